Source: an optimization exercise on an open RTL-to-GDS flow (aim: small area, a short achievable clock period and few clock cycles). Production flows keep margins and buffers that such runs may drop.
In this exercise RTL edits were held to simulation tests only and were not proved equivalent to the original.
Order is by start time. A run may have started before the one above it ended, and the first run may already hold edits.
Some runs may be left out. An edit can pass the tests and still lose a function that they never use.

**design/flow/config.mk**
```make
export PLATFORM = sky130hd
export DESIGN_NAME = ds32_arith
export DESIGN_NICKNAME = ds32_arith
export VERILOG_FILES = /design/flow/design.v
export SDC_FILE = /design/flow/constraint.sdc
export NUM_CORES = 4
export LEC_CHECK = 0
export CAP_MARGIN = 20
export CORE_MARGIN = 2
export CORE_UTILIZATION = 40
export SLEW_MARGIN = 20
```
**design/flow/design.v**
```verilog
module ds32_div10 (
    input  wire [53:0] x,
    output wire [53:0] q
);
    wire [55:0] n  = {2'b00, x};
    wire [55:0] t0 = (n >> 1) + (n >> 2);
    wire [55:0] t1 = t0 + (t0 >> 4);
    wire [55:0] t2 = t1 + (t1 >> 8);
    wire [55:0] t3 = t2 + (t2 >> 16);
    wire [55:0] t4 = t3 + (t3 >> 32);
    wire [55:0] q0 = t4 >> 3;
    wire [55:0] r0 = n - ((q0 << 3) + (q0 << 1));
    assign q = q0[53:0] + {53'd0, (r0 > 56'd9)};
endmodule
module ds32_decode (
    input  wire [31:0]       w,
    output wire              s,
    output reg  [26:0]       m,
    output reg  signed [9:0] e
);
    wire [5:0]  E = w[30:25];
    wire [24:0] F = w[24:0];
    assign s = w[31];
    wire [5:0] z  = E - 6'd14;
    wire [1:0] bk = z % 3;
    wire [3:0] zq = z / 3;
    reg  [1:0]  d;
    reg  [24:0] t;
    always @* begin
        if (F >= 25'd30000000)      begin d = 2'd3; t = F - 25'd30000000; end
        else if (F >= 25'd20000000) begin d = 2'd2; t = F - 25'd20000000; end
        else if (F >= 25'd10000000) begin d = 2'd1; t = F - 25'd10000000; end
        else                        begin d = 2'd0; t = F; end
    end
    always @* begin
        if (E >= 6'd14 && E <= 6'd49) begin
            case (bk)
                2'd0:    m = {2'b00, F} + 27'd10000000;
                2'd1:    m = {2'b00, F} + 27'd40000000;
                default: m = {2'b00, F} + 27'd70000000;
            endcase
            e = $signed({6'd0, zq}) - 10'sd6;
        end else begin
            m = t[23:0] * 27'd10;
            if (E <= 6'd13)
                e = 10'sd3 * ($signed({4'd0, E}) - 10'sd16) + $signed({8'd0, d});
            else
                e = 10'sd3 * ($signed({4'd0, E}) - 10'sd48) + $signed({8'd0, d});
        end
    end
endmodule
module ds32_arith (
    input  wire        clk,
    input  wire        rst,
    input  wire        in_valid,
    output wire        in_ready,
    input  wire [1:0]  op,         
    input  wire [31:0] a,
    input  wire [31:0] b,
    output reg         out_valid,
    output reg  [31:0] result
);
    localparam OP_ADD = 2'd0, OP_SUB = 2'd1, OP_MUL = 2'd2, OP_DIV = 2'd3;
    localparam S_IDLE   = 3'd0,
               S_SETUP  = 3'd1,
               S_ALIGN  = 3'd2,
               S_ADDSUB = 3'd3,
               S_MULSHR = 3'd4,
               S_DIVIDE = 3'd5,
               S_NORM   = 3'd6;
    localparam [31:0] INF_MAG = 32'h7F800000;
    reg [2:0]  state;
    reg [1:0]  op_r;
    reg [31:0] a_r, b_r;
    reg              s_r;         
    reg signed [9:0] e_r;         
    reg [53:0]       m_r;         
    reg [30:0]       m1_r;        
    reg              s1_r, s2_r;  
    reg [27:0]       rem_r;       
    reg [5:0]        cnt;
    assign in_ready = (state == S_IDLE);
    wire              sa, sb;
    wire [26:0]       ma, mb;
    wire signed [9:0] ea, eb;
    ds32_decode u_da (.w(a_r), .s(sa), .m(ma), .e(ea));
    ds32_decode u_db (.w(b_r), .s(sb), .m(mb), .e(eb));
    wire [53:0] m_div10;
    ds32_div10 u_div10 (.x(m_r), .q(m_div10));
    wire              swap   = (eb > ea);
    wire              s1     = swap ? sb : sa;
    wire              s2     = swap ? sa : sb;
    wire [26:0]       m1     = swap ? mb : ma;
    wire [26:0]       m2     = swap ? ma : mb;
    wire signed [9:0] e1     = swap ? eb : ea;
    wire signed [9:0] e2     = swap ? ea : eb;
    wire              guard  = (ea != eb) && (s1 != s2);
    wire [30:0]       m1g    = guard ? m1 * 31'd10 : {4'd0, m1};
    wire signed [9:0] e1g    = guard ? e1 - 10'sd1 : e1;
    wire signed [9:0] gap    = e1g - e2;
    wire              sx     = sa ^ sb;
    wire signed [9:0] e_mul  = ea + eb;
    wire signed [9:0] e_div  = ea - eb;
    wire [53:0]       prod   = ma * mb;
    wire [53:0]       dvd    = ma * 54'd10000000;
    wire [27:0] rem_sh  = {rem_r[26:0], m_r[49]};
    wire        q_bit   = (rem_sh >= {1'b0, m1_r[26:0]});
    wire [27:0] rem_nxt = q_bit ? rem_sh - {1'b0, m1_r[26:0]} : rem_sh;
    reg  [31:0] enc_word;
    wire [26:0] fa0  = m_r[26:0] - 27'd10000000;
    wire [26:0] fa1  = m_r[26:0] - 27'd40000000;
    wire [26:0] fa2  = m_r[26:0] - 27'd70000000;
    wire [6:0]  u    = e_r[6:0] + 7'd48;    
    wire [4:0]  u_q3 = u / 3;
    wire [1:0]  u_r3 = u % 3;
    always @* begin
        if (e_r >= -10'sd6 && e_r <= 10'sd5) begin
            if (m_r >= 54'd70000000)
                enc_word = {s_r, 6'd34 + 6'd3 * e_r[5:0], fa2[24:0]};
            else if (m_r >= 54'd40000000)
                enc_word = {s_r, 6'd33 + 6'd3 * e_r[5:0], fa1[24:0]};
            else
                enc_word = {s_r, 6'd32 + 6'd3 * e_r[5:0], fa0[24:0]};
        end else begin
            if (e_r <= -10'sd7)
                enc_word = {s_r, 1'b0, u_q3, u_r3 * 25'd10000000 + m_div10[24:0]};
            else
                enc_word = {s_r, 1'b1, u_q3, u_r3 * 25'd10000000 + m_div10[24:0]};
        end
    end
    wire overflow = (e_r > 10'sd47) || (e_r == 10'sd47 && m_r > 54'd50000000);
    always @(posedge clk) begin
        if (rst) begin
            state     <= S_IDLE;
            out_valid <= 1'b0;
        end else begin
            out_valid <= 1'b0;
            case (state)
            S_IDLE: begin
                if (in_valid) begin
                    op_r  <= op;
                    a_r   <= a;
                    b_r   <= (op == OP_SUB) ? {~b[31], b[30:0]} : b;
                    state <= S_SETUP;
                end
            end
            S_SETUP: begin
                case (op_r)
                OP_MUL: begin
                    s_r <= sx;
                    if (e_mul < -10'sd48) begin
                        result    <= {sx, 31'd0};
                        out_valid <= 1'b1;
                        state     <= S_IDLE;
                    end else if (e_mul > 10'sd47) begin
                        result    <= {sx, INF_MAG[30:0]};
                        out_valid <= 1'b1;
                        state     <= S_IDLE;
                    end else begin
                        e_r   <= e_mul;
                        m_r   <= prod;
                        cnt   <= 6'd7;
                        state <= S_MULSHR;
                    end
                end
                OP_DIV: begin
                    s_r <= sx;
                    if (mb == 27'd0) begin
                        result    <= {sx, INF_MAG[30:0]};
                        out_valid <= 1'b1;
                        state     <= S_IDLE;
                    end else begin
                        e_r   <= e_div;
                        m_r   <= dvd;
                        m1_r  <= {4'd0, mb};
                        rem_r <= 28'd0;
                        cnt   <= 6'd50;
                        state <= S_DIVIDE;
                    end
                end
                default: begin  
                    s1_r  <= s1;
                    s2_r  <= s2;
                    m1_r  <= m1g;
                    e_r   <= e1g;
                    m_r   <= {27'd0, m2};
                    cnt   <= (gap > 10'sd9) ? 6'd9 : gap[5:0];
                    state <= S_ALIGN;
                end
                endcase
            end
            S_ALIGN: begin
                if (cnt != 6'd0) begin
                    m_r <= m_div10;
                    cnt <= cnt - 6'd1;
                end else begin
                    state <= S_ADDSUB;
                end
            end
            S_ADDSUB: begin
                if (s1_r == s2_r) begin
                    m_r <= {23'd0, m1_r} + m_r;
                    s_r <= s1_r;
                end else if ({23'd0, m1_r} > m_r) begin
                    m_r <= {23'd0, m1_r} - m_r;
                    s_r <= s1_r;
                end else if (m_r > {23'd0, m1_r}) begin
                    m_r <= m_r - {23'd0, m1_r};
                    s_r <= s2_r;
                end else begin
                    m_r <= 54'd0;
                    s_r <= 1'b0;
                end
                state <= S_NORM;
            end
            S_MULSHR: begin
                if (cnt != 6'd0) begin
                    m_r <= m_div10;
                    cnt <= cnt - 6'd1;
                end else begin
                    state <= S_NORM;
                end
            end
            S_DIVIDE: begin
                rem_r <= rem_nxt;
                m_r   <= {4'd0, m_r[48:0], q_bit};
                cnt   <= cnt - 6'd1;
                if (cnt == 6'd1)
                    state <= S_NORM;
            end
            S_NORM: begin
                if (m_r == 54'd0) begin
                    result    <= {s_r, 31'd0};
                    out_valid <= 1'b1;
                    state     <= S_IDLE;
                end else if (m_r > 54'd99999999) begin
                    m_r <= m_div10;
                    e_r <= e_r + 10'sd1;
                end else if (m_r < 54'd10000000 && e_r > -10'sd48) begin
                    m_r <= m_r * 54'd10;
                    e_r <= e_r - 10'sd1;
                end else if (e_r < -10'sd48) begin
                    m_r <= m_div10;
                    e_r <= e_r + 10'sd1;
                end else begin
                    result    <= overflow ? {s_r, INF_MAG[30:0]} : enc_word;
                    out_valid <= 1'b1;
                    state     <= S_IDLE;
                end
            end
            default: state <= S_IDLE;
            endcase
        end
    end
endmodule
```
**design/flow/run.sh**
```bash
#!/bin/bash
# synth_recipe.tcl (not shown) runs the flow's synth.tcl, then flattens the netlist and writes it again
# the make line also repeats each setting of config.mk as NAME=value (left out here)
make -C /OpenROAD-flow-scripts/flow DESIGN_CONFIG=/design/flow/config.mk WORK_HOME=/design/flow/orfs CLKGATE_MAP_FILE= SYNTH_SCRIPT=/design/flow/synth_recipe.tcl finish
```
**design/flow/constraint.sdc**
```tcl
create_clock -name core_clock -period 26.0 [get_ports {clk}]
set_input_delay 5.2000 -clock core_clock [delete_from_list [all_inputs] [get_ports {clk}]]
set_output_delay 5.2000 -clock core_clock [all_outputs]
set_load 0.01 [all_outputs]
```
==> flow_summary_export.csv, run 1 <==
group,metric,value,unit
synthesis,synth_ff_type,"edfxtp_1",
drt,drtIter0Drc,7416,
grt,grt_pass1_wl,553000,um
critical_path,worstPathRequired,26.41,ns
critical_path,cp_slowest_cell,"or4_4",
clocking,cts.path.max_buffers,3,
synthesis,synth.distinct_cells,116,
hold_path,hold_depth,2,
clocking,cts_tree,"done",
grt,grt_overflow,0,
synthesis,synth_edf_count,229,
critical_path,startpoint_type,"flip-flop",
clocking,cts_root_buffer,"clkbuf_16",
timing,min_period,24.60,ns
place,port_buffers,102,
place,gp_congestion,1.01,
synthesis,yosysSeqAreaShare,8.00,%
synthesis,yosysTopAreaCell,"ha_1",
timing,timing.slew.headroom,18.4,%
synthesis,synth_warnings,2,
critical_path,reg2regPathDepth,120,
timing,hold_viol_final,0,
final_layout,final_util,45.3,%
synthesis,synth.top_cell.area_share,19.1,%
job,maxCapViolCount,0,
final_layout,drive_above_1_share,9.53,%
grt,antenna_found_initial,17,
drt,first_pass_iters,8,
floorplanning,die_area,0.221,sq mm
drt,drc,0,
final_layout,finalNonFillerCells,14400,
timing,tightest_slew,1.22,ns
floorplanning,initial_core_util,40.1,%
final_layout,area_delta_synth_final,12.8,%
synthesis,yosys-top-cells-count,"inv_1, ha_1, nand2_1",
synthesis,netlist_area,0.0870,sq mm
floorplanning,fp-row-count,171,
hold_path,hold_end,"rem_r[4]",
clocking,path_clk_slew,0.07,ns
drt,vias_per_cell,5.89,
synthesis,async_reset_ff_share,0,%
synthesis,avgSynthCellArea,7.85,sq um
grt,grt_pass1_vias,84900,
timing,min_period_over_period,94.6,%
floorplanning,coreArea,0.217,sq mm
hold_path,hold_start,"rem_r[3]",
clocking,clock_latency,0.69,ns
final_layout,multiInputGateArea,0.0741,sq mm
hold_path,hold_path_class,"reg -> reg",
critical_path,cp_max_fo,5,
clocking,cts.sinks,233,
final_layout,seq_area,0.00696,sq mm
synthesis,synth_area_leaders,"ha_1, fa_1, edfxtp_1",
grt,grt.total_usage,33.1,%
timing,skew,0.0595,ns
place,dp_hpwl,307000,um
synthesis,synth_most_common_cell,"inv_1",
floorplanning,io_pins,103,
timing,slew_violations,0,
clocking,ctsHoldBuffers,0,
critical_path,reg2reg_slack,1.40,ns
drt,ant_nets,0,
outcome,outcome,"finished clean",
synthesis,netlist_instances,11100,
synthesis,synth_seq_cells,233,
critical_path,crit_arrival,25.01,ns
critical_path,cpMostUsedCell,"a21o_1",
grt,grt_max_degree,67,
place,place_inst,14400,
critical_path,crit_type,"reg -> reg",
drt,wl_per_cell,26.0,um
final_layout,layout.nets,13800,
critical_path,timing.rr.end,"result[23]",
timing,fmax,40.6,MHz
critical_path,slowest_delay,0.58,ns
drt,num_vias,85100,
critical_path,rr_startpoint,"m_r[2]",
final_layout,nFillCells,21900,
critical_path,critPathCaptureType,"flip-flop",
drt,routed_wl,375000,um
floorplanning,die_h,470,um
floorplanning,die_x,470,um
clocking,cts_buffers,38,
timing,setup_viol,0,
clocking,cts-htree-levels,2,
==> per-layer routing <==
layer / GRT usage (%) / share of wire, % / vias to the layer above
met1: 42.4 / 41 / 41800
li1: - / - / 38900
met5: 0 / 0.034 / -
met2: 54.2 / 45 / 3579
met4: 16.4 / 5.9 / 20
met3: 5.11 / 7.4 / 805
==> worst max-delay path: cells and delay by family, from the launching register on <==
| family | cells | cell delay, ns |
|---|---|---|
| muxes | 1 | 0.31 |
| AOI/OAI and AO/OA | 60 | 11.08 |
| and+or+nand+nor | 32 | 6.27 |
| xor gates and xnor gates | 6 | 1.12 |
| DFF | 1 | 0.39 |
| buffers and inverters | 9 | 1.30 |
| adders and majority gates | 12 | 3.87 |
==> kinds of logic after synthesis <==
group,count (synthesis),share of synthesized area [%]
fa+ha+maj,2136,37.6
compound gates,2746,20.3
xor+xnor,778,7.89
flops,233,8.00
mux,102,1.20
buf+inv,1885,8.15
other cells,1,0.00431
simple gates,3205,16.8
==> state kept, by name (all words and copies together), names as in the netlist <==
name       cells
m_r           54
rem_r         27
s1_r           1
result        32
state          3
op_r           2
s2_r           1
b_r           32
a_r           32
m1_r          31
out_valid      1
s_r            1
cnt            6
e_r           10
==> final cells by class <==
type,count,area share (%)
flip-flops and latches,233,7.09
inverters,1442,5.51
diodes,11,0.0280
repair buffers,869,6.96
clock buffers,44,1.00
well taps,2854,3.64
multi-input cells,8971,75.5
clock inverters,24,0.311
==> worst max-delay path by stage <==
stage / slack [ns] / start / to / cells after the start
2_1_floorplan: 1.78 / m_r[1] / result[24] / 119
5_1_grt: -0.14 / m_r[1] / result[23] / 118
4_1_cts: 0.06 / m_r[1] / result[24] / 122
3_3_place_gp: 0.36 / m_r[1] / result[24] / 125
3_5_place_dp: 0.13 / m_r[1] / result[24] / 122
6_report: 1.40 / m_r[2] / result[23] / 120
==> cells in the final DEF (no fill, tap or decap), types with 81 or more instances in the layout <==
master           count
buf_4              762
and2_1             135
o21bai_1           115
nor2b_1            101
o21ai_0            528
a21o_1             269
a31oi_1             81
nand2b_1           105
fa_1               801
o211ai_1            82
ha_1              1326
o21a_1              85
nor2_1             811
xor2_1             219
xnor2_1            538
nand3_1            195
inv_1             1425
mux2i_1             82
nand2_1           1253
nor3_1             153
clkdlybuf4s50_1    102
nand4_1             83
edfxtp_1           229
a211oi_1            99
a21oi_1            820
==> through the flow <==
stage               hold slack [ns]  area (sq um)  TNS, ns  worst slack (ns)
floorplan                     0.542         87000        0              1.78
global placement              0.576         96300        0             0.362
detailed placement            0.584         96300        0             0.134
CTS                           0.596         97600        0            0.0586
global route                  0.624         98200   -0.192            -0.143
finish                        0.598         98200        0              1.40
==> repair_timing <==
item | in CTS | in global routing
gates cloned | 0 | 0
setup buffers | 0 | 14
resized for setup | 1 | 78
setup endpoints to repair | 1 | 50
pin swaps | 0 | 33
Testbench counts, summed over its fixed seeds: cycles 337,105.
Power of run 1 is left out: the tool's default activity adds up to more than one toggle a clock period on the data nets, which glitch-free logic cannot reach.
==> run 2, diff against run 1 <==
==> design/flow/design.v (replaced) <==
module ds32_div10 #(parameter W = 31) (
    input  wire [W-1:0] x,
    output wire [W-1:0] q
);
    assign q = x / 10;
endmodule
module ds32_decode (
    input  wire [31:0]       w,
    output wire              s,
    output reg  [26:0]       m,
    output reg  signed [8:0] e
);
    wire [5:0]  E = w[30:25];
    wire [24:0] F = w[24:0];
    assign s = w[31];
    wire regA = (E >= 6'd14) && (E <= 6'd49);
    wire [5:0] z = E - 6'd14;
    reg  [1:0] bk;
    reg  [3:0] zq;
    always @* begin
        bk = z % 3;
        zq = z / 3;
    end
    reg  [1:0]  d;
    reg  [23:0] t;
    always @* begin
        if (F >= 25'd30000000)      begin d = 2'd3; t = F - 25'd30000000; end
        else if (F >= 25'd20000000) begin d = 2'd2; t = F - 25'd20000000; end
        else if (F >= 25'd10000000) begin d = 2'd1; t = F - 25'd10000000; end
        else                        begin d = 2'd0; t = F[23:0]; end
    end
    always @* begin
        if (regA) begin
            case (bk)
                2'd0:    m = {2'b00, F} + 27'd10000000;
                2'd1:    m = {2'b00, F} + 27'd40000000;
                default: m = {2'b00, F} + 27'd70000000;
            endcase
            e = $signed({5'd0, zq}) - 9'sd6;
        end else begin
            m = {t, 3'b000} + {2'b00, t, 1'b0};
            if (E <= 6'd13)
                e = 9'sd3 * ($signed({3'd0, E}) - 9'sd16) + $signed({7'd0, d});
            else
                e = 9'sd3 * ($signed({3'd0, E}) - 9'sd48) + $signed({7'd0, d});
        end
    end
endmodule
module ds32_arith (
    input  wire        clk,
    input  wire        rst,
    input  wire        in_valid,
    output wire        in_ready,
    input  wire [1:0]  op,         
    input  wire [31:0] a,
    input  wire [31:0] b,
    output reg         out_valid,
    output reg  [31:0] result
);
    localparam OP_ADD = 2'd0, OP_SUB = 2'd1, OP_MUL = 2'd2, OP_DIV = 2'd3;
    localparam S_IDLE  = 4'd0,
               S_SETUP = 4'd1,
               S_ALIGN = 4'd2,
               S_MUL0  = 4'd3,
               S_MULS  = 4'd4,
               S_MULF  = 4'd5,
               S_DPRE  = 4'd6,
               S_DIVD  = 4'd7,
               S_NORM  = 4'd8;
    localparam [30:0] INF_MAG = 31'h7F800000;
    reg [3:0]  state;
    reg [1:0]  op_r;
    reg [31:0] a_r, b_r;
    reg              s_r;         
    reg              s1_r, s2_r;  
    reg signed [9:0] e_r;         
    reg [30:0]       m_r;         
    reg [30:0]       m1_r;        
    reg [26:0]       y_r;         
    reg [26:0]       x_r;         
    reg [3:0]        dg_r;        
    reg [3:0]        cnt;
    reg              first;       
    wire              sa, sb;
    wire [26:0]       ma, mb;
    wire signed [8:0] ea, eb;
    ds32_decode u_da (.w(a_r), .s(sa), .m(ma), .e(ea));
    ds32_decode u_db (.w(b_r), .s(sb), .m(mb), .e(eb));
    wire              swap   = (eb > ea);
    wire              s1     = swap ? sb : sa;
    wire              s2     = swap ? sa : sb;
    wire [26:0]       m1     = swap ? mb : ma;
    wire [26:0]       m2     = swap ? ma : mb;
    wire signed [9:0] e1     = swap ? eb : ea;
    wire signed [9:0] e2     = swap ? ea : eb;
    wire              guard  = (ea != eb) && (s1 != s2);
    wire [30:0]       m1g    = guard ? {m1, 3'b000} + {3'b000, m1, 1'b0} : {4'd0, m1};
    wire signed [9:0] e1g    = guard ? e1 - 10'sd1 : e1;
    wire signed [9:0] gap    = e1g - e2;
    wire              far    = (gap > 10'sd8);
    wire              sx     = sa ^ sb;
    wire signed [9:0] e_mul  = ea + eb;
    wire signed [9:0] e_div  = ea - eb;
    wire [30:0]       mb10   = {mb, 3'b000} + {3'b000, mb, 1'b0};
    wire              dpre   = (mb10 <= {4'd0, ma});
    wire [26:0] y_q;
    ds32_div10 #(.W(27)) u_ydiv (.x(y_r), .q(y_q));
    wire [3:0]  y_d = y_r[3:0] - {y_q[2:0], 1'b0} - {y_q[0], 3'b000};
    wire [30:0] x_dg   = (dg_r[3] ? {1'b0, x_r, 3'b000} : (dg_r[2] ? {2'b0, x_r, 2'b00} : 31'd0))
                       + (dg_r[1] ? {3'b0, x_r, 1'b0} : 31'd0)
                       + (dg_r[0] ? {4'b0, x_r} : 31'd0);
    wire [30:0] m_in   = (state == S_MULS) ? m_r + x_dg : m_r;
    wire [30:0] m_q;
    ds32_div10 #(.W(31)) u_mdiv (.x(m_in), .q(m_q));
    wire [31:0] add_s  = {1'b0, m1_r} + {5'd0, y_r};
    wire [31:0] add_d  = {1'b0, m1_r} - {5'd0, y_r};
    wire        add_z  = (add_d == 32'd0);
    wire [30:0] dv_v   = first ? m1_r : {m1_r[27:0], 3'b000} + {m1_r[29:0], 1'b0};
    wire [31:0] dz8    = {2'b0, x_r, 3'b000};
    wire [31:0] dz4    = {3'b0, x_r, 2'b00};
    wire [31:0] dz2    = {4'b0, x_r, 1'b0};
    wire [31:0] dz1    = {5'b0, x_r};
    wire [31:0] dt3    = {1'b0, dv_v} - dz8;
    wire        dq3    = ~dt3[31];
    wire [31:0] dv3    = dq3 ? dt3 : {1'b0, dv_v};
    wire [31:0] dt2    = dv3 - dz4;
    wire        dq2    = ~dt2[31];
    wire [31:0] dv2    = dq2 ? dt2 : dv3;
    wire [31:0] dt1    = dv2 - dz2;
    wire        dq1    = ~dt1[31];
    wire [31:0] dv1    = dq1 ? dt1 : dv2;
    wire [31:0] dt0    = dv1 - dz1;
    wire        dq0    = ~dt0[31];
    wire [31:0] dv0    = dq0 ? dt0 : dv1;
    wire [3:0]  dd     = {dq3, dq2, dq1, dq0};
    wire [30:0] x10    = {1'b0, x_r, 3'b000} + {3'b000, x_r, 1'b0};
    wire m_zero  = (m_r == 31'd0);
    wire m_big   = (m_r > 31'd99999999);
    wire m_small = (m_r < 31'd10000000) && (e_r > -10'sd48);
    wire e_low   = (e_r < -10'sd48);
    wire n_done  = m_zero || !(m_big || m_small || e_low);
    reg  [31:0] enc_word;
    wire [26:0] fa0  = m_r[26:0] - 27'd10000000;
    wire [26:0] fa1  = m_r[26:0] - 27'd40000000;
    wire [26:0] fa2  = m_r[26:0] - 27'd70000000;
    wire [6:0]  u    = e_r[6:0] + 7'd48;    
    reg  [4:0]  u_q3;
    reg  [1:0]  u_r3;
    always @* begin
        u_q3 = u / 3;
        u_r3 = u % 3;
    end
    wire [5:0]  e3   = e_r[5:0] + {e_r[4:0], 1'b0};
    always @* begin
        if (e_r >= -10'sd6 && e_r <= 10'sd5) begin
            if (m_r >= 31'd70000000)
                enc_word = {s_r, 6'd34 + e3, fa2[24:0]};
            else if (m_r >= 31'd40000000)
                enc_word = {s_r, 6'd33 + e3, fa1[24:0]};
            else
                enc_word = {s_r, 6'd32 + e3, fa0[24:0]};
        end else begin
            enc_word = {s_r, ~e_r[9], u_q3, (u_r3 == 2'd2 ? 25'd20000000 : u_r3 == 2'd1 ? 25'd10000000 : 25'd0) + m_q[24:0]};
        end
    end
    wire overflow = (e_r > 10'sd47) || (e_r == 10'sd47 && m_r > 31'd50000000);
    assign in_ready = (state == S_IDLE) || (state == S_NORM && n_done);
    always @(posedge clk) begin
        if (rst) begin
            state     <= S_IDLE;
            out_valid <= 1'b0;
        end else begin
            out_valid <= 1'b0;
            if (in_ready && in_valid) begin
                op_r  <= op;
                a_r   <= a;
                b_r   <= (op == OP_SUB) ? {~b[31], b[30:0]} : b;
            end
            case (state)
            S_IDLE: begin
                if (in_valid) state <= S_SETUP;
            end
            S_SETUP: begin
                case (op_r)
                OP_MUL: begin
                    s_r <= sx;
                    if (e_mul < -10'sd48) begin
                        result    <= {sx, 31'd0};
                        out_valid <= 1'b1;
                        state     <= S_IDLE;
                    end else if (e_mul > 10'sd47) begin
                        result    <= {sx, INF_MAG};
                        out_valid <= 1'b1;
                        state     <= S_IDLE;
                    end else begin
                        e_r   <= e_mul;
                        x_r   <= ma;
                        y_r   <= mb;
                        m_r   <= 31'd0;
                        state <= S_MUL0;
                    end
                end
                OP_DIV: begin
                    s_r <= sx;
                    if (mb == 27'd0) begin
                        result    <= {sx, INF_MAG};
                        out_valid <= 1'b1;
                        state     <= S_IDLE;
                    end else begin
                        e_r   <= e_div;
                        x_r   <= mb;
                        m1_r  <= {4'd0, ma};
                        m_r   <= 31'd0;
                        cnt   <= 4'd8;
                        first <= 1'b1;
                        state <= dpre ? S_DPRE : S_DIVD;
                    end
                end
                default: begin  
                    s1_r  <= s1;
                    s2_r  <= s2;
                    m1_r  <= m1g;
                    e_r   <= e1g;
                    y_r   <= far ? 27'd0 : m2;
                    cnt   <= far ? 4'd0 : gap[3:0];
                    state <= S_ALIGN;
                end
                endcase
            end
            S_ALIGN: begin
                if (cnt != 4'd0) begin
                    y_r <= y_q;
                    cnt <= cnt - 4'd1;
                end else begin
                    if (s1_r == s2_r) begin
                        m_r <= add_s[30:0];
                        s_r <= s1_r;
                    end else if (add_d[31]) begin
                        m_r <= -add_d[30:0];
                        s_r <= s2_r;
                    end else begin
                        m_r <= add_d[30:0];
                        s_r <= add_z ? 1'b0 : s1_r;
                    end
                    state <= S_NORM;
                end
            end
            S_MUL0: begin
                dg_r  <= y_d;
                y_r   <= y_q;
                cnt   <= 4'd7;
                state <= S_MULS;
            end
            S_MULS: begin
                m_r  <= m_q;
                dg_r <= y_d;
                y_r  <= y_q;
                cnt  <= cnt - 4'd1;
                if (cnt == 4'd1) state <= S_MULF;
            end
            S_MULF: begin
                if (y_r[0]) m_r <= m_r + {x_r, 3'b000} + {x_r, 1'b0};
                else        m_r <= m_r + x_dg;
                state <= S_NORM;
            end
            S_DPRE: begin
                if (x10 <= m1_r) begin
                    x_r <= x10[26:0];
                    e_r <= e_r + 10'sd1;
                end else begin
                    state <= S_DIVD;
                end
            end
            S_DIVD: begin
                m1_r  <= dv0[30:0];
                m_r   <= {m_r[27:0], 3'b000} + {m_r[29:0], 1'b0} + {27'd0, dd};
                first <= 1'b0;
                cnt   <= cnt - 4'd1;
                if (cnt == 4'd1) state <= S_NORM;
            end
            S_NORM: begin
                if (m_zero) begin
                    result    <= {s_r, 31'd0};
                    out_valid <= 1'b1;
                    state     <= in_valid ? S_SETUP : S_IDLE;
                end else if (m_big) begin
                    m_r <= m_q;
                    e_r <= e_r + 10'sd1;
                end else if (m_small) begin
                    m_r <= {m_r[27:0], 3'b000} + {m_r[29:0], 1'b0};
                    e_r <= e_r - 10'sd1;
                end else if (e_low) begin
                    m_r <= m_q;
                    e_r <= e_r + 10'sd1;
                end else begin
                    result    <= overflow ? {s_r, INF_MAG} : enc_word;
                    out_valid <= 1'b1;
                    state     <= in_valid ? S_SETUP : S_IDLE;
                end
            end
            default: state <= S_IDLE;
            endcase
        end
    end
endmodule
==> run 2 against run 1 <==
  * Global-route usage decreased by 7.1 points
  * Cell count is 39% lower
  * Synthesized cell count down 36%
  * Critical path type unchanged
==> flow_summary_export.csv, run 2 <==
group,metric,value,unit
synthesis,synth.top_cell.area_share,15.2,%
drt,drc,0,
timing,whs,0.622,ns
critical_path,startpoint_type,"flip-flop",
drt,wl_per_cell,20.7,um
critical_path,critPathCaptureType,"flip-flop",
synthesis,avgSynthCellArea,7.45,sq um
drt,vias_per_cell,6.00,
timing,setup_tns,0,ns
timing,skew,0.0375,ns
floorplanning,die_x,368,um
hold_path,hold_start,"b_r[31]",
grt,met1_usage,34.1,%
synthesis,synth.distinct_cells,130,
critical_path,worstPathRequired,26.33,ns
floorplanning,fp-row-count,133,
final_layout,seq_area,0.00719,sq mm
drt,routed_wl,183000,um
grt,grtUsageMet3,2.42,%
outcome,outcome,"finished clean",
timing,tightest_slew,1.38,ns
timing,timing.slew.headroom,6.90,%
timing,slew_violations,0,
grt,met2_usage,43.2,%
floorplanning,coreArea,0.131,sq mm
floorplanning,io_pins,103,
critical_path,slowest_delay,0.55,ns
critical_path,crit_type,"reg -> reg",
critical_path,cp_slowest_cell,"or3_2",
hold_path,hold_end,"s2_r",
clocking,cts_buffers,38,
critical_path,timing.rr.end,"m1_r[27]",
synthesis,yosysSeqAreaShare,13.6,%
synthesis,synth_area_leaders,"ha_1, edfxtp_1, xnor2_1",
synthesis,yosys-top-cells-count,"a21oi_1, nand2_1, nor2_1",
critical_path,rr_startpoint,"m1_r[2]",
floorplanning,die_area,0.135,sq mm
timing,fmax,41.4,MHz
critical_path,cp_max_fo,18,
place,gp_congestion,1.02,
grt,grt.busiest_layer,"met2",
final_layout,drive_above_1_share,4.73,%
job,maxCapViolCount,0,
final_layout,multiInputGateArea,0.0428,sq mm
final_layout,area_delta_synth_final,8.11,%
critical_path,cpMostUsedCell,"a21o_1",
synthesis,synth_warnings,2,
clocking,cts.sinks,241,
hold_path,hold_depth,2,
final_layout,layout_top_registers,"a_r x32, b_r x32, result x32",
critical_path,reg2regPathDepth,137,
grt,antenna_found_initial,3,
synthesis,async_reset_ff_share,0,%
timing,setup_viol,0,
grt,grt_max_degree,68,
synthesis,synth_seq_cells,241,
timing,min_period_over_period,93.0,%
synthesis,netlist_instances,7099,
timing,hold_viol_final,0,
final_layout,layout.nets,7848,
grt,grt.total_usage,26.0,%
clocking,path_clk_slew,0.06,ns
synthesis,synth_ff_type,"edfxtp_1",
drt,drtIter0Drc,4900,
critical_path,reg2reg_slack,1.82,ns
clocking,clock_latency,0.63,ns
synthesis,synth_edf_count,236,
clocking,cts_tree,"done",
floorplanning,die_h,368,um
grt,grt_pass1_wl,283000,um
hold_path,hold_path_class,"reg -> reg",
clocking,cts_root_buffer,"clkbuf_16",
synthesis,synth_most_common_cell,"a21oi_1",
place,port_buffers,102,
synthesis,yosysTopAreaCell,"ha_1",
drt,num_vias,52900,
clocking,cts.path.max_buffers,3,
final_layout,nFillCells,13200,
place,dp_hpwl,147000,um
floorplanning,initial_core_util,40.3,%
drt,ant_nets,0,
final_layout,layout_common_cells,"a21oi_1, nand2_1, ha_1, nor2_1, inv_1",
synthesis,netlist_area,0.0529,sq mm
grt,grt_overflow,0,
clocking,cts-htree-levels,2,
drt,first_pass_iters,6,
critical_path,crit_arrival,24.51,ns
grt,grt_pass1_vias,50100,
final_layout,final_common_cell,"a21oi_1",
timing,min_period,24.18,ns
-- run 2: changes by cell type after synthesis, sizes merged, moves of 46 or more --
| cell | previous run | this run |
|---|---|---|
| xor2 | 226 | 143 |
| o21bai | 116 | 212 |
| o21a | 85 | 39 |
| fa | 801 | 100 |
| nor2 | 819 | 646 |
| xnor2 | 552 | 461 |
| ha | 1328 | 642 |
| nand3 | 198 | 120 |
| clkbuf | 388 | 264 |
| a21oi | 859 | 778 |
| and3 | 80 | 33 |
| inv | 1433 | 492 |
| nand2 | 1257 | 663 |
| a21o | 269 | 169 |
-- run 2: worst max-delay path by stage --
stage,from,end,cells past startpoint
after floorplan,m1_r[0],m1_r[27],138
after global placement,m1_r[2],m1_r[27],136
after detailed placement,m1_r[0],m1_r[27],137
after CTS,m1_r[0],m1_r[27],137
after global routing,m1_r[2],m1_r[5],139
final,m1_r[2],m1_r[27],137
-- run 2: what timing repair did --
item / CTS / global route
setup endpoints to repair: 0 / 32
resized for setup: 0 / 28
hold buffers: 0 / 0
setup buffers: 0 / 8
-- run 2: metal layers --
layer	up-vias	share of wire, %
li1	25700	-
met1	25000	44
met2	1840	46
met3	339	5.8
met4	4	5.0
met5	-	0.014
-- run 2: layout make-up --
class / instances / area share [%]
Antenna cell: 3 / 0.0131
Clock buffer: 45 / 1.73
Clock inverter: 22 / 0.377
Inverter: 499 / 3.28
Multi-Input combinational cell: 6044 / 74.8
Sequential cell: 241 / 12.6
Tap cell: 1755 / 3.84
Timing Repair Buffer: 213 / 3.34
-- run 2: kinds of logic (layout without fill, tap and decap cells) --
kind of cell | after synthesis | in the layout | share of synthesized area (%)
compound gates | 2484 | 2484 | 30.4
xor+xnor | 606 | 606 | 10.1
fa+ha+maj | 746 | 746 | 19.1
buf+inv | 814 | 779 | 5.90
flops | 241 | 241 | 13.6
mux | 146 | 146 | 2.87
other cells | 0 | 3 | 0
simple gates | 2062 | 2062 | 18.0
-- run 2: critical path: cells and delay by family, from the launching register on --
| kind | cells | cell delay [ns] |
|---|---|---|
| AO/OA/AOI/OAI | 91 | 15.50 |
| adder cells (fa/ha/maj) | 6 | 1.75 |
| XOR/XNOR | 1 | 0.15 |
| buffers and inverters | 3 | 0.46 |
| multiplexers | 3 | 0.95 |
| AND/OR/NAND/NOR | 33 | 4.62 |
| flip-flops | 1 | 0.45 |
-- run 2: through the flow --
stage	worst slack [ns]	instances	util, %	cell area [sq um]
2_1_floorplan	2.46	7099	-	52900
3_3_place_gp	0.470	8743	42.5	55800
3_5_place_dp	0.373	8743	42.5	55800
4_1_cts	0.205	8810	43.4	57000
5_1_grt	-0.0382	8819	43.5	57100
6_report	1.82	8822	43.5	57200
Testbench counts for the RTL of run 2, summed over its fixed seeds: cycles 145,565.
Power of run 2 is left out for the same reason.
==> run 3, diff against run 2 <==
==> design/flow/design.v (replaced) <==
module ds32_div10 #(parameter W = 31) (
    input  wire [W-1:0] x,
    output wire [W-1:0] q
);
    assign q = x / 10;
endmodule
module ds32_decode (
    input  wire [31:0]       w,
    output wire              s,
    output reg  [26:0]       m,
    output reg  signed [8:0] e
);
    wire [5:0]  E = w[30:25];
    wire [24:0] F = w[24:0];
    assign s = w[31];
    wire regA = (E >= 6'd14) && (E <= 6'd49);
    wire [5:0] z = E - 6'd14;
    reg  [1:0] bk;
    reg  [3:0] zq;
    always @* begin
        bk = z % 3;
        zq = z / 3;
    end
    reg  [1:0]  d;
    reg  [23:0] t;
    always @* begin
        if (F >= 25'd30000000)      begin d = 2'd3; t = F - 25'd30000000; end
        else if (F >= 25'd20000000) begin d = 2'd2; t = F - 25'd20000000; end
        else if (F >= 25'd10000000) begin d = 2'd1; t = F - 25'd10000000; end
        else                        begin d = 2'd0; t = F[23:0]; end
    end
    always @* begin
        if (regA) begin
            case (bk)
                2'd0:    m = {2'b00, F} + 27'd10000000;
                2'd1:    m = {2'b00, F} + 27'd40000000;
                default: m = {2'b00, F} + 27'd70000000;
            endcase
            e = $signed({5'd0, zq}) - 9'sd6;
        end else begin
            m = {t, 3'b000} + {2'b00, t, 1'b0};
            if (E <= 6'd13)
                e = 9'sd3 * ($signed({3'd0, E}) - 9'sd16) + $signed({7'd0, d});
            else
                e = 9'sd3 * ($signed({3'd0, E}) - 9'sd48) + $signed({7'd0, d});
        end
    end
endmodule
module ds32_arith (
    input  wire        clk,
    input  wire        rst,
    input  wire        in_valid,
    output wire        in_ready,
    input  wire [1:0]  op,         
    input  wire [31:0] a,
    input  wire [31:0] b,
    output reg         out_valid,
    output reg  [31:0] result
);
    localparam OP_ADD = 2'd0, OP_SUB = 2'd1, OP_MUL = 2'd2, OP_DIV = 2'd3;
    localparam C_IDLE  = 3'd0,
               C_ALIGN = 3'd1,
               C_MUL0  = 3'd2,
               C_MULS  = 3'd3,
               C_MULF  = 3'd4,
               C_DPRE  = 3'd5,
               C_DIVD  = 3'd6,
               C_PASS  = 3'd7;
    localparam [30:0] INF_MAG = 31'h7F800000;
    reg [2:0]        cstate;
    reg              s_r;         
    reg              s1_r, s2_r;  
    reg              inf_r;       
    reg signed [9:0] e_r;         
    reg [30:0]       m_r;         
    reg [30:0]       m1_r;        
    reg [26:0]       y_r;         
    reg [26:0]       x_r;         
    reg [3:0]        dg_r;        
    reg [3:0]        cnt;
    reg              first;       
    reg              n_valid;
    reg              ns_r;
    reg              ninf_r;
    reg signed [9:0] ne_r;
    reg [30:0]       nm_r;
    wire [31:0]       b_in = (op == OP_SUB) ? {~b[31], b[30:0]} : b;
    wire              sa, sb;
    wire [26:0]       ma, mb;
    wire signed [8:0] ea, eb;
    ds32_decode u_da (.w(a),    .s(sa), .m(ma), .e(ea));
    ds32_decode u_db (.w(b_in), .s(sb), .m(mb), .e(eb));
    wire              swap   = (eb > ea);
    wire              s1     = swap ? sb : sa;
    wire              s2     = swap ? sa : sb;
    wire [26:0]       m1     = swap ? mb : ma;
    wire [26:0]       m2     = swap ? ma : mb;
    wire signed [9:0] e1     = swap ? eb : ea;
    wire signed [9:0] e2     = swap ? ea : eb;
    wire              guard  = (ea != eb) && (s1 != s2);
    wire [30:0]       m1g    = guard ? {m1, 3'b000} + {3'b000, m1, 1'b0} : {4'd0, m1};
    wire signed [9:0] e1g    = guard ? e1 - 10'sd1 : e1;
    wire signed [9:0] gap    = e1g - e2;
    wire              far    = (gap > 10'sd8);
    wire              sx     = sa ^ sb;
    wire signed [9:0] e_mul  = ea + eb;
    wire signed [9:0] e_div  = ea - eb;
    wire [30:0]       mb10   = {mb, 3'b000} + {3'b000, mb, 1'b0};
    wire              dpre   = (mb10 <= {4'd0, ma});
    wire [26:0] y_q;
    ds32_div10 #(.W(27)) u_ydiv (.x(y_r), .q(y_q));
    wire [3:0]  y_d = y_r[3:0] - {y_q[2:0], 1'b0} - {y_q[0], 3'b000};
    wire [30:0] x_dg   = (dg_r[3] ? {1'b0, x_r, 3'b000} : (dg_r[2] ? {2'b0, x_r, 2'b00} : 31'd0))
                       + (dg_r[1] ? {3'b0, x_r, 1'b0} : 31'd0)
                       + (dg_r[0] ? {4'b0, x_r} : 31'd0);
    wire [30:0] m_acc  = m_r + x_dg;
    wire [30:0] m_q;
    ds32_div10 #(.W(31)) u_mdiv (.x(m_acc), .q(m_q));
    wire [30:0] m_fin  = y_r[0] ? m_r + {x_r, 3'b000} + {x_r, 1'b0} : m_acc;
    wire [31:0] add_s  = {1'b0, m1_r} + {5'd0, y_r};
    wire [31:0] add_d  = {1'b0, m1_r} - {5'd0, y_r};
    wire        add_z  = (add_d == 32'd0);
    reg  [30:0] add_m;
    reg         add_sg;
    always @* begin
        if (s1_r == s2_r) begin
            add_m = add_s[30:0]; add_sg = s1_r;
        end else if (add_d[31]) begin
            add_m = -add_d[30:0]; add_sg = s2_r;
        end else begin
            add_m = add_d[30:0]; add_sg = add_z ? 1'b0 : s1_r;
        end
    end
    wire [30:0] dv_v   = first ? m1_r : {m1_r[27:0], 3'b000} + {m1_r[29:0], 1'b0};
    wire [31:0] dt3    = {1'b0, dv_v} - {2'b0, x_r, 3'b000};
    wire        dq3    = ~dt3[31];
    wire [31:0] dv3    = dq3 ? dt3 : {1'b0, dv_v};
    wire [31:0] dt2    = dv3 - {3'b0, x_r, 2'b00};
    wire        dq2    = ~dt2[31];
    wire [31:0] dv2    = dq2 ? dt2 : dv3;
    wire [31:0] dt1    = dv2 - {4'b0, x_r, 1'b0};
    wire        dq1    = ~dt1[31];
    wire [31:0] dv1    = dq1 ? dt1 : dv2;
    wire [31:0] dt0    = dv1 - {5'b0, x_r};
    wire        dq0    = ~dt0[31];
    wire [31:0] dv0    = dq0 ? dt0 : dv1;
    wire [3:0]  dd     = {dq3, dq2, dq1, dq0};
    wire [30:0] q_fin  = {m_r[27:0], 3'b000} + {m_r[29:0], 1'b0} + {27'd0, dd};
    wire [30:0] x10    = {1'b0, x_r, 3'b000} + {3'b000, x_r, 1'b0};
    wire [30:0] n_q;
    ds32_div10 #(.W(31)) u_ndiv (.x(nm_r), .q(n_q));
    wire m_zero  = (nm_r == 31'd0);
    wire m_big   = (nm_r > 31'd99999999);
    wire m_small = (nm_r < 31'd10000000) && (ne_r > -10'sd48);
    wire e_low   = (ne_r < -10'sd48);
    wire n_done  = n_valid && (ninf_r || m_zero || !(m_big || m_small || e_low));
    reg  [31:0] enc_word;
    wire [26:0] fa0  = nm_r[26:0] - 27'd10000000;
    wire [26:0] fa1  = nm_r[26:0] - 27'd40000000;
    wire [26:0] fa2  = nm_r[26:0] - 27'd70000000;
    wire [6:0]  u    = ne_r[6:0] + 7'd48;    
    reg  [4:0]  u_q3;
    reg  [1:0]  u_r3;
    always @* begin
        u_q3 = u / 3;
        u_r3 = u % 3;
    end
    wire [5:0]  e3   = ne_r[5:0] + {ne_r[4:0], 1'b0};
    always @* begin
        if (ne_r >= -10'sd6 && ne_r <= 10'sd5) begin
            if (nm_r >= 31'd70000000)
                enc_word = {ns_r, 6'd34 + e3, fa2[24:0]};
            else if (nm_r >= 31'd40000000)
                enc_word = {ns_r, 6'd33 + e3, fa1[24:0]};
            else
                enc_word = {ns_r, 6'd32 + e3, fa0[24:0]};
        end else begin
            enc_word = {ns_r, ~ne_r[9], u_q3, (u_r3 == 2'd2 ? 25'd20000000 : u_r3 == 2'd1 ? 25'd10000000 : 25'd0) + n_q[24:0]};
        end
    end
    wire overflow = (ne_r > 10'sd47) || (ne_r == 10'sd47 && nm_r > 31'd50000000);
    wire c_fin  = (cstate == C_ALIGN && cnt == 4'd0) || (cstate == C_MULF) ||
                  (cstate == C_DIVD && cnt == 4'd1) || (cstate == C_PASS);
    wire n_free = !n_valid || n_done;
    wire hand   = c_fin && n_free;
    assign in_ready = (cstate == C_IDLE) || hand;
    wire take   = in_ready && in_valid;
    reg [30:0] h_m;
    reg        h_s;
    always @* begin
        case (cstate)
            C_ALIGN: begin h_m = add_m; h_s = add_sg; end
            C_MULF:  begin h_m = m_fin; h_s = s_r; end
            C_DIVD:  begin h_m = q_fin; h_s = s_r; end
            default: begin h_m = 31'd0; h_s = s_r; end
        endcase
    end
    always @(posedge clk) begin
        if (rst) begin
            cstate    <= C_IDLE;
            n_valid   <= 1'b0;
            out_valid <= 1'b0;
        end else begin
            out_valid <= n_done;
            if (n_done)
                result <= ninf_r ? {ns_r, INF_MAG} : m_zero ? {ns_r, 31'd0} : overflow ? {ns_r, INF_MAG} : enc_word;
            if (hand) begin
                n_valid <= 1'b1;
                nm_r    <= h_m;
                ns_r    <= h_s;
                ne_r    <= e_r;
                ninf_r  <= (cstate == C_PASS) && inf_r;
            end else if (n_done) begin
                n_valid <= 1'b0;
            end else if (n_valid) begin
                if (m_big || e_low) begin
                    nm_r <= n_q;
                    ne_r <= ne_r + 10'sd1;
                end else begin
                    nm_r <= {nm_r[27:0], 3'b000} + {nm_r[29:0], 1'b0};
                    ne_r <= ne_r - 10'sd1;
                end
            end
            if (take) begin
                case (op)
                OP_MUL: begin
                    s_r <= sx;
                    if (e_mul < -10'sd48 || e_mul > 10'sd47) begin
                        inf_r  <= (e_mul > 10'sd47);
                        cstate <= C_PASS;
                    end else begin
                        e_r    <= e_mul;
                        x_r    <= ma;
                        y_r    <= mb;
                        m_r    <= 31'd0;
                        cstate <= C_MUL0;
                    end
                end
                OP_DIV: begin
                    s_r <= sx;
                    if (mb == 27'd0) begin
                        inf_r  <= 1'b1;
                        cstate <= C_PASS;
                    end else begin
                        e_r    <= e_div;
                        x_r    <= mb;
                        m1_r   <= {4'd0, ma};
                        m_r    <= 31'd0;
                        cnt    <= 4'd8;
                        first  <= 1'b1;
                        cstate <= dpre ? C_DPRE : C_DIVD;
                    end
                end
                default: begin  
                    s1_r   <= s1;
                    s2_r   <= s2;
                    m1_r   <= m1g;
                    e_r    <= e1g;
                    y_r    <= far ? 27'd0 : m2;
                    cnt    <= far ? 4'd0 : gap[3:0];
                    cstate <= C_ALIGN;
                end
                endcase
            end else if (hand) begin
                cstate <= C_IDLE;
            end else begin
                case (cstate)
                C_ALIGN: begin
                    if (cnt != 4'd0) begin
                        y_r <= y_q;
                        cnt <= cnt - 4'd1;
                    end
                end
                C_MUL0: begin
                    dg_r   <= y_d;
                    y_r    <= y_q;
                    cnt    <= 4'd7;
                    cstate <= C_MULS;
                end
                C_MULS: begin
                    m_r  <= m_q;
                    dg_r <= y_d;
                    y_r  <= y_q;
                    cnt  <= cnt - 4'd1;
                    if (cnt == 4'd1) cstate <= C_MULF;
                end
                C_DPRE: begin
                    if (x10 <= m1_r) begin
                        x_r <= x10[26:0];
                        e_r <= e_r + 10'sd1;
                    end else begin
                        cstate <= C_DIVD;
                    end
                end
                C_DIVD: begin
                    if (cnt != 4'd1) begin
                        m1_r  <= dv0[30:0];
                        m_r   <= q_fin;
                        first <= 1'b0;
                        cnt   <= cnt - 4'd1;
                    end
                end
                default: ;
                endcase
            end
        end
    end
endmodule
--- a/design/flow/config.mk
+++ b/design/flow/config.mk
@@ -5,6 +5,8 @@
 export SDC_FILE = /design/flow/constraint.sdc
 export NUM_CORES = 4
 export LEC_CHECK = 0
+export ABC_AREA = 1
+export ABC_CLOCK_PERIOD_IN_PS = 10000
 export CAP_MARGIN = 20
 export CORE_MARGIN = 2
 export CORE_UTILIZATION = 40
==> run 3 against run 2 <==
  * Global-route usage increased by 1.8 points
  * Critical endpoint is now m1_r[14]
  * Via count grew 9.5%
  * Worst setup slack better by 3.8 ns
  * Wire length increased by 10%
  * Area after synthesis rose by 3.2%
  * Worst hold slack got worse by 0.067 ns
  * Largest cell class unchanged
  * Die area rose by 3.2%
  * Register-to-register slack improved by 3.8 ns
  * Critical path depth shrank 26
  * Sequential share of layout area shrank 1.5 points
  * Non-clock buffer count shrank 46
  * Clock skew shrank 0.012 ns
==> flow_summary_export.csv, run 3 <==
group,metric,value,unit
timing,fmax,49.1,MHz
timing,setup_tns,0,ns
final_layout,area_delta_synth_final,7.61,%
final_layout,max_flop_register,"result",
synthesis,avgSynthCellArea,6.34,sq um
floorplanning,io_pins,103,
critical_path,startpoint_type,"flip-flop",
drt,num_vias,57900,
timing,slew_violations,0,
final_layout,final_common_cell,"nand2_1",
clocking,cts-htree-levels,1,
clocking,ctsHoldBuffers,0,
final_layout,drive_above_1_share,6.70,%
synthesis,synth_area_leaders,"ha_1, nand2_1, edfxtp_1",
clocking,cts_root_buffer,"clkbuf_16",
floorplanning,coreArea,0.135,sq mm
timing,min_period,20.37,ns
clocking,clock_latency,0.66,ns
synthesis,synth_ff_type,"edfxtp_1",
floorplanning,fp-row-count,135,
grt,grt.total_usage,27.8,%
floorplanning,die_h,373,um
synthesis,yosysTopAreaCell,"ha_1",
timing,rsz0062_at_grt,"no",
final_layout,seq_area,0.00653,sq mm
final_layout,layout_common_cells,"nand2_1, inv_1, a21oi_1, o21ai_0, ha_1",
synthesis,async_reset_ff_share,0,%
clocking,cts_tree,"done",
synthesis,yosysSeqAreaShare,12.0,%
synthesis,yosys-top-cells-count,"nand2_1, inv_1, a21oi_1",
place,gp_congestion,0.976,
synthesis,netlist_area,0.0546,sq mm
timing,timing.slew.headroom,25.0,%
critical_path,worstPathRequired,26.37,ns
job,maxCapViolCount,0,
critical_path,cp_slowest_cell,"nor3_2",
critical_path,cpMostUsedCell,"nand2_1",
synthesis,netlist_instances,8611,
clocking,cts.sinks,219,
grt,grt_overflow,0,
final_layout,nFillCells,14400,
grt,grt_pass1_wl,310000,um
floorplanning,die_x,373,um
drt,drc,0,
final_layout,layout.nets,9470,
final_layout,multiInputGateArea,0.0422,sq mm
drt,vias_per_cell,5.56,
critical_path,critPathCaptureType,"flip-flop",
place,dp_hpwl,168000,um
critical_path,crit_type,"reg -> reg",
floorplanning,initial_core_util,40.3,%
final_layout,largest_reg_flops,32,
clocking,cts-resized-gates,0,
drt,first_pass_iters,6,
timing,hold_viol_final,0,
synthesis,synth_edf_count,214,
clocking,cts_buffers,31,
drt,ant_nets,0,
grt,grt_max_degree,69,
critical_path,cp_max_fo,55,
clocking,cts.path.max_buffers,3,
drt,routed_wl,201000,um
critical_path,slowest_delay,0.70,ns
synthesis,synth_warnings,2,
synthesis,synth.distinct_cells,80,
outcome,outcome,"finished clean",
synthesis,synth.top_cell.area_share,16.1,%
drt,wl_per_cell,19.3,um
timing,skew,0.0256,ns
hold_path,hold_path_class,"reg -> reg",
clocking,path_clk_slew,0.07,ns
grt,antenna_found_initial,8,
timing,tightest_slew,1.11,ns
grt,grt_pass1_vias,54500,
timing,setup_viol,0,
synthesis,synth_most_common_cell,"nand2_1",
timing,min_period_over_period,78.3,%
clocking,postCtsSetupBuffers,0,
place,port_buffers,102,
drt,drtIter0Drc,4504,
floorplanning,die_area,0.139,sq mm
critical_path,cpLargestDelayFamily,"compound AO/OA/AOI/OAI gates",
synthesis,synth_seq_cells,219,
critical_path,crit_arrival,20.74,ns
critical_path,crit_buf_inv,18,
run 3: final timing paths:
kind | endpoint | slack (ns) | cells after the start | from
max reg2reg | m1_r[14] | 5.63 | 111 | m1_r[2]
min | out_valid | 0.55 | 2 | n_valid
max | m1_r[14] | 5.63 | 111 | m1_r[2]
min reg2reg | out_valid | 0.55 | 2 | n_valid
run 3: cell type report:
type | count | share of cell area, %
Tap cell | 1781 | 3.80
Multi-Input combinational cell | 6825 | 71.9
Clock buffer | 39 | 1.41
Sequential cell | 219 | 11.1
Antenna cell | 5 | 0.0213
Clock inverter | 19 | 0.494
Inverter | 1355 | 8.67
Timing Repair Buffer | 167 | 2.64
run 3: worst register-to-register path: cells and delay by family, from the launching register on:
family / cells / cell delay (ns)
buffers and inverters: 18 / 3.36
AO/OA/AOI/OAI: 47 / 9.72
AND/OR/NAND/NOR: 40 / 4.31
flip-flops: 1 / 0.49
adder cells (fa/ha/maj): 6 / 2.21
run 3: layer usage:
layer  GRT usage [%]  vias up  share of wire, %
met5               0        -            0.0065
met4            13.6        2               5.4
met1            36.2    27000                44
li1                -    28900                 -
met3            2.65      342               6.0
met2            46.0     1755                45
run 3: stage by stage:
step | hold slack, ns | cells | setup WS [ns] | util [%] | instance area, sq um
after floorplan | 0.400 | 8611 | 8.79 | - | 54600
after global placement | 0.562 | 10300 | 6.01 | 42.5 | 57500
after detailed placement | 0.565 | 10300 | 5.91 | 42.5 | 57500
after CTS | 0.560 | 10400 | 5.81 | 43.3 | 58700
after global routing | 0.601 | 10400 | 3.31 | 43.3 | 58700
final | 0.555 | 10400 | 5.63 | 43.3 | 58700
run 3: logic make-up (layout without fill, tap and decap cells):
family	Yosys count	after routing	share of synthesized area (%)
and+or+nand+nor	3526	3526	28.4
AOI/OAI and AO/OA	2037	2037	21.6
buffers and inverters	1567	1580	10.9
adders and majority gates	802	802	19.8
xor gates and xnor gates	459	459	7.41
DFF	219	219	12.0
muxes	1	1	0.0183
other	0	5	0
Testbench counts for the RTL of run 3, summed over its fixed seeds: cycles 105,510.
Power of run 3 is left out for the same reason.
==> run 4, diff against run 3 <==
==> design/flow/design.v (replaced) <==
module ds32_div10 #(parameter W = 31) (
    input  wire [W-1:0] x,
    output wire [W-1:0] q
);
    assign q = x / 10;
endmodule
module ds32_div100 #(parameter W = 27) (
    input  wire [W-1:0] x,
    output wire [W-1:0] q
);
    assign q = x / 100;
endmodule
module ds32_mod10 #(parameter W = 27) (
    input  wire [W-1:0] x,
    output reg  [3:0]   r
);
    wire [31:0] xp = {{(32-W){1'b0}}, x};
    wire [4:0]  s01 = xp[3:0]   + xp[7:4];
    wire [4:0]  s23 = xp[11:8]  + xp[15:12];
    wire [4:0]  s45 = xp[19:16] + xp[23:20];
    wire [4:0]  s67 = xp[27:24] + xp[31:28];
    wire [5:0]  s03 = s01 + s23;
    wire [5:0]  s47 = s45 + s67;
    wire [6:0]  s   = s03 + s47;
    reg  [2:0]  r5;
    always @* begin
        r5 = s % 5;
        r  = (r5[0] == x[0]) ? {1'b0, r5} : {1'b0, r5} + 4'd5;
    end
endmodule
module ds32_decode (
    input  wire [31:0]       w,
    output wire              s,
    output reg  [26:0]       m,
    output reg  signed [8:0] e,
    output wire [23:0]       tm,     
    output wire              rb      
);
    wire [5:0]  E = w[30:25];
    wire [24:0] F = w[24:0];
    assign s = w[31];
    wire regA = (E >= 6'd14) && (E <= 6'd49);
    assign rb = ~regA;
    wire [5:0] z = E - 6'd14;
    reg  [1:0] bk;
    reg  [3:0] zq;
    always @* begin
        bk = z % 3;
        zq = z / 3;
    end
    reg  [1:0]  d;
    reg  [23:0] t;
    always @* begin
        if (F >= 25'd30000000)      begin d = 2'd3; t = F - 25'd30000000; end
        else if (F >= 25'd20000000) begin d = 2'd2; t = F - 25'd20000000; end
        else if (F >= 25'd10000000) begin d = 2'd1; t = F - 25'd10000000; end
        else                        begin d = 2'd0; t = F[23:0]; end
    end
    assign tm = t;
    always @* begin
        if (regA) begin
            case (bk)
                2'd0:    m = {2'b00, F} + 27'd10000000;
                2'd1:    m = {2'b00, F} + 27'd40000000;
                default: m = {2'b00, F} + 27'd70000000;
            endcase
            e = $signed({5'd0, zq}) - 9'sd6;
        end else begin
            m = {t, 3'b000} + {2'b00, t, 1'b0};
            if (E <= 6'd13)
                e = 9'sd3 * ($signed({3'd0, E}) - 9'sd16) + $signed({7'd0, d});
            else
                e = 9'sd3 * ($signed({3'd0, E}) - 9'sd48) + $signed({7'd0, d});
        end
    end
endmodule
module ds32_arith (
    input  wire        clk,
    input  wire        rst,
    input  wire        in_valid,
    output wire        in_ready,
    input  wire [1:0]  op,         
    input  wire [31:0] a,
    input  wire [31:0] b,
    output reg         out_valid,
    output reg  [31:0] result
);
    localparam OP_ADD = 2'd0, OP_SUB = 2'd1, OP_MUL = 2'd2, OP_DIV = 2'd3;
    localparam C_IDLE  = 4'd0,
               C_ALIGN = 4'd1,
               C_MULA  = 4'd9,
               C_MUL1  = 4'd2,
               C_MULS  = 4'd3,
               C_MULF  = 4'd4,
               C_DPRE  = 4'd5,
               C_DMUL  = 4'd6,
               C_DIVD  = 4'd7,
               C_PASS  = 4'd8;
    localparam [30:0] INF_MAG = 31'h7F800000;
    reg              v0;
    reg [1:0]        op0;
    reg [31:0]       a0, b0;
    reg [3:0]        cstate;
    reg              s_r;         
    reg              s1_r, s2_r;  
    reg              inf_r;       
    reg signed [9:0] e_r;         
    reg [30:0]       m_r;         
    reg [30:0]       m1_r;        
    reg [26:0]       y_r;         
    reg [26:0]       x_r;         
    reg [28:0]       z3_r;        
    reg [29:0]       z5_r;        
    reg [29:0]       z7_r;        
    reg [30:0]       z9_r;        
    reg [30:0]       pd_r;        
    reg [3:0]        dg_r;        
    reg [3:0]        cnt;
    reg              n_valid;
    reg              ns_r;
    reg              ninf_r;
    reg signed [9:0] ne_r;
    reg [30:0]       nm_r;
    reg              f_valid;
    reg              fs_r, finf_r, fzero_r;
    reg signed [9:0] fe_r;
    reg [26:0]       fm_r;
    reg [23:0]       fq_r;
    wire              sa, sb;
    wire [26:0]       ma, mb;
    wire signed [8:0] ea, eb;
    wire [23:0]       ta, tb;
    wire              rba, rbb;
    ds32_decode u_da (.w(a0), .s(sa), .m(ma), .e(ea), .tm(ta), .rb(rba));
    ds32_decode u_db (.w(b0), .s(sb), .m(mb), .e(eb), .tm(tb), .rb(rbb));
    wire              swap   = (eb > ea);
    wire              s1     = swap ? sb : sa;
    wire              s2     = swap ? sa : sb;
    wire [26:0]       m1     = swap ? mb : ma;
    wire [26:0]       m2     = swap ? ma : mb;
    wire signed [9:0] e1     = swap ? eb : ea;
    wire signed [9:0] e2     = swap ? ea : eb;
    wire              guard  = (ea != eb) && (s1 != s2);
    wire [30:0]       m1g    = guard ? {m1, 3'b000} + {3'b000, m1, 1'b0} : {4'd0, m1};
    wire signed [9:0] e1g    = guard ? e1 - 10'sd1 : e1;
    wire signed [9:0] gap    = e1g - e2;
    wire              far    = (gap > 10'sd8);
    wire              sx     = sa ^ sb;
    wire signed [9:0] e_mul  = ea + eb;
    wire signed [9:0] e_div  = ea - eb;
    wire              mul_sw = ~rbb & rba;
    wire [26:0]       mul_x  = mul_sw ? mb : ma;
    wire [26:0]       mul_y  = rbb ? {3'd0, tb} : rba ? {3'd0, ta} : mb;
    wire [3:0]        mul_n  = (rbb | rba) ? 4'd6 : 4'd7;
    wire [26:0]       zs     = (cstate == C_DPRE || cstate == C_DMUL) ? x_r : mb;
    wire [28:0]       zs3    = {zs, 1'b0} + {2'b0, zs};
    wire [29:0]       zs5    = {zs, 2'b0} + {3'b0, zs};
    wire [29:0]       zs7    = {zs, 3'b0} - {3'b0, zs};
    wire [30:0]       zs9    = {1'b0, zs, 3'b0} + {4'b0, zs};
    wire [30:0]       zs10   = {zs5, 1'b0};
    wire              dpre   = (zs10 <= {4'd0, ma});
    wire [26:0] y_q;
    ds32_div10 #(.W(27)) u_ydiv (.x(y_r), .q(y_q));
    wire [26:0] y_q2;
    ds32_div100 #(.W(27)) u_ydiv2 (.x(y_r), .q(y_q2));
    wire [3:0]  y_d;
    ds32_mod10 #(.W(27)) u_yd (.x(y_r), .r(y_d));
    wire [30:0] x_dg   = (dg_r[3] ? {1'b0, x_r, 3'b000} : (dg_r[2] ? {2'b0, x_r, 2'b00} : 31'd0))
                       + (dg_r[1] ? {3'b0, x_r, 1'b0} : 31'd0)
                       + (dg_r[0] ? {4'b0, x_r} : 31'd0);
    wire [30:0] m_acc  = m_r + pd_r;
    wire [30:0] m_q;
    ds32_div10 #(.W(31)) u_mdiv (.x(m_acc), .q(m_q));
    wire [31:0] add_s  = {1'b0, m1_r} + {5'd0, y_r};
    wire [31:0] add_d  = {1'b0, m1_r} - {5'd0, y_r};
    wire        add_z  = (add_d == 32'd0);
    reg  [30:0] add_m;
    reg         add_sg;
    always @* begin
        if (s1_r == s2_r) begin
            add_m = add_s[30:0]; add_sg = s1_r;
        end else if (add_d[31]) begin
            add_m = -add_d[30:0]; add_sg = s2_r;
        end else begin
            add_m = add_d[30:0]; add_sg = add_z ? 1'b0 : s1_r;
        end
    end
    wire [31:0] vv  = {1'b0, m1_r};
    wire ge1 = vv >= {5'd0, x_r};
    wire ge2 = vv >= {4'd0, x_r, 1'b0};
    wire ge3 = vv >= {3'd0, z3_r};
    wire ge4 = vv >= {3'd0, x_r, 2'b0};
    wire ge5 = vv >= {2'd0, z5_r};
    wire ge6 = vv >= {2'd0, z3_r, 1'b0};
    wire ge7 = vv >= {2'd0, z7_r};
    wire ge8 = vv >= {2'd0, x_r, 3'b0};
    wire ge9 = vv >= {1'd0, z9_r};
    reg  [3:0]  dd;
    reg  [30:0] dz;
    always @* begin
        if (ge9)      begin dd = 4'd9; dz = z9_r; end
        else if (ge8) begin dd = 4'd8; dz = {1'b0, x_r, 3'b0}; end
        else if (ge7) begin dd = 4'd7; dz = {1'b0, z7_r}; end
        else if (ge6) begin dd = 4'd6; dz = {1'b0, z3_r, 1'b0}; end
        else if (ge5) begin dd = 4'd5; dz = {1'b0, z5_r}; end
        else if (ge4) begin dd = 4'd4; dz = {2'b0, x_r, 2'b0}; end
        else if (ge3) begin dd = 4'd3; dz = {2'b0, z3_r}; end
        else if (ge2) begin dd = 4'd2; dz = {3'b0, x_r, 1'b0}; end
        else if (ge1) begin dd = 4'd1; dz = {4'b0, x_r}; end
        else          begin dd = 4'd0; dz = 31'd0; end
    end
    wire [30:0] dw     = m1_r - dz;                     
    wire [30:0] dv_n   = {dw[27:0], 3'b000} + {dw[29:0], 1'b0};
    wire [30:0] q_fin  = {m_r[27:0], 3'b000} + {m_r[29:0], 1'b0} + {27'd0, dd};
    wire [30:0] n_q;
    ds32_div10 #(.W(31)) u_ndiv (.x(nm_r), .q(n_q));
    wire m_zero  = (nm_r == 31'd0);
    wire m_big   = (nm_r > 31'd99999999);
    wire m_small = (nm_r < 31'd10000000) && (ne_r > -10'sd48);
    wire e_low   = (ne_r < -10'sd48);
    wire n_done  = n_valid && (ninf_r || m_zero || !(m_big || m_small || e_low));
    reg  [31:0] enc_word;
    wire        fb2  = (fm_r >= 27'd70000000);
    wire        fb1  = (fm_r >= 27'd40000000);
    wire [26:0] fa   = fm_r - (fb2 ? 27'd70000000 : fb1 ? 27'd40000000 : 27'd10000000);
    wire [6:0]  u    = fe_r[6:0] + 7'd48;    
    reg  [4:0]  u_q3;
    reg  [1:0]  u_r3;
    always @* begin
        u_q3 = u / 3;
        u_r3 = u % 3;
    end
    wire [5:0]  e3   = fe_r[5:0] + {fe_r[4:0], 1'b0};
    always @* begin
        if (fe_r >= -10'sd6 && fe_r <= 10'sd5) begin
            enc_word = {fs_r, 6'd32 + e3 + {4'd0, fb2, fb1 & ~fb2}, fa[24:0]};
        end else begin
            enc_word = {fs_r, ~fe_r[9], u_q3, (u_r3 == 2'd2 ? 25'd20000000 : u_r3 == 2'd1 ? 25'd10000000 : 25'd0) + {1'b0, fq_r}};
        end
    end
    wire overflow = (fe_r > 10'sd47) || (fe_r == 10'sd47 && fm_r > 27'd50000000);
    wire c_fin   = (cstate == C_ALIGN && cnt == 4'd0) || (cstate == C_MULF) ||
                   (cstate == C_DIVD && cnt == 4'd1) || (cstate == C_PASS);
    wire n_free  = !n_valid || n_done;
    wire hand    = c_fin && n_free;
    wire c_ready = (cstate == C_IDLE) || hand;
    wire take0   = v0 && c_ready;
    assign in_ready = !v0 || c_ready;
    wire take    = in_ready && in_valid;
    reg [30:0] h_m;
    reg        h_s;
    always @* begin
        case (cstate)
            C_ALIGN: begin h_m = add_m; h_s = add_sg; end
            C_MULF:  begin h_m = m_acc; h_s = s_r; end
            C_DIVD:  begin h_m = q_fin; h_s = s_r; end
            default: begin h_m = 31'd0; h_s = s_r; end
        endcase
    end
    always @(posedge clk) begin
        if (rst) begin
            v0        <= 1'b0;
            cstate    <= C_IDLE;
            n_valid   <= 1'b0;
            f_valid   <= 1'b0;
            out_valid <= 1'b0;
        end else begin
            out_valid <= f_valid;
            if (f_valid)
                result <= finf_r ? {fs_r, INF_MAG} : fzero_r ? {fs_r, 31'd0} :
                          overflow ? {fs_r, INF_MAG} : enc_word;
            f_valid <= n_done;
            if (n_done) begin
                fs_r    <= ns_r;
                finf_r  <= ninf_r;
                fzero_r <= m_zero;
                fe_r    <= ne_r;
                fm_r    <= nm_r[26:0];
                fq_r    <= n_q[23:0];
            end
            if (hand) begin
                n_valid <= 1'b1;
                nm_r    <= h_m;
                ns_r    <= h_s;
                ne_r    <= e_r;
                ninf_r  <= (cstate == C_PASS) && inf_r;
            end else if (n_done) begin
                n_valid <= 1'b0;
            end else if (n_valid) begin
                if (m_big || e_low) begin
                    nm_r <= n_q;
                    ne_r <= ne_r + 10'sd1;
                end else begin
                    nm_r <= {nm_r[27:0], 3'b000} + {nm_r[29:0], 1'b0};
                    ne_r <= ne_r - 10'sd1;
                end
            end
            if (take) begin
                v0  <= 1'b1;
                op0 <= op;
                a0  <= a;
                b0  <= (op == OP_SUB) ? {~b[31], b[30:0]} : b;
            end else if (take0) begin
                v0  <= 1'b0;
            end
            if (take0) begin
                s_r   <= sx;
                s1_r  <= s1;
                s2_r  <= s2;
                inf_r <= (op0 == OP_DIV) | (e_mul > 10'sd47);
                m_r   <= 31'd0;
                z3_r  <= zs3;
                z5_r  <= zs5;
                z7_r  <= zs7;
                z9_r  <= zs9;
                case (op0)
                OP_MUL: begin
                    e_r  <= e_mul;
                    x_r  <= mul_x;
                    y_r  <= mul_y;
                    cnt  <= mul_n;
                    m1_r <= {4'd0, ma};
                end
                OP_DIV: begin
                    e_r  <= e_div;
                    x_r  <= mb;
                    y_r  <= mul_y;
                    cnt  <= 4'd8;
                    m1_r <= {4'd0, ma};
                end
                default: begin  
                    e_r  <= e1g;
                    x_r  <= mb;
                    y_r  <= far ? 27'd0 : m2;
                    cnt  <= far ? 4'd0 : gap[3:0];
                    m1_r <= m1g;
                end
                endcase
                case (op0)
                OP_MUL:  cstate <= (e_mul < -10'sd48 || e_mul > 10'sd47) ? C_PASS : C_MULA;
                OP_DIV:  cstate <= (mb == 27'd0) ? C_PASS : dpre ? C_DPRE : C_DIVD;
                default: cstate <= C_ALIGN;
                endcase
            end else if (hand) begin
                cstate <= C_IDLE;
            end else begin
                case (cstate)
                C_ALIGN: begin
                    if (cnt[3:1] != 3'd0) begin
                        y_r <= y_q2;
                        cnt <= cnt - 4'd2;
                    end else if (cnt[0]) begin
                        y_r <= y_q;
                        cnt <= 4'd0;
                    end
                end
                C_MULA: begin
                    dg_r   <= y_d;
                    y_r    <= y_q;
                    cstate <= C_MUL1;
                end
                C_MUL1: begin
                    pd_r   <= x_dg;
                    dg_r   <= y_d;
                    y_r    <= y_q;
                    cstate <= C_MULS;
                end
                C_MULS: begin
                    m_r  <= m_q;
                    pd_r <= x_dg;
                    dg_r <= (cnt == 4'd2) ? y_r[3:0] : y_d;
                    y_r  <= y_q;
                    cnt  <= cnt - 4'd1;
                    if (cnt == 4'd1) cstate <= C_MULF;
                end
                C_DPRE: begin
                    if (zs10 <= m1_r) begin
                        x_r <= zs10[26:0];
                        e_r <= e_r + 10'sd1;
                    end else begin
                        cstate <= C_DMUL;
                    end
                end
                C_DMUL: begin
                    z3_r   <= zs3;
                    z5_r   <= zs5;
                    z7_r   <= zs7;
                    z9_r   <= zs9;
                    cstate <= C_DIVD;
                end
                C_DIVD: begin
                    if (cnt != 4'd1) begin
                        m1_r <= dv_n;
                        m_r  <= q_fin;
                        cnt  <= cnt - 4'd1;
                    end
                end
                default: ;
                endcase
            end
        end
    end
endmodule
--- a/design/flow/config.mk
+++ b/design/flow/config.mk
@@ -6,7 +6,7 @@
 export NUM_CORES = 4
 export LEC_CHECK = 0
 export ABC_AREA = 1
-export ABC_CLOCK_PERIOD_IN_PS = 10000
+export ABC_CLOCK_PERIOD_IN_PS = 5000
 export CAP_MARGIN = 20
 export CORE_MARGIN = 2
 export CORE_UTILIZATION = 40
==> run 4 against run 3 <==
  * Area after synthesis grew 31%
  * Wire length grew 38%
  * Clock skew grew 0.039 ns
  * Global-route usage grew 1.8 points
  * Sequential share of layout area grew 7.9 points
  * Via count grew 25%
  * Critical endpoint is now m1_r[29]
==> flow_summary_export.csv, run 4 <==
group,metric,value,unit
synthesis,synth_seq_cells,497,
final_layout,area_delta_synth_final,9.31,%
synthesis,netlist_area,0.0714,sq mm
critical_path,cp_slowest_cell,"inv_1",
final_layout,final_common_cell,"nand2_1",
clocking,cts_root_buffer,"clkbuf_16",
clocking,cts-htree-levels,3,
drt,routed_wl,278000,um
final_layout,layout_top_registers,"a0 x32, b0 x32, result x32",
drt,num_vias,72500,
grt,antenna_found_initial,8,
critical_path,crit_arrival,14.46,ns
clocking,clock_latency,0.74,ns
critical_path,startpoint_type,"flip-flop",
timing,hold_viol_final,0,
critical_path,cp_max_fo,37,
timing,rsz0062_at_grt,"no",
floorplanning,die_h,427,um
timing,worst_slack,11.99,ns
drt,vias_per_cell,5.69,
critical_path,rr_startpoint,"b0[9]",
drt,ant_nets,0,
drt,drc,0,
final_layout,layout_common_cells,"nand2_1, inv_1, ha_1, a21oi_1, o21ai_0",
timing,setup_viol,0,
place,gp_congestion,0.999,
job,maxCapViolCount,0,
grt,grt_overflow,0,
clocking,ctsHoldBuffers,0,
timing,tightest_slew,1.30,ns
place,port_buffers,102,
floorplanning,initial_core_util,40.2,%
final_layout,nFillCells,18100,
final_layout,drive_above_1_share,7.88,%
timing,min_period,14.01,ns
drt,drtIter0Drc,6657,
clocking,cts-resized-gates,0,
synthesis,synth_area_leaders,"edfxtp_1, ha_1, nand2_1",
floorplanning,coreArea,0.178,sq mm
outcome,outcome,"finished clean",
synthesis,synth_edf_count,489,
synthesis,yosysTopAreaCell,"edfxtp_1",
critical_path,worstPathRequired,26.45,ns
critical_path,slowest_delay,0.84,ns
grt,grt_pass1_vias,68600,
clocking,cts_buffers,72,
synthesis,avgSynthCellArea,6.97,sq um
timing,setup_tns,0,ns
timing,timing.slew.headroom,12.7,%
grt,grt_pass1_wl,414000,um
synthesis,synth_most_common_cell,"nand2_1",
final_layout,multiInputGateArea,0.0500,sq mm
hold_path,hold_start,"ns_r",
timing,whs,0.423,ns
critical_path,critPathCaptureType,"flip-flop",
final_layout,layout.nets,11400,
grt,grt_max_degree,76,
synthesis,yosys-top-cells-count,"nand2_1, inv_1, ha_1",
critical_path,startpoint,"b0[9]",
synthesis,netlist_instances,10200,
clocking,cts.path.max_buffers,3,
synthesis,synth_warnings,3,
synthesis,synth.top_cell.area_share,20.6,%
floorplanning,die_area,0.182,sq mm
clocking,path_clk_slew,0.06,ns
synthesis,yosysSeqAreaShare,20.8,%
hold_path,hold_path_class,"reg -> reg",
critical_path,cpMostUsedCell,"nand2_1",
place,dp_hpwl,223000,um
floorplanning,fp-row-count,155,
place,dpl_worst_slack,12.32,ns
drt,first_pass_iters,8,
clocking,cts_tree,"done",
final_layout,seq_area,0.0148,sq mm
timing,min_period_over_period,53.9,%
clocking,postCtsSetupBuffers,0,
timing,fmax,71.4,MHz
floorplanning,io_pins,103,
synthesis,async_reset_ff_share,0,%
timing,skew,0.0643,ns
grt,grt.total_usage,29.7,%
synthesis,synth_ff_type,"edfxtp_1",
clocking,cts.sinks,497,
timing,slew_violations,0,
critical_path,crit_type,"reg -> reg",
synthesis,synth.distinct_cells,89,
floorplanning,die_x,427,um
drt,wl_per_cell,21.8,um
## run 4: cell type report
type	instances	area share, %
Antenna cell	4	0.0128
Clock buffer	80	2.37
Clock inverter	52	0.870
Inverter	1519	7.34
Multi-Input combinational cell	7998	64.1
Sequential cell	497	19.0
Tap cell	2355	3.77
Timing Repair Buffer	227	2.51
## run 4: metrics by stage
stage / area, sq um / cells / utilization (%)
2_1_floorplan: 71400 / 10200 / -
3_3_place_gp: 75500 / 12600 / 42.5
3_5_place_dp: 75500 / 12600 / 42.5
4_1_cts: 78100 / 12700 / 43.9
5_1_grt: 78100 / 12700 / 43.9
6_report: 78100 / 12700 / 43.9
## run 4: final timing paths
path	to	slack, ns	cells past startpoint
max	m1_r[29]	11.99	76
min	fs_r	0.42	0
max reg2reg	m1_r[29]	11.99	76
min reg2reg	fs_r	0.42	0
## run 4: logic make-up after synthesis
kind of cell    count (synthesis)  share of synthesized area, %
mux                             1                        0.0140
fa+ha+maj                    1006                          18.3
buf+inv                      1752                          9.36
simple gates                 4092                          25.7
xor+xnor                      515                          6.32
compound gates               2384                          19.5
flops                         497                          20.8
## run 4: worst max-delay path: cells and delay by family (launching register included)
family	cells	cell delay (ns)
AOI/OAI and AO/OA	24	3.84
xor gates and xnor gates	2	0.29
adders and majority gates	7	2.04
buffers and inverters	16	3.02
DFF	1	0.54
and+or+nand+nor	27	3.94
## run 4: per-layer routing
layer	up-vias	routed length [um]	GRT usage, %
met1	34000	116000	37.6
met4	4	17100	15.7
met5	-	21	0
met3	599	21400	5.34
li1	35100	-	-
met2	2778	123000	47.8
Testbench counts for the RTL of run 4, summed over its fixed seeds: cycles 92,457.
Power of run 4 is left out for the same reason.
==> run 5, diff against run 4 <==
==> design/flow/design.v (replaced) <==
module ds32_div10 #(parameter W = 31) (
    input  wire [W-1:0] x,
    output wire [W-1:0] q
);
    assign q = x / 10;
endmodule
module ds32_div100 #(parameter W = 27) (
    input  wire [W-1:0] x,
    output wire [W-1:0] q
);
    assign q = x / 100;
endmodule
module ds32_mod10 #(parameter W = 27) (
    input  wire [W-1:0] x,
    output reg  [3:0]   r
);
    wire [31:0] xp = {{(32-W){1'b0}}, x};
    wire [4:0]  s01 = xp[3:0]   + xp[7:4];
    wire [4:0]  s23 = xp[11:8]  + xp[15:12];
    wire [4:0]  s45 = xp[19:16] + xp[23:20];
    wire [4:0]  s67 = xp[27:24] + xp[31:28];
    wire [5:0]  s03 = s01 + s23;
    wire [5:0]  s47 = s45 + s67;
    wire [6:0]  s   = s03 + s47;
    reg  [2:0]  r5;
    always @* begin
        r5 = s % 5;
        r  = (r5[0] == x[0]) ? {1'b0, r5} : {1'b0, r5} + 4'd5;
    end
endmodule
module ds32_decode (
    input  wire [31:0]       w,
    output wire              s,
    output reg  [26:0]       m,
    output reg  signed [8:0] e,
    output wire [23:0]       tm,     
    output wire              rb      
);
    wire [5:0]  E = w[30:25];
    wire [24:0] F = w[24:0];
    assign s = w[31];
    wire regA = (E >= 6'd14) && (E <= 6'd49);
    assign rb = ~regA;
    wire [5:0] z = E - 6'd14;
    reg  [1:0] bk;
    reg  [3:0] zq;
    always @* begin
        bk = z % 3;
        zq = z / 3;
    end
    reg  [1:0]  d;
    reg  [23:0] t;
    always @* begin
        if (F >= 25'd30000000)      begin d = 2'd3; t = F - 25'd30000000; end
        else if (F >= 25'd20000000) begin d = 2'd2; t = F - 25'd20000000; end
        else if (F >= 25'd10000000) begin d = 2'd1; t = F - 25'd10000000; end
        else                        begin d = 2'd0; t = F[23:0]; end
    end
    assign tm = t;
    wire [29:0] mp = regA ? {5'd0, F} : {2'b00, F, 3'b000};
    wire [29:0] mq = regA ? 30'd0 : {4'd0, F, 1'b0};
    wire [29:0] mr = regA ? ((bk == 2'd0) ? 30'd10000000 : (bk == 2'd1) ? 30'd40000000 : 30'd70000000) :
                     (d == 2'd3) ? -30'd300000000 : (d == 2'd2) ? -30'd200000000 :
                     (d == 2'd1) ? -30'd100000000 : 30'd0;
    wire [29:0] msum = mp + mq + mr;
    always @* begin
        m = msum[26:0];
        if (regA) begin
            e = $signed({5'd0, zq}) - 9'sd6;
        end else begin
            if (E <= 6'd13)
                e = 9'sd3 * ($signed({3'd0, E}) - 9'sd16) + $signed({7'd0, d});
            else
                e = 9'sd3 * ($signed({3'd0, E}) - 9'sd48) + $signed({7'd0, d});
        end
    end
endmodule
module ds32_arith (
    input  wire        clk,
    input  wire        rst,
    input  wire        in_valid,
    output wire        in_ready,
    input  wire [1:0]  op,         
    input  wire [31:0] a,
    input  wire [31:0] b,
    output reg         out_valid,
    output reg  [31:0] result
);
    localparam OP_ADD = 2'd0, OP_SUB = 2'd1, OP_MUL = 2'd2, OP_DIV = 2'd3;
    localparam U_ADD = 2'd0, U_MUL = 2'd1, U_DIV = 2'd2;
    localparam M_IDLE = 3'd0, M_A = 3'd1, M_1 = 3'd2, M_S = 3'd3, M_F = 3'd4, M_PASS = 3'd5;
    localparam D_IDLE = 3'd0, D_PRE = 3'd1, D_PR2 = 3'd2, D_MUL = 3'd3, D_DIV = 3'd4, D_PASS = 3'd5;
    localparam [30:0] INF_MAG = 31'h7F800000;
    reg              v0;
    reg [1:0]        op0;
    reg              sa, sb;
    reg [26:0]       ma, mb;
    reg signed [8:0] ea, eb;
    reg [23:0]       ta, tb;
    reg              rba, rbb;
    reg [1:0]        rq0, rq1, rq2, rq3;
    reg [2:0]        rq_n;
    reg              ab;          
    reg              as1, as2;    
    reg              ag;          
    reg signed [9:0] ae;
    reg [30:0]       am1;         
    reg [26:0]       ay;          
    reg [3:0]        acnt;        
    reg              bv;
    reg              bs;
    reg signed [9:0] be;
    reg [30:0]       bm;
    reg [2:0]        mst;
    reg              ms, minf;
    reg signed [9:0] me;
    reg [26:0]       mx;          
    reg [26:0]       my;          
    reg [3:0]        mdg;         
    reg [30:0]       mpd;         
    reg [30:0]       mm;          
    reg [3:0]        mcnt;
    reg [2:0]        dst;
    reg              ds, dinf, dflag;
    reg signed [9:0] de;
    reg [26:0]       dx;          
    reg [28:0]       dz3;         
    reg [29:0]       dz5;         
    reg [29:0]       dz7;         
    reg [30:0]       dz9;         
    reg [30:0]       dv;          
    reg [30:0]       dq;          
    reg [3:0]        dcnt;
    reg              n_valid;
    reg              ns_r;
    reg              ninf_r;
    reg signed [9:0] ne_r;
    reg [30:0]       nm_r;
    reg              f_valid;
    reg              fs_r, finf_r, fzero_r;
    reg signed [9:0] fe_r;
    reg [26:0]       fm_r;
    reg [23:0]       fq_r;
    wire [31:0]       b_in = (op == OP_SUB) ? {~b[31], b[30:0]} : b;
    wire              sa_i, sb_i;
    wire [26:0]       ma_i, mb_i;
    wire signed [8:0] ea_i, eb_i;
    wire [23:0]       ta_i, tb_i;
    wire              rba_i, rbb_i;
    ds32_decode u_da (.w(a),    .s(sa_i), .m(ma_i), .e(ea_i), .tm(ta_i), .rb(rba_i));
    ds32_decode u_db (.w(b_in), .s(sb_i), .m(mb_i), .e(eb_i), .tm(tb_i), .rb(rbb_i));
    wire              swap   = (eb > ea);
    wire              s1     = swap ? sb : sa;
    wire              s2     = swap ? sa : sb;
    wire [26:0]       m1     = swap ? mb : ma;
    wire [26:0]       m2     = swap ? ma : mb;
    wire signed [9:0] e1     = swap ? eb : ea;
    wire signed [9:0] e2     = swap ? ea : eb;
    wire              guard  = (ea != eb) && (s1 != s2);
    wire signed [9:0] e1g    = guard ? e1 - 10'sd1 : e1;
    wire signed [9:0] gap    = e1g - e2;
    wire              far    = (gap > 10'sd8);
    wire              sx     = sa ^ sb;
    wire signed [9:0] e_mul  = ea + eb;
    wire signed [9:0] e_div  = ea - eb;
    wire              mul_sw = ~rbb & rba;
    wire [26:0]       mul_x  = mul_sw ? mb : ma;
    wire [26:0]       mul_y  = rbb ? {3'd0, tb} : rba ? {3'd0, ta} : mb;
    wire [3:0]        mul_n  = (rbb | rba) ? 4'd6 : 4'd7;
    wire              dpres  = (dst == D_PRE) || (dst == D_PR2) || (dst == D_MUL);
    wire [26:0]       zs     = dpres ? dx : mb;
    wire [28:0]       zs3    = {zs, 1'b0} + {2'b0, zs};
    wire [29:0]       zs5    = {zs, 2'b0} + {3'b0, zs};
    wire [29:0]       zs7    = {zs, 3'b0} - {3'b0, zs};
    wire [30:0]       zs9    = {1'b0, zs, 3'b0} + {4'b0, zs};
    wire [30:0]       zs10   = {zs5, 1'b0};
    wire              dpre   = (zs10 <= {4'd0, ma});
    wire [26:0] ay_q;
    ds32_div10 #(.W(27)) u_adiv (.x(ay), .q(ay_q));
    wire [26:0] ay_q2;
    ds32_div100 #(.W(27)) u_adiv2 (.x(ay), .q(ay_q2));
    wire        a_sh2  = (acnt[3:1] != 3'd0);
    wire        a_sh1  = (acnt == 4'd1);
    wire        same   = (as1 == as2);
    wire [31:0] add_sd = {1'b0, am1} + (same ? {5'd0, ay} : ~{5'd0, ay}) + {31'd0, ~same};
    wire [31:0] add_rv = {5'd0, ay} - {1'b0, am1};
    wire        add_z  = (add_sd == 32'd0);
    reg  [30:0] add_m;
    reg         add_sg;
    always @* begin
        if (same) begin
            add_m = add_sd[30:0]; add_sg = as1;
        end else if (add_sd[31]) begin
            add_m = add_rv[30:0]; add_sg = as2;
        end else begin
            add_m = add_sd[30:0]; add_sg = add_z ? 1'b0 : as1;
        end
    end
    wire        m_ld  = (mst == M_IDLE) || (mst == M_F) || (mst == M_PASS);
    wire [26:0] my_in = m_ld ? mul_y : my;
    wire [26:0] my_q;
    ds32_div10 #(.W(27)) u_mydiv (.x(my_in), .q(my_q));
    wire [3:0]  my_d;
    ds32_mod10 #(.W(27)) u_myd (.x(my_in), .r(my_d));
    wire [26:0] mx_in  = m_ld ? mul_x : mx;
    wire [3:0]  mdgc   = (!m_ld && mcnt == 4'd1) ? my[3:0] : my_d;
    wire [30:0] x_dg   = (mdgc[3] ? {1'b0, mx_in, 3'b000} : (mdgc[2] ? {2'b0, mx_in, 2'b00} : 31'd0))
                       + (mdgc[1] ? {3'b0, mx_in, 1'b0} : 31'd0)
                       + (mdgc[0] ? {4'b0, mx_in} : 31'd0);
    wire [30:0] m_acc  = mm + mpd;
    wire [30:0] m_q;
    ds32_div10 #(.W(31)) u_mdiv (.x(m_acc), .q(m_q));
    wire [31:0] vv  = {1'b0, dv};
    wire ge1 = vv >= {5'd0, dx};
    wire ge2 = vv >= {4'd0, dx, 1'b0};
    wire ge3 = vv >= {3'd0, dz3};
    wire ge4 = vv >= {3'd0, dx, 2'b0};
    wire ge5 = vv >= {2'd0, dz5};
    wire ge6 = vv >= {2'd0, dz3, 1'b0};
    wire ge7 = vv >= {2'd0, dz7};
    wire ge8 = vv >= {2'd0, dx, 3'b0};
    wire ge9 = vv >= {1'd0, dz9};
    reg  [3:0]  dd;
    reg  [30:0] dzk;
    always @* begin
        if (ge9)      begin dd = 4'd9; dzk = dz9; end
        else if (ge8) begin dd = 4'd8; dzk = {1'b0, dx, 3'b0}; end
        else if (ge7) begin dd = 4'd7; dzk = {1'b0, dz7}; end
        else if (ge6) begin dd = 4'd6; dzk = {1'b0, dz3, 1'b0}; end
        else if (ge5) begin dd = 4'd5; dzk = {1'b0, dz5}; end
        else if (ge4) begin dd = 4'd4; dzk = {2'b0, dx, 2'b0}; end
        else if (ge3) begin dd = 4'd3; dzk = {2'b0, dz3}; end
        else if (ge2) begin dd = 4'd2; dzk = {3'b0, dx, 1'b0}; end
        else if (ge1) begin dd = 4'd1; dzk = {4'b0, dx}; end
        else          begin dd = 4'd0; dzk = 31'd0; end
    end
    wire [30:0] dw     = dv - dzk;                      
    wire [30:0] dv_n   = {dw[27:0], 3'b000} + {dw[29:0], 1'b0};
    wire [30:0] q_fin  = {dq[27:0], 3'b000} + {dq[29:0], 1'b0} + {27'd0, dd};
    wire [30:0] n_q;
    ds32_div10 #(.W(31)) u_ndiv (.x(nm_r), .q(n_q));
    wire m_zero  = (nm_r == 31'd0);
    wire m_big   = (nm_r > 31'd99999999);
    wire m_small = (nm_r < 31'd10000000) && (ne_r > -10'sd48);
    wire e_low   = (ne_r < -10'sd48);
    wire n_x10   = m_small && (nm_r >= 31'd1000000);       
    wire [30:0] nm10 = {nm_r[27:0], 3'b000} + {nm_r[29:0], 1'b0};
    wire n_done  = n_valid && (ninf_r || m_zero || n_x10 || !(m_big || m_small || e_low));
    reg  [31:0] enc_word;
    wire        fb2  = (fm_r >= 27'd70000000);
    wire        fb1  = (fm_r >= 27'd40000000);
    wire [26:0] fa   = fm_r - (fb2 ? 27'd70000000 : fb1 ? 27'd40000000 : 27'd10000000);
    wire [6:0]  u    = fe_r[6:0] + 7'd48;    
    reg  [4:0]  u_q3;
    reg  [1:0]  u_r3;
    always @* begin
        u_q3 = u / 3;
        u_r3 = u % 3;
    end
    wire [5:0]  e3   = fe_r[5:0] + {fe_r[4:0], 1'b0};
    always @* begin
        if (fe_r >= -10'sd6 && fe_r <= 10'sd5) begin
            enc_word = {fs_r, 6'd32 + e3 + {4'd0, fb2, fb1 & ~fb2}, fa[24:0]};
        end else begin
            enc_word = {fs_r, ~fe_r[9], u_q3, (u_r3 == 2'd2 ? 25'd20000000 : u_r3 == 2'd1 ? 25'd10000000 : 25'd0) + {1'b0, fq_r}};
        end
    end
    wire overflow = (fe_r > 10'sd47) || (fe_r == 10'sd47 && fm_r > 27'd50000000);
    wire a_fin  = ab && (acnt == 4'd0) && !ag;
    wire m_fin  = (mst == M_F) || (mst == M_PASS);
    wire d_fin  = (dst == D_DIV && dcnt == 4'd1) || (dst == D_PASS);
    wire n_free = !n_valid || n_done;
    wire h_rdy  = (rq_n != 3'd0) &&
                  ((rq0 == U_ADD) ? (bv || a_fin) : (rq0 == U_MUL) ? m_fin : d_fin);
    wire hand   = h_rdy && n_free;
    wire a_hand = hand && (rq0 == U_ADD);
    wire m_hand = hand && (rq0 == U_MUL);
    wire d_hand = hand && (rq0 == U_DIV);
    reg [30:0]       h_m;
    reg              h_s, h_inf;
    reg signed [9:0] h_e;
    always @* begin
        case (rq0)
            U_ADD:   begin h_m = bv ? bm : add_m; h_s = bv ? bs : add_sg; h_e = bv ? be : ae; h_inf = 1'b0; end
            U_MUL:   begin h_m = (mst == M_PASS) ? 31'd0 : m_acc; h_s = ms; h_e = me; h_inf = (mst == M_PASS) && minf; end
            default: begin h_m = (dst == D_PASS) ? 31'd0 : q_fin; h_s = ds; h_e = de; h_inf = (dst == D_PASS) && dinf; end
        endcase
    end
    wire a_hand_u = a_hand && !bv;
    wire a_park   = a_fin && !a_hand_u && (!bv || a_hand);
    wire a_free   = !ab || a_hand_u || a_park;
    wire m_free = (mst == M_IDLE) || m_hand;
    wire d_free = (dst == D_IDLE) || d_hand;
    wire is_add = !op0[1];
    wire is_mul = (op0 == OP_MUL);
    wire is_div = (op0 == OP_DIV);
    wire disp   = v0 && (is_add ? a_free : is_mul ? m_free : d_free);
    wire a_go   = disp && is_add;
    wire m_go   = disp && is_mul;
    wire d_go   = disp && is_div;
    assign in_ready = !v0 || disp;
    wire take   = in_ready && in_valid;
    wire [1:0] u_id = is_add ? U_ADD : is_mul ? U_MUL : U_DIV;
    always @(posedge clk) begin
        if (rst) begin
            v0        <= 1'b0;
            rq_n      <= 3'd0;
            ab        <= 1'b0;
            bv        <= 1'b0;
            mst       <= M_IDLE;
            dst       <= D_IDLE;
            n_valid   <= 1'b0;
            f_valid   <= 1'b0;
            out_valid <= 1'b0;
        end else begin
            out_valid <= f_valid;
            if (f_valid)
                result <= finf_r ? {fs_r, INF_MAG} : fzero_r ? {fs_r, 31'd0} :
                          overflow ? {fs_r, INF_MAG} : enc_word;
            f_valid <= n_done;
            if (n_done) begin
                fs_r    <= ns_r;
                finf_r  <= ninf_r;
                fzero_r <= m_zero;
                fe_r    <= n_x10 ? ne_r - 10'sd1 : ne_r;
                fm_r    <= n_x10 ? nm10[26:0] : nm_r[26:0];
                fq_r    <= n_x10 ? nm_r[23:0] : n_q[23:0];
            end
            if (hand) begin
                n_valid <= 1'b1;
                nm_r    <= h_m;
                ns_r    <= h_s;
                ne_r    <= h_e;
                ninf_r  <= h_inf;
            end else if (n_done) begin
                n_valid <= 1'b0;
            end else if (n_valid) begin
                if (m_big || e_low) begin
                    nm_r <= n_q;
                    ne_r <= ne_r + 10'sd1;
                end else begin
                    nm_r <= nm10;
                    ne_r <= ne_r - 10'sd1;
                end
            end
            if (take) begin
                v0  <= 1'b1;
                op0 <= op;
                sa  <= sa_i;  ma <= ma_i;  ea <= ea_i;  ta <= ta_i;  rba <= rba_i;
                sb  <= sb_i;  mb <= mb_i;  eb <= eb_i;  tb <= tb_i;  rbb <= rbb_i;
            end else if (disp) begin
                v0  <= 1'b0;
            end
            if (disp && hand) begin
                case (rq_n)
                    3'd1:    rq0 <= u_id;
                    3'd2:    begin rq0 <= rq1; rq1 <= u_id; end
                    3'd3:    begin rq0 <= rq1; rq1 <= rq2; rq2 <= u_id; end
                    default: begin rq0 <= rq1; rq1 <= rq2; rq2 <= rq3; rq3 <= u_id; end
                endcase
            end else if (disp) begin
                case (rq_n)
                    3'd0:    rq0 <= u_id;
                    3'd1:    rq1 <= u_id;
                    3'd2:    rq2 <= u_id;
                    default: rq3 <= u_id;
                endcase
                rq_n <= rq_n + 3'd1;
            end else if (hand) begin
                rq0  <= rq1;
                rq1  <= rq2;
                rq2  <= rq3;
                rq_n <= rq_n - 3'd1;
            end
            if (a_go) begin
                ab   <= 1'b1;
                as1  <= s1;
                as2  <= s2;
                ae   <= e1g;
                am1  <= {4'd0, m1};
                ag   <= guard;
                ay   <= far ? 27'd0 : m2;
                acnt <= far ? 4'd0 : gap[3:0];
            end else if (a_hand_u || a_park) begin
                ab   <= 1'b0;
            end else begin
                if (ag) begin
                    am1 <= {am1[27:0], 3'b000} + {am1[29:0], 1'b0};
                    ag  <= 1'b0;
                end
                ay   <= ({27{a_sh2}} & ay_q2) | ({27{a_sh1}} & ay_q) | ({27{~(a_sh2 | a_sh1)}} & ay);
                if (a_sh2)      acnt <= acnt - 4'd2;
                else if (a_sh1) acnt <= 4'd0;
            end
            if (a_park) begin
                bv <= 1'b1;
                bm <= add_m;
                bs <= add_sg;
                be <= ae;
            end else if (a_hand && bv) begin
                bv <= 1'b0;
            end
            if (m_go) begin
                ms   <= sx;
                minf <= (e_mul > 10'sd47);
                me   <= e_mul;
                mx   <= mul_x;
                my   <= my_q;
                mpd  <= x_dg;
                mcnt <= mul_n;
                mm   <= 31'd0;
                mst  <= (e_mul < -10'sd48 || e_mul > 10'sd47) ? M_PASS : M_S;
            end else if (m_hand) begin
                mst  <= M_IDLE;
            end else begin
                case (mst)
                M_A: begin
                    mdg <= my_d;
                    my  <= my_q;
                    mst <= M_1;
                end
                M_1: begin
                    mpd <= x_dg;
                    mdg <= my_d;
                    my  <= my_q;
                    mst <= M_S;
                end
                M_S: begin
                    mm   <= m_q;
                    mpd  <= x_dg;
                    my   <= my_q;
                    mcnt <= mcnt - 4'd1;
                    if (mcnt == 4'd1) mst <= M_F;
                end
                default: ;
                endcase
            end
            if (d_go) begin
                ds   <= sx;
                dinf <= 1'b1;
                de   <= e_div;
                dx   <= mb;
                dz3  <= zs3;
                dz5  <= zs5;
                dz7  <= zs7;
                dz9  <= zs9;
                dv   <= {4'd0, ma};
                dq   <= 31'd0;
                dcnt <= 4'd8;
                dst  <= (mb == 27'd0) ? D_PASS : dpre ? D_PRE : D_DIV;
            end else if (d_hand) begin
                dst  <= D_IDLE;
            end else begin
                case (dst)
                D_PRE: begin
                    dflag <= (zs10 <= dv);
                    dst   <= D_PR2;
                end
                D_PR2: begin
                    if (dflag) begin
                        dx  <= zs10[26:0];
                        de  <= de + 10'sd1;
                        dst <= D_PRE;
                    end else begin
                        dst <= D_MUL;
                    end
                end
                D_MUL: begin
                    dz3 <= zs3;
                    dz5 <= zs5;
                    dz7 <= zs7;
                    dz9 <= zs9;
                    dst <= D_DIV;
                end
                D_DIV: begin
                    if (dcnt != 4'd1) begin
                        dv   <= dv_n;
                        dq   <= q_fin;
                        dcnt <= dcnt - 4'd1;
                    end
                end
                default: ;
                endcase
            end
        end
    end
endmodule
==> run 5 against run 4 <==
  * Flip-flop and latch count grew 253
  * Clock skew decreased by 0.036 ns
  * Cell area increased by 15%
  * Die area up 15%
  * Register-to-register slack worse by 2.6 ns
  * Non-clock buffer count shrank 22
  * Critical path type unchanged
  * Area after synthesis grew 15%
  * Global-route usage down 3.2 points
  * Fmax shrank 16%
==> flow_summary_export.csv, run 5 <==
group,metric,value,unit
outcome,outcome,"finished clean",
critical_path,crit_type,"reg -> reg",
grt,grt_max_degree,89,
timing,hold_viol_final,0,
final_layout,layout_common_cells,"nand2_1, inv_1, ha_1, a21oi_1, o21ai_0",
synthesis,synth_most_common_cell,"nand2_1",
synthesis,async_reset_ff_share,0,%
critical_path,cp_slowest_cell,"inv_1",
timing,setup_viol,0,
drt,routed_wl,285000,um
synthesis,synth.top_cell.area_share,27.0,%
drt,ant_nets,0,
final_layout,layout.nets,12200,
synthesis,netlist_area,0.0819,sq mm
timing,tightest_slew,1.13,ns
final_layout,largest_reg_flops,32,
clocking,cts.sinks,750,
drt,drc,0,
critical_path,rr_startpoint,"mst[1]",
grt,grt_overflow,0,
hold_path,hold_start,"ns_r",
timing,rsz0062_at_grt,"no",
timing,skew,0.0279,ns
synthesis,avgSynthCellArea,7.42,sq um
critical_path,startpoint_type,"flip-flop",
clocking,path_clk_slew,0.06,ns
synthesis,synth_ff_type,"edfxtp_1",
clocking,postCtsSetupBuffers,0,
job,maxCapViolCount,0,
drt,first_pass_iters,9,
grt,grt.total_usage,26.4,%
clocking,ctsHoldBuffers,0,
critical_path,cpLargestDelayFamily,"compound AO/OA/AOI/OAI gates",
final_layout,max_flop_register,"result",
floorplanning,fp-row-count,166,
clocking,cts-htree-levels,3,
synthesis,synth_edf_count,735,
timing,fmax,60.0,MHz
final_layout,area_delta_synth_final,9.27,%
critical_path,crit_arrival,17.14,ns
hold_path,hold_path_class,"reg -> reg",
synthesis,netlist_instances,11000,
hold_path,hold_depth,0,
timing,timing.slew.headroom,24.5,%
critical_path,cpMostUsedCell,"inv_1",
timing,min_period,16.66,ns
final_layout,nFillCells,20500,
clocking,cts_tree,"done",
grt,grt_pass1_wl,430000,um
drt,vias_per_cell,5.56,
synthesis,synth_warnings,3,
synthesis,synth_seq_cells,750,
floorplanning,coreArea,0.204,sq mm
place,port_buffers,102,
floorplanning,initial_core_util,40.1,%
floorplanning,io_pins,103,
clocking,clock_latency,0.75,ns
critical_path,critPathCaptureType,"flip-flop",
place,dp_hpwl,228000,um
clocking,cts.path.max_buffers,3,
drt,drtIter0Drc,7211,
grt,antenna_found_initial,8,
clocking,cts-resized-gates,0,
synthesis,yosysTopAreaCell,"edfxtp_1",
final_layout,drive_above_1_share,6.08,%
drt,num_vias,77000,
floorplanning,die_x,456,um
critical_path,crit_buf_inv,17,
hold_path,hold_end,"fs_r",
timing,setup_tns,0,ns
timing,slew_violations,0,
clocking,cts_root_buffer,"clkbuf_16",
critical_path,reg2reg_slack,9.34,ns
grt,grt_pass1_vias,72900,
drt,wl_per_cell,20.6,um
synthesis,yosysSeqAreaShare,27.3,%
final_layout,final_common_cell,"nand2_1",
clocking,cts_buffers,95,
floorplanning,die_area,0.208,sq mm
synthesis,yosys-top-cells-count,"nand2_1, inv_1, ha_1",
critical_path,worstPathRequired,26.48,ns
synthesis,synth_area_leaders,"edfxtp_1, ha_1, nand2_1",
timing,min_period_over_period,64.1,%
critical_path,timing.rr.end,"mpd[28]",
synthesis,synth.distinct_cells,85,
place,gp_congestion,0.986,
critical_path,slowest_delay,0.61,ns
floorplanning,die_h,456,um
critical_path,reg2regPathDepth,81,
critical_path,cp_max_fo,61,
-- run 5: cell count changes in the layout (fill, tap and decap cells not counted), sizes merged, moves of 32 or more --
cell	delta
nand2	+203
xor2	+89
clkbuf	+32
a21oi	-52
o22ai	+39
nor2	-107
edfxtp	+246
o21ai	+64
ha	+33
inv	+241
-- run 5: worst max path at each step --
stage,start,endpoint,slack [ns],depth (start not counted)
5_1_grt,mst[1],mpd[30],7.54,88
6_report,mst[1],mpd[28],9.34,81
4_1_cts,mst[1],mpd[28],9.35,81
3_5_place_dp,mst[1],mpd[28],9.43,82
3_3_place_gp,mst[1],mpd[28],9.47,81
2_1_floorplan,rbb,mpd[28],12.19,84
-- run 5: through the flow --
| stage | area, sq um | setup WS [ns] | cells | utilization [%] | hold slack (ns) |
|---|---|---|---|---|---|
| final | 89500 | 9.34 | 13900 | 43.9 | 0.420 |
| after global routing | 89500 | 7.54 | 13900 | 43.9 | 0.422 |
| after CTS | 89400 | 9.35 | 13900 | 43.8 | 0.407 |
| after detailed placement | 86100 | 9.43 | 13700 | 42.2 | 0.409 |
| after global placement | 86100 | 9.47 | 13700 | 42.2 | 0.404 |
| after floorplan | 81900 | 12.19 | 11000 | - | 0.400 |
-- run 5: worst register-to-register path, delay by kind of cell, from the launching register on --
kind            cells  cell delay, ns
simple gates       27            3.16
xor+xnor            5            1.06
compound gates     23            5.20
flops               1            0.31
buf+inv            17            2.84
fa+ha+maj           9            3.87
-- run 5: final cells by class --
class | count | area (sq um) | share of cell area (%)
antenna | 4 | 10.0 | 0.0112
clock buffer | 112 | 2490 | 2.79
clock inverter | 65 | 843 | 0.942
inverter | 1745 | 6550 | 7.32
multi-input combinational | 8287 | 52000 | 58.2
sequential | 750 | 22400 | 25.0
tap | 2688 | 3360 | 3.76
timing repair buffer | 205 | 1810 | 2.02
-- run 5: logic make-up (layout without fill, tap and decap cells) --
| family | after synthesis | after routing | share of synthesized area (%) |
|---|---|---|---|
| simple gates | 4164 | 4164 | 22.2 |
| buf+inv | 2007 | 2127 | 9.37 |
| compound gates | 2412 | 2412 | 17.0 |
| fa+ha+maj | 1062 | 1062 | 17.1 |
| flops | 750 | 750 | 27.3 |
| xor+xnor | 625 | 625 | 6.77 |
| mux | 18 | 18 | 0.220 |
| other cells | 1 | 10 | 0.00458 |
-- run 5: per-layer routing --
metal	track usage, %	share of wire, %	up-vias	wire (um)
li1	-	-	37400	-
met1	35.2	43	36200	122000
met2	42.1	44	2858	126000
met3	4.11	7.9	557	22600
met4	12.0	5.1	0	14600
met5	0	0	-	0
Testbench counts for the RTL of run 5, summed over its fixed seeds: cycles 51,729.
Power of run 5 is left out for the same reason.
==> run 6, diff against run 5 <==
--- a/design/flow/design.v
+++ b/design/flow/design.v
@@ -22,9 +22,16 @@
     wire [5:0]  s03 = s01 + s23;
     wire [5:0]  s47 = s45 + s67;
     wire [6:0]  s   = s03 + s47;
+    wire [4:0]  s2 = {2'b00, s[6:4]} + {1'b0, s[3:0]};    
     reg  [2:0]  r5;
     always @* begin
-        r5 = s % 5;
+        case (s2)
+            5'd0, 5'd5, 5'd10, 5'd15, 5'd20: r5 = 3'd0;
+            5'd1, 5'd6, 5'd11, 5'd16, 5'd21: r5 = 3'd1;
+            5'd2, 5'd7, 5'd12, 5'd17:        r5 = 3'd2;
+            5'd3, 5'd8, 5'd13, 5'd18:        r5 = 3'd3;
+            default:                         r5 = 3'd4;
+        endcase
         r  = (r5[0] == x[0]) ? {1'b0, r5} : {1'b0, r5} + 4'd5;
     end
 endmodule
@@ -91,7 +98,11 @@
     localparam M_IDLE = 3'd0, M_A = 3'd1, M_1 = 3'd2, M_S = 3'd3, M_F = 3'd4, M_PASS = 3'd5;
     localparam D_IDLE = 3'd0, D_PRE = 3'd1, D_PR2 = 3'd2, D_MUL = 3'd3, D_DIV = 3'd4, D_PASS = 3'd5;
     localparam [30:0] INF_MAG = 31'h7F800000;
+    reg              v1;
+    reg [1:0]        op1;
+    reg [31:0]       a1, b1;
     reg              v0;
+    reg [3:0]        d0;          
     reg [1:0]        op0;
     reg              sa, sb;
     reg [26:0]       ma, mb;
@@ -131,6 +142,7 @@
     reg [30:0]       dv;          
     reg [30:0]       dq;          
     reg [3:0]        dcnt;
+    reg              dskip;       
     reg              n_valid;
     reg              ns_r;
     reg              ninf_r;
@@ -141,14 +153,17 @@
     reg signed [9:0] fe_r;
     reg [26:0]       fm_r;
     reg [23:0]       fq_r;
-    wire [31:0]       b_in = (op == OP_SUB) ? {~b[31], b[30:0]} : b;
     wire              sa_i, sb_i;
     wire [26:0]       ma_i, mb_i;
     wire signed [8:0] ea_i, eb_i;
     wire [23:0]       ta_i, tb_i;
     wire              rba_i, rbb_i;
-    ds32_decode u_da (.w(a),    .s(sa_i), .m(ma_i), .e(ea_i), .tm(ta_i), .rb(rba_i));
-    ds32_decode u_db (.w(b_in), .s(sb_i), .m(mb_i), .e(eb_i), .tm(tb_i), .rb(rbb_i));
+    ds32_decode u_da (.w(a1), .s(sa_i), .m(ma_i), .e(ea_i), .tm(ta_i), .rb(rba_i));
+    ds32_decode u_db (.w(b1), .s(sb_i), .m(mb_i), .e(eb_i), .tm(tb_i), .rb(rbb_i));
+    wire [3:0]        fa_d, fb_d;
+    ds32_mod10 #(.W(25)) u_fad (.x(a1[24:0]), .r(fa_d));
+    ds32_mod10 #(.W(25)) u_fbd (.x(b1[24:0]), .r(fb_d));
+    wire [3:0]        d0_i = (rbb_i | ~rba_i) ? fb_d : fa_d;
     wire              swap   = (eb > ea);
     wire              s1     = swap ? sb : sa;
     wire              s2     = swap ? sa : sb;
@@ -201,9 +216,9 @@
     wire [26:0] my_q;
     ds32_div10 #(.W(27)) u_mydiv (.x(my_in), .q(my_q));
     wire [3:0]  my_d;
-    ds32_mod10 #(.W(27)) u_myd (.x(my_in), .r(my_d));
+    ds32_mod10 #(.W(27)) u_myd (.x(my), .r(my_d));
     wire [26:0] mx_in  = m_ld ? mul_x : mx;
-    wire [3:0]  mdgc   = (!m_ld && mcnt == 4'd1) ? my[3:0] : my_d;
+    wire [3:0]  mdgc   = m_ld ? d0 : (mcnt == 4'd1) ? my[3:0] : my_d;
     wire [30:0] x_dg   = (mdgc[3] ? {1'b0, mx_in, 3'b000} : (mdgc[2] ? {2'b0, mx_in, 2'b00} : 31'd0))
                        + (mdgc[1] ? {3'b0, mx_in, 1'b0} : 31'd0)
                        + (mdgc[0] ? {4'b0, mx_in} : 31'd0);
@@ -268,7 +283,8 @@
     wire overflow = (fe_r > 10'sd47) || (fe_r == 10'sd47 && fm_r > 27'd50000000);
     wire a_fin  = ab && (acnt == 4'd0) && !ag;
     wire m_fin  = (mst == M_F) || (mst == M_PASS);
-    wire d_fin  = (dst == D_DIV && dcnt == 4'd1) || (dst == D_PASS);
+    wire d_fin  = (dst == D_DIV && (dcnt == 4'd1 || (dcnt == 4'd2 && dskip))) || (dst == D_PASS);
+    wire d_keep = (de >= -10'sd6 && de <= 10'sd5) || (de == 10'sd47);
     wire n_free = !n_valid || n_done;
     wire h_rdy  = (rq_n != 3'd0) &&
                   ((rq0 == U_ADD) ? (bv || a_fin) : (rq0 == U_MUL) ? m_fin : d_fin);
@@ -283,7 +299,7 @@
         case (rq0)
             U_ADD:   begin h_m = bv ? bm : add_m; h_s = bv ? bs : add_sg; h_e = bv ? be : ae; h_inf = 1'b0; end
             U_MUL:   begin h_m = (mst == M_PASS) ? 31'd0 : m_acc; h_s = ms; h_e = me; h_inf = (mst == M_PASS) && minf; end
-            default: begin h_m = (dst == D_PASS) ? 31'd0 : q_fin; h_s = ds; h_e = de; h_inf = (dst == D_PASS) && dinf; end
+            default: begin h_m = (dst == D_PASS) ? 31'd0 : q_fin; h_s = ds; h_e = (dcnt == 4'd2) ? de + 10'sd1 : de; h_inf = (dst == D_PASS) && dinf; end
         endcase
     end
     wire a_hand_u = a_hand && !bv;
@@ -298,12 +314,14 @@
     wire a_go   = disp && is_add;
     wire m_go   = disp && is_mul;
     wire d_go   = disp && is_div;
-    assign in_ready = !v0 || disp;
+    wire mv     = v1 && (!v0 || disp);      
+    assign in_ready = !v1 || mv;
     wire take   = in_ready && in_valid;
     wire [1:0] u_id = is_add ? U_ADD : is_mul ? U_MUL : U_DIV;
     always @(posedge clk) begin
         if (rst) begin
             v0        <= 1'b0;
+            v1        <= 1'b0;
             rq_n      <= 3'd0;
             ab        <= 1'b0;
             bv        <= 1'b0;
@@ -344,13 +362,18 @@
                 end
             end
             if (take) begin
-                v0  <= 1'b1;
-                op0 <= op;
+                op1 <= op;
+                a1  <= a;
+                b1  <= (op == OP_SUB) ? {~b[31], b[30:0]} : b;
+            end
+            v1 <= take || (v1 && !mv);
+            if (mv) begin
+                op0 <= op1;
+                d0  <= d0_i;
                 sa  <= sa_i;  ma <= ma_i;  ea <= ea_i;  ta <= ta_i;  rba <= rba_i;
                 sb  <= sb_i;  mb <= mb_i;  eb <= eb_i;  tb <= tb_i;  rbb <= rbb_i;
-            end else if (disp) begin
-                v0  <= 1'b0;
             end
+            v0 <= mv || (v0 && !disp);
             if (disp && hand) begin
                 case (rq_n)
                     3'd1:    rq0 <= u_id;
@@ -473,7 +496,9 @@
                     dst <= D_DIV;
                 end
                 D_DIV: begin
-                    if (dcnt != 4'd1) begin
+                    if (dcnt == 4'd8)
+                        dskip <= (dd != 4'd0) && !d_keep;
+                    if (dcnt != 4'd1 && !(dcnt == 4'd2 && dskip)) begin
                         dv   <= dv_n;
                         dq   <= q_fin;
                         dcnt <= dcnt - 4'd1;
--- a/design/flow/config.mk
+++ b/design/flow/config.mk
@@ -9,5 +9,5 @@
 export ABC_CLOCK_PERIOD_IN_PS = 5000
 export CAP_MARGIN = 20
 export CORE_MARGIN = 2
-export CORE_UTILIZATION = 40
+export CORE_UTILIZATION = 55
 export SLEW_MARGIN = 20
==> run 6 against run 5 <==
  * Cell area rose by 4.8%
  * Wire length down 1.3%
  * Synthesized cell count rose by 2.3%
  * Sequential share of layout area rose by 1.1 points
  * Clock skew is 0.0098 ns higher
  * Die area shrank 23%
  * Non-clock buffer count is 19 higher
  * First-iteration DRC count is 12% higher
  * Via count increased by 3.1%
  * Core utilization grew 16 points
  * Global-route usage is 7.5 points higher
  * Critical endpoint is now mm[0]
==> flow_summary_export.csv, run 6 <==
group,metric,value,unit
outcome,outcome,"finished clean",
grt,antenna_found_initial,13,
drt,num_vias,79400,
clocking,postCtsSetupBuffers,0,
clocking,cts-resized-gates,0,
critical_path,cpMostUsedCell,"nand2_2",
floorplanning,die_x,401,um
final_layout,layout_common_cells,"nand2_1, inv_1, ha_1, a21oi_1, edfxtp_1",
synthesis,synth.top_cell.area_share,27.8,%
grt,grt_overflow,0,
critical_path,slowest_delay,0.41,ns
clocking,cts-htree-levels,3,
hold_path,hold_path_class,"reg -> reg",
drt,routed_wl,281000,um
final_layout,multiInputGateArea,0.0547,sq mm
floorplanning,fp-row-count,145,
clocking,path_clk_slew,0.06,ns
synthesis,synth_area_leaders,"edfxtp_1, ha_1, nand2_1",
place,gp_congestion,0.995,
drt,vias_per_cell,5.87,
timing,tightest_slew,1.25,ns
critical_path,reg2reg_slack,13.74,ns
drt,drc,0,
synthesis,async_reset_ff_share,0,%
critical_path,crit_buf_inv,12,
final_layout,final_util,60.0,%
timing,whs,0.462,ns
timing,skew,0.0378,ns
clocking,cts_buffers,101,
job,maxCapViolCount,0,
floorplanning,die_h,401,um
drt,drtIter0Drc,8095,
floorplanning,die_area,0.161,sq mm
floorplanning,initial_core_util,55.5,%
timing,hold_viol_final,0,
final_layout,nFillCells,14300,
clocking,clock_latency,0.76,ns
synthesis,yosysTopAreaCell,"edfxtp_1",
timing,min_period_over_period,47.1,%
synthesis,yosys-top-cells-count,"nand2_1, inv_1, ha_1",
clocking,cts_root_buffer,"clkbuf_16",
timing,rsz0062_at_grt,"no",
critical_path,critPathCaptureType,"flip-flop",
synthesis,synth_edf_count,804,
grt,grt_pass1_vias,74200,
timing,setup_viol,0,
synthesis,avgSynthCellArea,7.68,sq um
place,port_buffers,102,
synthesis,synth_ff_type,"edfxtp_1",
clocking,cts.sinks,820,
synthesis,netlist_instances,11300,
place,dp_hpwl,224000,um
synthesis,synth_seq_cells,820,
final_layout,final_common_cell,"nand2_1",
clocking,cts_tree,"done",
critical_path,cp_slowest_cell,"fa_1",
grt,grt.total_usage,34.0,%
critical_path,cp_max_fo,7,
final_layout,seq_area,0.0245,sq mm
final_layout,drive_above_1_share,8.99,%
grt,grt_max_degree,90,
clocking,ctsHoldBuffers,0,
synthesis,netlist_area,0.0868,sq mm
critical_path,worstPathRequired,26.51,ns
critical_path,crit_type,"reg -> reg",
synthesis,synth_most_common_cell,"nand2_1",
floorplanning,coreArea,0.156,sq mm
critical_path,startpoint_type,"flip-flop",
timing,fmax,81.6,MHz
critical_path,crit_arrival,12.76,ns
timing,timing.slew.headroom,16.0,%
floorplanning,io_pins,103,
clocking,cts.path.max_buffers,3,
synthesis,yosysSeqAreaShare,28.2,%
drt,ant_nets,0,
grt,grt_pass1_wl,429000,um
timing,slew_violations,0,
drt,first_pass_iters,7,
drt,wl_per_cell,20.8,um
timing,min_period,12.26,ns
place,dpl_cell_area,0.0903,sq mm
final_layout,postLayoutCellArea,0.0938,sq mm
final_layout,area_delta_synth_final,8.07,%
synthesis,synth.distinct_cells,101,
final_layout,layout.nets,12600,
timing,setup_tns,0,ns
final_layout,layout_top_registers,"a1 x32, b1 x32, result x32",
critical_path,cpLargestDelayFamily,"simple AND/OR/NAND/NOR gates",
synthesis,synth_warnings,4,
run 6: changes by cell type in the layout (fill, tap and decap cells not counted), moves of 28 or more:
cell,before,now
o21ai_0,830,776
nand3_2,30,58
a21oi_1,850,808
nand2_1,2334,2226
o211ai_1,80,152
nand2_4,29,68
inv_1,1662,1603
inv_2,51,92
fa_1,90,126
edfxtp_1,735,804
nand2_2,177,319
run 6: cell type report:
type / count / share of cell area [%]
inverter: 1752 / 7.08
clock inverter: 59 / 0.806
timing repair buffer: 224 / 2.07
antenna: 9 / 0.0240
clock buffer: 127 / 2.87
sequential: 820 / 26.1
multi-input combinational: 8469 / 58.3
tap: 2058 / 2.75
run 6: worst paths after layout:
path	start	cells after the start	end
min	ae[5]	0	be[5]
max	mm[0]	120	mm[0]
min reg2reg	ae[5]	0	be[5]
max reg2reg	mm[0]	120	mm[0]
run 6: worst reg2reg max path, delay by kind of cell (launching register included):
family | cells | cell delay, ns
fa+ha+maj | 2 | 0.66
flops | 1 | 0.40
compound gates | 4 | 0.70
simple gates | 102 | 9.62
buf+inv | 12 | 0.71
run 6: metal layers:
layer,global-route usage (%),part of all wire [%],up-vias
li1,-,-,38500
met1,46.5,43,37100
met2,52.4,43,3224
met3,7.05,8.9,558
met4,13.0,4.2,10
met5,0.773,0.086,-
run 6: kinds of logic after synthesis:
group / share of synthesized area [%]
mux: 0.198
other cells: 0.00432
simple gates: 22.6
xor+xnor: 6.23
fa+ha+maj: 17.2
compound gates: 16.5
flops: 28.2
buf+inv: 9.07
run 6: through the flow:
stage | setup slack [ns] | std cells
after floorplan | 11.15 | 11300
after global placement | 14.41 | 13300
after detailed placement | 13.98 | 13300
after CTS | 13.93 | 13500
after global routing | 12.40 | 13500
final | 13.74 | 13500
Testbench counts for the RTL of run 6, summed over its fixed seeds: cycles 50,776.
Power of run 6 is left out for the same reason.
==> run 7, diff against run 6 <==
--- a/design/flow/config.mk
+++ b/design/flow/config.mk
@@ -9,5 +9,5 @@
 export ABC_CLOCK_PERIOD_IN_PS = 5000
 export CAP_MARGIN = 20
 export CORE_MARGIN = 2
-export CORE_UTILIZATION = 55
+export CORE_UTILIZATION = 70
 export SLEW_MARGIN = 20
==> run 7 against run 6 <==
  * Cell count shrank 3.3%
  * Largest cell class unchanged
  * Critical path type unchanged
  * Non-clock buffer count shrank 17
  * Synthesized cell count is the same
  * Area after synthesis is the same
==> flow_summary_export.csv, run 7 <==
group,metric,value,unit
clocking,cts.sinks,820,
timing,skew,0.0371,ns
timing,min_period,12.54,ns
synthesis,synth.distinct_cells,101,
synthesis,yosysTopAreaCell,"edfxtp_1",
synthesis,yosys-top-cells-count,"nand2_1, inv_1, ha_1",
grt,antenna_found_initial,18,
timing,slew_violations,0,
timing,timing.slew.headroom,13.7,%
critical_path,rr_startpoint,"mpd[0]",
critical_path,cpLargestDelayFamily,"simple AND/OR/NAND/NOR gates",
drt,vias_per_cell,6.31,
synthesis,netlist_instances,11300,
synthesis,avgSynthCellArea,7.68,sq um
critical_path,worstPathRequired,26.49,ns
timing,fmax,79.8,MHz
floorplanning,die_x,356,um
final_layout,layout_common_cells,"nand2_1, inv_1, ha_1, a21oi_1, edfxtp_1",
timing,setup_tns,0,ns
place,dp_hpwl,215000,um
timing,setup_viol,0,
clocking,cts_buffers,95,
synthesis,synth_area_leaders,"edfxtp_1, ha_1, nand2_1",
synthesis,netlist_area,0.0868,sq mm
drt,drtIter0Drc,10700,
outcome,outcome,"finished clean",
clocking,cts_root_buffer,"clkbuf_16",
critical_path,cp_max_fo,6,
floorplanning,fp-row-count,129,
place,place_inst,12900,
final_layout,finalNonFillerCells,13100,
clocking,cts-htree-levels,3,
clocking,cts-resized-gates,0,
final_layout,drive_above_1_share,8.83,%
critical_path,startpoint_type,"flip-flop",
floorplanning,initial_core_util,70.4,%
floorplanning,die_area,0.127,sq mm
critical_path,cpMostUsedCell,"nand2_2",
synthesis,synth_edf_count,804,
final_layout,nFillCells,9312,
critical_path,startpoint,"mpd[0]",
critical_path,critPathCaptureType,"flip-flop",
timing,hold_viol_final,0,
grt,grt_max_degree,112,
grt,grt_pass1_wl,424000,um
final_layout,final_common_cell,"nand2_1",
final_layout,area_delta_synth_final,7.01,%
hold_path,hold_path_class,"reg -> reg",
grt,grt.total_usage,42.4,%
synthesis,yosysSeqAreaShare,28.2,%
floorplanning,io_pins,103,
timing,rsz0062_at_grt,"no",
critical_path,crit_type,"reg -> reg",
grt,met1_usage,53.7,%
drt,wl_per_cell,21.2,um
clocking,cts.path.max_buffers,3,
final_layout,layout.nets,12500,
timing,whs,0.444,ns
critical_path,cp_slowest_cell,"fa_1",
grt,grt_overflow,0,
place,port_buffers,102,
floorplanning,coreArea,0.123,sq mm
place,gp_congestion,1.05,
critical_path,crit_buf_inv,6,
hold_path,hold_start,"op1[0]",
floorplanning,die_h,356,um
job,maxCapViolCount,0,
clocking,postCtsSetupBuffers,0,
drt,drc,0,
clocking,clock_latency,0.75,ns
grt,grt_pass1_vias,78000,
synthesis,synth_ff_type,"edfxtp_1",
critical_path,slowest_delay,0.41,ns
clocking,path_clk_slew,0.06,ns
drt,routed_wl,277000,um
grt,grtUsageMet3,10.9,%
drt,first_pass_iters,12,
clocking,ctsHoldBuffers,0,
synthesis,synth_warnings,4,
drt,num_vias,82500,
final_layout,layout_top_registers,"a1 x32, b1 x32, result x32",
synthesis,synth.top_cell.area_share,27.8,%
timing,min_period_over_period,48.2,%
grt,met2_usage,65.6,%
grt,grt.busiest_layer,"met2",
synthesis,synth_seq_cells,820,
timing,tightest_slew,1.28,ns
critical_path,crit_arrival,13.03,ns
clocking,cts_tree,"done",
drt,ant_nets,0,
synthesis,synth_most_common_cell,"nand2_1",
synthesis,async_reset_ff_share,0,%
-- run 7: cell counts after synthesis --
Identical to the previous run, type by type.
-- run 7: stage by stage --
step           utilization [%]  worst slack [ns]  instance area (sq um)
2_1_floorplan                -             11.15                  86800
3_3_place_gp              72.7             14.53                  89600
3_5_place_dp              72.7             13.78                  89600
4_1_cts                   75.3             13.72                  92800
5_1_grt                   75.3             12.27                  92800
6_report                  75.3             13.46                  92900
-- run 7: final timing paths --
kind | endpoint | slack [ns] | cells after the start
max | mm[0] | 13.46 | 114
min | op0[0] | 0.44 | 0
max reg2reg | mm[0] | 13.46 | 114
min reg2reg | op0[0] | 0.44 | 0
-- run 7: layout make-up --
cell class | count | area, sq um | area share (%)
Antenna cell | 10 | 25.0 | 0.0269
Inverter | 1752 | 6640 | 7.14
Clock buffer | 111 | 2480 | 2.67
Clock inverter | 64 | 718 | 0.773
Multi-Input combinational cell | 8469 | 54700 | 58.9
Tap cell | 1637 | 2050 | 2.21
Timing Repair Buffer | 207 | 1800 | 1.94
Sequential cell | 820 | 24500 | 26.3
-- run 7: kinds of logic after synthesis --
group,after synthesis,share of synthesized area (%)
XOR/XNOR,609,6.23
other,1,0.00432
buffers and inverters,2012,9.07
AO/OA/AOI/OAI,2425,16.5
adder cells (fa/ha/maj),1120,17.2
flip-flops,820,28.2
AND/OR/NAND/NOR,4292,22.6
multiplexers,17,0.198
-- run 7: metal layers --
metal	routed length (um)	share of wire, %	vias to the layer above
li1	-	-	38500
met1	104000	38	38000
met2	119000	43	4818
met3	33200	12	1147
met4	20000	7.2	18
met5	247	0.089	-
-- run 7: worst reg2reg max path: cells and delay by family (launching register included) --
family	cells	cell delay, ns
flops	1	0.40
compound gates	4	0.72
simple gates	102	10.15
fa+ha+maj	2	0.68
buf+inv	6	0.36
Power of run 7 is left out for the same reason.

[port drivers added, routing unchanged]
Ports are ideal in the flow. The routed layouts listed here were re-timed in OpenROAD.
Step 1 (the two cells are an assumption about what drives the block):
set clk [get_ports {clk}]
set_driving_cell -lib_cell sky130_fd_sc_hd__clkbuf_16 $clk
set_driving_cell -lib_cell sky130_fd_sc_hd__buf_2 [delete_from_list [all_inputs] $clk]
Step 2 adds t to the input delays and takes it off the output delays; t is the mean of the earliest and latest rising clock arrival at the registers after step 1. Input paths then give back, and output paths get back, about the clock's delay inside the block.
Three values: ideal, step 1, step 2; two values: the first two.
| run | t (ns) | setup slack, ns | worst slew at a driven data input, ns |
|---|---|---|---|
| run 1 | 0.752 | 1.398 / 1.398 / 1.398 | 0.22 |
| run 2 | 0.688 | 1.820 / 1.820 / 1.820 | 0.10 |
| run 3 | 0.718 | 5.633 / 5.633 / 5.633 | 0.16 |
| run 4 | 0.787 | 11.985 / 11.985 / 11.985 | 0.06 |
| run 5 | 0.820 | 9.338 / 9.338 / 9.338 | 0.05 |
| run 6 | 0.833 | 13.741 / 13.710 / 13.741 | 0.05 |
| run 7 | 0.819 | 13.464 / 13.464 / 13.464 | 0.05 |
After both steps setup and hold are still met in every run listed.
